Context: an optimization exercise on an open-source flow, tuned for small area, a short achievable clock period and few clock cycles per item. The choices shown serve that exercise and are no tape-out recipe. At most, simulation tests tie the RTL to the original design; equivalence was not proved. Runs are listed by start time; runs that overlapped did not see each other's results, and the first one shown may already differ from the original design. Some runs may be left out. An edit can pass the tests and still lose a function that they never use. The RTL of runs 2 to 4 was laid out without a check of its function.

==> design/flow/design.v <==
module geomloc (
    input  wire        clk,
    input  wire        rst,
    input  wire        start,
    output wire        ready,
    input  wire        op,             
    input  wire [1:0]  plane,          
    input  wire [15:0] width,
    input  wire [15:0] height,
    input  wire [5:0]  bitdepth,
    input  wire [1:0]  format,         
    input  wire [31:0] frame_index,
    input  wire [31:0] stream_size,
    output reg         done,
    output reg  [3:0]  err,
    output reg  [2:0]  res_bps,
    output reg  [31:0] res_pdim,
    output reg  [31:0] res_pcount,
    output reg  [35:0] res_fbs,
    output reg  [31:0] res_offset,
    output reg  [31:0] res_frames
);
    localparam [3:0] E_OK        = 4'd0,
                     E_BITDEPTH  = 4'd1,
                     E_RANGE     = 4'd2,
                     E_FORMAT    = 4'd5,
                     E_NOCHROMA  = 4'd6,
                     E_INVALID   = 4'd8;
    localparam [2:0] S_IDLE  = 3'd0,
                     S_CHECK = 3'd1,
                     S_MUL   = 3'd2,
                     S_DIV   = 3'd3,
                     S_DONE  = 3'd4;
    reg [2:0]  state;
    reg [5:0]  cnt;
    reg        op_r;
    reg [1:0]  plane_r, fmt_r;
    reg [15:0] w_r, h_r;
    reg [5:0]  d_r;
    reg [31:0] idx_r, size_r;
    wire [2:0] bps = (d_r <= 6'd8)  ? 3'd1 :
                     (d_r <= 6'd16) ? 3'd2 :
                     (d_r <= 6'd24) ? 3'd3 : 3'd4;
    wire bad_cmd   = (fmt_r == 2'd3) || (!op_r && plane_r == 2'd3);
    wire bad_depth = (d_r == 6'd0) || (d_r > 6'd32);
    wire bad_half  = (fmt_r == 2'd1) && (w_r[0] || h_r[0]);
    wire no_chroma = !op_r && (plane_r != 2'd0) && (fmt_r == 2'd2);
    wire [3:0] chk_err = bad_cmd   ? E_INVALID  :
                         bad_depth ? E_BITDEPTH :
                         bad_half  ? E_FORMAT   :
                         no_chroma ? E_NOCHROMA : E_OK;
    wire        chroma_half = (plane_r != 2'd0) && (fmt_r == 2'd1);
    wire [15:0] pw = chroma_half ? {1'b0, w_r[15:1]} : w_r;
    wire [15:0] ph = chroma_half ? {1'b0, h_r[15:1]} : h_r;
    wire [31:0] pcount = pw * ph;
    wire [31:0] wh = w_r * h_r;
    wire [33:0] wh3 = {2'd0, wh} + {1'b0, wh, 1'b0};
    wire [33:0] spf = (fmt_r == 2'd0) ? wh3 :
                      (fmt_r == 2'd1) ? {1'b0, wh3[33:1]} : {2'd0, wh};
    wire [35:0] fbs = spf * bps;
    reg [35:0] fbs_r;
    reg [67:0] prod;           
    reg [67:0] madd;           
    reg [31:0] mq;             
    reg [36:0] rem;
    reg [31:0] quo;
    reg [31:0] dsh;            
    wire [36:0] rem_sh  = {rem[35:0], dsh[31]};
    wire [37:0] rem_sub = {1'b0, rem_sh} - {2'd0, fbs_r};
    wire        rem_ge  = !rem_sub[37];
    always @(posedge clk) begin
        if (rst) begin
            state <= S_IDLE;
            done  <= 1'b0;
            cnt   <= 6'd0;
        end else begin
            done <= 1'b0;
            case (state)
                S_IDLE: if (start) state <= S_CHECK;
                S_CHECK: begin
                    err     <= chk_err;
                    res_bps <= bps;
                    res_pdim   <= {ph, pw};
                    res_pcount <= pcount;
                    res_fbs    <= fbs;
                    fbs_r      <= fbs;
                    if (chk_err != E_OK || !op_r) begin
                        state <= S_DONE;
                        done  <= 1'b1;
                    end else begin
                        state <= S_MUL;
                        cnt   <= 6'd31;
                        prod  <= 68'd0;
                        madd  <= {32'd0, fbs};
                        mq    <= idx_r;
                    end
                end
                S_MUL: begin
                    if (mq[0])
                        prod <= prod + madd;
                    madd <= madd << 1;
                    mq   <= mq >> 1;
                    cnt  <= cnt - 6'd1;
                    if (cnt == 6'd0) begin
                        state <= S_DIV;
                        cnt   <= 6'd31;
                        rem   <= 37'd0;
                        quo   <= 32'd0;
                        dsh   <= size_r;
                    end
                end
                S_DIV: begin
                    rem <= rem_ge ? rem_sub[36:0] : rem_sh;
                    quo <= {quo[30:0], rem_ge};
                    dsh <= dsh << 1;
                    cnt <= cnt - 6'd1;
                    if (cnt == 6'd0) begin
                        state <= S_DONE;
                        done  <= 1'b1;
                        if (fbs_r == 36'd0) begin
                            res_offset <= 32'd0;
                            res_frames <= 32'hFFFF_FFFF;
                        end else if (prod >= {36'd0, size_r}) begin
                            err <= E_RANGE;
                        end else begin
                            res_offset <= prod[31:0];
                            res_frames <= {quo[30:0], rem_ge} +
                                          {31'd0, ((rem_ge ? rem_sub[36:0] : rem_sh) != 37'd0)};
                        end
                    end
                end
                S_DONE: state <= S_IDLE;
                default: state <= S_IDLE;
            endcase
        end
    end
    always @(posedge clk) begin
        if (state == S_IDLE && start) begin
            op_r    <= op;
            plane_r <= plane;
            fmt_r   <= format;
            w_r     <= width;
            h_r     <= height;
            d_r     <= bitdepth;
            idx_r   <= frame_index;
            size_r  <= stream_size;
        end
    end
    assign ready = (state == S_IDLE);
endmodule
==> design/flow/run.sh <==
#!/bin/bash
# synth_recipe.tcl (not shown) runs the flow's synth.tcl, then flattens the netlist and writes it again
# the make line also repeats each setting of config.mk as NAME=value (left out here)
make -C /OpenROAD-flow-scripts/flow DESIGN_CONFIG=/design/flow/config.mk WORK_HOME=/design/flow/orfs CLKGATE_MAP_FILE= SYNTH_SCRIPT=/design/flow/synth_recipe.tcl finish
==> design/flow/config.mk <==
export PLATFORM = sky130hd
export DESIGN_NAME = geomloc
export DESIGN_NICKNAME = geomloc
export VERILOG_FILES = /design/flow/design.v
export SDC_FILE = /design/flow/constraint.sdc
export NUM_CORES = 4
export LEC_CHECK = 0
export CAP_MARGIN = 20
export CORE_MARGIN = 2
export CORE_UTILIZATION = 40
export PLACE_DENSITY = 0.6
export SLEW_MARGIN = 20
==> design/flow/constraint.sdc <==
create_clock -name core_clock -period 13.0 [get_ports {clk}]
set_input_delay 2.6000 -clock core_clock [delete_from_list [all_inputs] [get_ports {clk}]]
set_output_delay 2.6000 -clock core_clock [all_outputs]
set_load 0.01 [all_outputs]
==> results of run 1 <==
final timing paths:
kind	endpoint	from	slack [ns]
setup / recovery	madd[35]	h_r[1]	1.03
hold / removal	mq[2]	mq[3]	0.50
setup reg to reg	madd[35]	h_r[1]	1.03
hold reg to reg	mq[2]	mq[3]	0.50
sequential cells by signal, indices dropped and copies added (netlist names), 36 cells and up:
signal,count
madd,68
prod,68
rem,36
res_fbs,36
layer usage:
layer / vias up / wire (µm)
met3: 228 / 7750
met5: - / 0
li1: 17600 / -
met4: 0 / 4670
met1: 18200 / 60600
met2: 1064 / 62200
metrics by stage:
stage	area, µm²	setup slack [ns]	util, %	instances	hold WS, ns
finish	56400	1.03	45.7	7031	0.503
global route	56400	0.310	45.7	7030	0.521
CTS	56300	1.03	45.7	7028	0.508
detailed placement	54100	1.12	43.9	6906	0.499
global placement	54100	1.13	43.9	6906	0.488
floorplan	49600	2.02	-	5136	0.464
critical path, delay by kind of cell (launching register included):
family | cells | cell delay [ns]
fa+ha+maj | 10 | 4.23
compound gates | 21 | 3.94
simple gates | 7 | 1.39
flops | 1 | 0.97
xor+xnor | 4 | 0.70
mux | 1 | 0.30
buf+inv | 4 | 0.18
layout make-up:
type	instances	area, µm²	area share [%]
repair buffers	336	3260	5.78
well taps	1637	2050	3.63
clock inverters	42	412	0.730
diodes	1	2.50	0.00444
inverters	676	2540	4.50
clock buffers	80	1800	3.19
flip-flops and latches	555	16600	29.4
multi-input cells	3704	29800	52.8
cell families (layout without fill, tap and decap cells):
kind of cell    Yosys count  after routing  share of synthesized area (%)
mux                      51             51                           1.06
buf+inv                 877           1134                           6.67
other cells               0              1                              0
simple gates           1773           1773                           16.6
xor+xnor                224            224                           4.06
compound gates          818            818                           10.6
flops                   555            555                           33.4
fa+ha+maj               838            838                           27.6
placed cells by master (no fill, tap or decap), drive strengths merged, types with 9 or more instances in the layout:
cell type and instances:
and3 72, mux2 13, clkinv 33, clkbuf 80, o31ai 13, xor2 84, nand2b 44, nand4 34
nor2 312, nand3 78, and2 228, a31oi 28, edfxtp 545, nor2b 42, nand2 820, or4 10
o21bai 27, o21a 34, or2 9, buf 54, o21ai 183, ha 414, mux2i 38, and4 9
inv 678, clkdlybuf4s50 282, dfxtp 10, fa 424, xnor2 139, or3 22, a21o 126, a21oi 266
a211oi 28, nor3b 9, o211ai 17, nor4 28, nor3 42
==> summary.md, run 1 <==
| Metric | Value |
|---|---|
| GP Congestion | `0.927` |
| Post-DP HPWL | `104000 µm` |
| Nets | `6289` |
| Post-CTS setup buffers | `0` |
| Period utilization | `92.1%` |
| Row count | `129` |
| CTS H-tree lvls | `3` |
| Pins Over Slew Limit | `0` |
| Cts hold-fix bufs | `0` |
| Min-delay worst type | `flip-flop to flip-flop` |
| DR vias | `37100` |
| DIE WIDTH | `356 µm` |
| M2 GR Usage | `34.8%` |
| Cell area after synthesis | `0.0496 mm²` |
| Worst Tran Pin Value | `0.955 ns` |
| Unrepaired setup endpoints after global routing | `no` |
| Clock skew | `0.0419 ns` |
| Status | `timing/DRC/antenna clean` |
| Synth area leaders | `edfxtp_1 (33%), fa_1 (17%), ha_1 (10%), nand2_1 (6.2%), inv_1 (5.1%)` |
| Post-synthesis cell count | `5136` |
| Synth area leader | `edfxtp_1` |
| Most numerous cell in the Yosys netlist | `nand2_1` |
| Total clock sinks | `555` |
| WP data arrival | `12.38 ns` |
| Setup violations, final | `0` |
| Clk pin slew, worst setup/hold paths | `0.06 ns` |
| Grt ovf | `0` |
| EDFF count, synth | `545` |
| I/O Buffers | `282` |
| Routed len/inst | `19.2 µm` |
| Number of synthesized register bits | `555` |
| M3 GR Usage | `3.20%` |
| Synth top area share | `33.0%` |
| Initial antenna violation count | `1` |
| FMAX | `83.5 MHz` |
| CTS Root Cell | `clkbuf_16` |
| Busiest layer in global routing | `met2` |
| Synth Net Count | `6084` |
| Residual DRC count | `0` |
| 1st-pass router iterations | `5` |
| Avg Synthesized Cell Area | `9.65 µm²` |
| Initial DRC Count | `2530` |
| Max_cap viols | `0` |
| Final hold vios | `0` |
| Setup TNS Final | `0 ns` |
| Startpoint Class | `flip-flop` |
| Worst R2R Path Depth | `47` |
| Vias/cell | `5.28` |
| Clock Path Buffers | `3` |
| Die area | `0.127 mm²` |
| Register area share after synthesis | `33.4%` |
| Critical path class | `flip-flop to flip-flop` |
| Global-route wire length before repair | `213000 µm` |
| CTS tree | `built` |
| Synth unique cells | `102` |
| Synthesis Warnings | `1` |
| Layout area overhead | `13.8%` |
| Fraction of layout cells with a size suffix above 1 | `4.45%` |
| Post_cts resized | `0` |
| DIE HEIGHT | `356 µm` |
| Final WL | `135000 µm` |
| Clock Latency Late Sink | `0.68 ns` |
| Ys async rst share | `0%` |
| Fillers | `11700` |
| M1 GR Usage | `29.3%` |
| Ports | `283` |
| Worst endpoint required time | `13.41 ns` |
| Slowest cell on crit path | `edfxtp_1` |
| Fin crit period | `11.97 ns` |
| Max_slew headroom | `36.3%` |
| Top cells by count, synth | `nand2_1 (819), inv_1 (667), edfxtp_1 (545), fa_1 (424), ha_1 (414)` |
| Synth Flop Type | `edfxtp_1` |
| Vias in the first global route | `37900` |
| Worst-path maximum fanout | `19` |
| Core area | `0.123 mm²` |
| Setup crit end kind | `flip-flop` |
| Initial Utilization | `40.2%` |
| Worst Hold Depth | `2` |
| Crit-path max cell delay | `0.97 ns` |
| Antenna violation net count after detailed routing | `0` |
| Most used cell, CP | `a21oi_1` |
| Gr usage total | `21.5%` |
| TritonCTS Buffers | `68` |
| Largest net degree at the start of global routing | `71` |
Testbench counts, summed over its fixed seeds: cycles 162,048, commands 3,200.
Power of run 1 is not shown: default switching activity piles up to over one toggle a cycle in this logic, so the estimate is an artifact.
==> run 2: changes to the inputs <==
==> design/flow/design.v (replaced) <==
module geomloc (
    input  wire        clk,
    input  wire        rst,
    input  wire        start,
    output wire        ready,
    input  wire        op,             
    input  wire [1:0]  plane,          
    input  wire [15:0] width,
    input  wire [15:0] height,
    input  wire [5:0]  bitdepth,
    input  wire [1:0]  format,         
    input  wire [31:0] frame_index,
    input  wire [31:0] stream_size,
    output wire        done,
    output wire [3:0]  err,
    output wire [2:0]  res_bps,
    output wire [31:0] res_pdim,
    output wire [31:0] res_pcount,
    output wire [35:0] res_fbs,
    output wire [31:0] res_offset,
    output wire [31:0] res_frames
);
    localparam [3:0] E_OK        = 4'd0,
                     E_BITDEPTH  = 4'd1,
                     E_RANGE     = 4'd2,
                     E_FORMAT    = 4'd5,
                     E_NOCHROMA  = 4'd6,
                     E_INVALID   = 4'd8;
    reg        ready_r, done_r;
    reg        s_mul, s_fbs, s_aln, s_loop;
    reg [4:0]  cnt;
    reg        op_r, chroma_r;
    reg [1:0]  plane_r, fmt_r;
    reg [5:0]  d_r;
    reg        hodd_r, wodd_r;
    reg [31:0] qpw;      
    reg [31:0] prod;     
    reg [31:0] rem;      
    reg [31:0] idx;
    reg [31:0] dv;       
    reg [35:0] fbs_r;
    reg [3:0]  err_r;
    reg [2:0]  bps_r;
    reg        big_r, zero_r, gt_r, eq_r, ib_r;
    wire chroma_in = !op && (plane != 2'd0) && (format == 2'd1);
    wire [15:0] pw_in = chroma_in ? {1'b0, width[15:1]}  : width;
    wire [15:0] ph_in = chroma_in ? {1'b0, height[15:1]} : height;
    wire [4:0] dig_in = (|height[15:12]) ? 5'd3 :
                        (|height[11:8])  ? 5'd2 :
                        (|height[7:4])   ? 5'd1 : 5'd0;
    wire [2:0] bps = (d_r <= 6'd8)  ? 3'd1 :
                     (d_r <= 6'd16) ? 3'd2 :
                     (d_r <= 6'd24) ? 3'd3 : 3'd4;
    wire bad_cmd   = (fmt_r == 2'd3) || (!op_r && plane_r == 2'd3);
    wire bad_depth = (d_r == 6'd0) || (d_r > 6'd32);
    wire bad_half  = (fmt_r == 2'd1) && (wodd_r || hodd_r);
    wire no_chroma = !op_r && (plane_r != 2'd0) && (fmt_r == 2'd2);
    wire [3:0] chk_err = bad_cmd   ? E_INVALID  :
                         bad_depth ? E_BITDEPTH :
                         bad_half  ? E_FORMAT   :
                         no_chroma ? E_NOCHROMA : E_OK;
    wire [15:0] pw = qpw[15:0];
    wire [15:0] ph = qpw[31:16];
    reg  [3:0]  digit;
    always @(*) begin
        case (cnt[1:0])
            2'd0: digit = ph[3:0];
            2'd1: digit = ph[7:4];
            2'd2: digit = ph[11:8];
            default: digit = ph[15:12];
        endcase
    end
    wire [19:0] pp = ({20{digit[0]}} & {4'd0, pw})
                   + ({20{digit[1]}} & {3'd0, pw, 1'b0})
                   + ({20{digit[2]}} & {2'd0, pw, 2'd0})
                   + ({20{digit[3]}} & {1'd0, pw, 3'd0});
    wire [31:0] acc_a = s_mul ? {prod[27:0], 4'd0} : {prod[30:0], 1'b0};
    wire [31:0] acc_b = s_mul ? {12'd0, pp} : (ib_r ? fbs_r[31:0] : 32'd0);
    wire [31:0] acc_sum = acc_a + acc_b;
    reg [2:0] ga, gc;
    reg       gc_en;
    always @(*) begin
        ga = 3'd1; gc = 3'd0; gc_en = 1'b0;
        case ({chroma_r, fmt_r})
            3'b100, 3'b101, 3'b110, 3'b111:  
                case (bps)
                    3'd1: begin ga = 3'd3; gc = 3'd2; gc_en = 1'b1; end
                    3'd2: begin ga = 3'd4; gc = 3'd3; gc_en = 1'b1; end
                    3'd3: begin ga = 3'd5; gc = 3'd2; gc_en = 1'b1; end
                    default: begin ga = 3'd5; gc = 3'd4; gc_en = 1'b1; end
                endcase
            3'b000:  
                case (bps)
                    3'd1: begin ga = 3'd2; gc = 3'd1; gc_en = 1'b1; end
                    3'd2: begin ga = 3'd3; gc = 3'd2; gc_en = 1'b1; end
                    3'd3: begin ga = 3'd4; gc = 3'd1; gc_en = 1'b1; end
                    default: begin ga = 3'd4; gc = 3'd3; gc_en = 1'b1; end
                endcase
            3'b001:  
                case (bps)
                    3'd1: begin ga = 3'd1; gc = 3'd0; gc_en = 1'b1; end
                    3'd2: begin ga = 3'd2; gc = 3'd1; gc_en = 1'b1; end
                    3'd3: begin ga = 3'd3; gc = 3'd0; gc_en = 1'b1; end
                    default: begin ga = 3'd3; gc = 3'd2; gc_en = 1'b1; end
                endcase
            default:  
                case (bps)
                    3'd1: begin ga = 3'd1; end
                    3'd2: begin ga = 3'd2; end
                    3'd3: begin ga = 3'd2; gc = 3'd1; gc_en = 1'b1; end
                    default: begin ga = 3'd3; end
                endcase
        endcase
    end
    wire [37:0] fa_t = {6'd0, prod} << ga;
    wire [37:0] fc_t = gc_en ? ({6'd0, prod} << gc) : 38'd0;
    wire [37:0] f_sum = fa_t + fc_t;
    wire [35:0] fbs_new = f_sum[36:1];
    wire big  = |fbs_r[35:32];
    wire zero = (fbs_r == 36'd0);
    reg  [4:0] lz;
    integer i;
    always @(*) begin
        lz = 5'd31;
        for (i = 0; i < 32; i = i + 1)
            if (fbs_r[i]) lz = 5'd31 - i[4:0];
    end
    wire [4:0]  lz_e = big ? 5'd0 : lz;
    wire [31:0] dv_new = fbs_r[31:0] << lz_e;
    reg  [31:0] himask;
    always @(*) begin
        for (i = 0; i < 32; i = i + 1)
            himask[i] = (i > lz_e);
    end
    wire hi = |(idx & himask);
    wire [32:0] r_sub = {1'b0, rem} - {1'b0, dv};
    wire        ge    = !r_sub[32] && !big_r;
    wire [31:0] rem_new = ge ? r_sub[31:0] : rem;
    wire        last  = (cnt == 5'd0);
    wire [4:0]  cnt_m1 = cnt - 5'd1;
    wire        rnz   = (ge ? (rem != dv) : (rem != 32'd0)) && !zero_r;
    wire [31:0] q_inc = qpw + 32'd1;
    wire [31:0] q_fin = (ge && rnz) ? {q_inc[30:0], 1'b0} : {qpw[30:0], ge | rnz};
    wire        gt_n  = gt_r || (eq_r && ib_r && !ge);
    wire        eq_n  = eq_r && (ib_r == ge);
    wire        rerr  = !zero_r && (gt_n || (eq_n && !rnz));
    always @(posedge clk) begin
        if (rst) begin
            ready_r <= 1'b1;
            done_r  <= 1'b0;
            s_mul   <= 1'b0;
            s_fbs   <= 1'b0;
            s_aln   <= 1'b0;
            s_loop  <= 1'b0;
        end else begin
            done_r <= 1'b0;
            if (ready_r) begin
                if (start) begin
                    ready_r <= 1'b0;
                    s_mul   <= 1'b1;
                end
            end
            if (s_mul && cnt[1:0] == 2'd0) begin
                s_mul <= 1'b0;
                s_fbs <= 1'b1;
            end
            if (s_fbs) begin
                s_fbs <= 1'b0;
                if (op_r && chk_err == E_OK) begin
                    s_aln <= 1'b1;
                end else begin
                    done_r  <= 1'b1;
                    ready_r <= 1'b1;
                end
            end
            if (s_aln) begin
                s_aln  <= 1'b0;
                s_loop <= 1'b1;
            end
            if (s_loop && last) begin
                s_loop  <= 1'b0;
                done_r  <= 1'b1;
                ready_r <= 1'b1;
            end
        end
    end
    always @(posedge clk) begin
        if (ready_r) begin
            op_r     <= op;
            plane_r  <= plane;
            fmt_r    <= format;
            d_r      <= bitdepth;
            chroma_r <= chroma_in;
            wodd_r   <= width[0];
            hodd_r   <= height[0];
            qpw      <= {ph_in, pw_in};
            rem      <= stream_size;
            idx      <= frame_index;
            prod     <= 32'd0;
            cnt      <= dig_in;
        end
        if (s_mul) begin
            prod <= acc_sum;
            cnt  <= cnt - 5'd1;
        end
        if (s_fbs) begin
            fbs_r <= fbs_new;
            err_r <= chk_err;
            bps_r <= bps;
        end
        if (s_aln) begin
            big_r  <= big;
            zero_r <= zero;
            dv     <= dv_new;
            cnt    <= lz_e;
            gt_r   <= hi;
            eq_r   <= !hi;
            ib_r   <= idx[lz_e];
            qpw    <= 32'd0;
            prod   <= 32'd0;
        end
        if (s_loop) begin
            rem  <= rem_new;
            dv   <= {1'b0, dv[31:1]};
            prod <= acc_sum;
            cnt  <= cnt_m1;
            ib_r <= idx[cnt_m1];
            gt_r <= gt_n;
            eq_r <= eq_n;
            if (last) begin
                qpw <= q_fin;
                if (rerr) err_r <= E_RANGE;
            end else begin
                qpw <= {qpw[30:0], ge};
            end
        end
    end
    assign ready      = ready_r;
    assign done       = done_r;
    assign err        = err_r;
    assign res_bps    = bps_r;
    assign res_pdim   = qpw;
    assign res_pcount = prod;
    assign res_fbs    = fbs_r;
    assign res_offset = prod;
    assign res_frames = qpw;
endmodule
==> summary.md, run 2 <==
| Metric | Value |
|---|---|
| Status | `timing/DRC/antenna clean` |
| Total clock sinks | `233` |
| Clock Latency Late Sink | `0.59 ns` |
| Synth unique cells | `97` |
| Ports | `283` |
| FMAX | `129 MHz` |
| DR vias | `19700` |
| Gr usage total | `25.8%` |
| Critical path class | `flip-flop to flip-flop` |
| Core area | `0.0549 mm²` |
| Min-delay worst type | `flip-flop to flip-flop` |
| Crit-path max cell delay | `0.55 ns` |
| Routed len/inst | `22.9 µm` |
| Synth area leaders | `edfxtp_1 (30%), mux2i_1 (9.0%), ha_1 (7.1%), nand2_1 (4.1%), a21oi_1 (4.0%)` |
| 1st-pass router iterations | `6` |
| Global-route wire length before repair | `115000 µm` |
| Setup violations, final | `0` |
| Initial antenna violation count | `0` |
| EDFF count, synth | `222` |
| CTS Root Cell | `clkbuf_16` |
| Initial DRC Count | `1554` |
| Max_slew headroom | `34.0%` |
| Antenna Cells | `0` |
| Post-CTS setup buffers | `0` |
| Residual DRC count | `0` |
| Post_cts resized | `0` |
| Ys async rst share | `0%` |
| Cts hold-fix bufs | `0` |
| Synth top area share | `30.1%` |
| CTS H-tree lvls | `1` |
| Unrepaired setup endpoints after global routing | `no` |
| Synth Net Count | `2699` |
| Top cells by count, synth | `nand2_1 (241), edfxtp_1 (222), mux2i_1 (200), a21oi_1 (178), nor2_1 (146)` |
| Antenna violation net count after detailed routing | `0` |
| Vias in the first global route | `19400` |
| Synthesis Warnings | `1` |
| Register area share after synthesis | `31.1%` |
| WP data arrival | `8.09 ns` |
| Max_cap viols | `0` |
| I/O Buffers | `282` |
| Synth Flop Type | `edfxtp_1` |
| DIE WIDTH | `239 µm` |
| Initial Utilization | `40.4%` |
| Worst-path maximum fanout | `16` |
| Die area | `0.0573 mm²` |
| Largest net degree at the start of global routing | `66` |
| Synth area leader | `edfxtp_1` |
| Most numerous cell in the Yosys netlist | `nand2_1` |
| Grt ovf | `0` |
| Setup TNS Final | `0 ns` |
| Setup crit end kind | `flip-flop` |
| Final hold vios | `0` |
| Commonest non-fill, non-tap cells in the layout | `clkdlybuf4s50_1 (282), nand2_1 (241), edfxtp_1 (222)` |
| Worst Tran Pin Value | `0.963 ns` |
| Vias/cell | `5.94` |
| Period utilization | `59.7%` |
| Final WL | `75900 µm` |
| Clk pin slew, worst setup/hold paths | `0.06 ns` |
| DIE HEIGHT | `239 µm` |
| Startpoint Class | `flip-flop` |
| Clock skew | `0.0119 ns` |
| Cell area after synthesis | `0.0221 mm²` |
| Most common cell after layout, fill and taps aside | `clkdlybuf4s50_1` |
| Post-DP HPWL | `56800 µm` |
| Fin crit period | `7.75 ns` |
| Slowest cell on crit path | `fa_1` |
| GP Congestion | `0.962` |
| Number of synthesized register bits | `233` |
| Pins Over Slew Limit | `0` |
| Avg Synthesized Cell Area | `9.11 µm²` |
| Clock Path Buffers | `3` |
| Largest register FFs | `36` |
| Largest Register | `fbs_r` |
| Row count | `86` |
| Placed inst area | `0.0251 mm²` |
| Worst endpoint required time | `13.33 ns` |
| Nets | `2861` |
| Layout area overhead | `17.8%` |
| TritonCTS Buffers | `29` |
| CTS tree | `built` |
| Final instance area | `0.0261 mm²` |
| Post-synthesis cell count | `2431` |
| Fraction of layout cells with a size suffix above 1 | `7.57%` |
-- run 2: cell families (layout without fill, tap and decap cells) --
group | count (synthesis) | count (layout) | synth area share [%]
flip-flops | 233 | 233 | 31.1
adder cells (fa/ha/maj) | 158 | 158 | 10.0
AND/OR/NAND/NOR | 686 | 686 | 15.1
buffers and inverters | 303 | 487 | 6.44
multiplexers | 264 | 264 | 12.4
XOR/XNOR | 128 | 128 | 5.06
other | 1 | 1 | 0.0169
AO/OA/AOI/OAI | 658 | 658 | 19.9
-- run 2: routing by layer --
layer  global-route usage, %  routed length, µm
met5                       0                  0
met4                    10.4               3270
met3                    3.69               4640
met2                    43.0              35600
met1                    33.6              32400
-- run 2: worst max-delay path, delay by kind of cell, from the launching register on --
kind            cells  cell delay, ns
simple gates        6            1.17
compound gates     14            2.59
mux                 1            0.22
fa+ha+maj           6            2.32
xor+xnor            2            0.23
buf+inv             3            0.48
flops               1            0.49
-- run 2: metrics by stage --
step / utilization [%] / cells / hold WS (ns) / setup WS (ns)
5_1_grt: 47.5 / 3319 / 0.603 / 4.71
3_3_place_gp: 45.8 / 3266 / 0.541 / 5.54
3_5_place_dp: 45.8 / 3266 / 0.567 / 5.38
2_1_floorplan: - / 2431 / 0.459 / 5.89
6_report: 47.5 / 3319 / 0.578 / 5.25
4_1_cts: 47.5 / 3319 / 0.581 / 5.32
-- run 2: worst paths after layout --
kind,startpoint,to,slack [ns],depth (start not counted)
max,cnt[0],prod[24],5.25,32
min,dv[28],dv[27],0.58,2
max reg2reg,cnt[0],prod[24],5.25,32
min reg2reg,dv[28],dv[27],0.58,2
-- run 2: final cells by class --
cell class | instances | area (µm²)
tap | 704 | 881
multi-input combinational | 1895 | 13900
clock inverter | 15 | 139
sequential | 233 | 6900
clock buffer | 38 | 800
timing repair buffer | 309 | 3030
inverter | 125 | 469
fill | 5230 | 28800
Power of run 2 is not shown: the default activity estimate is doubtful for this run.
==> run 3: changes to the inputs <==
==> design/flow/design.v (replaced) <==
module geomloc (
    input  wire        clk,
    input  wire        rst,
    input  wire        start,
    output wire        ready,
    input  wire        op,             
    input  wire [1:0]  plane,          
    input  wire [15:0] width,
    input  wire [15:0] height,
    input  wire [5:0]  bitdepth,
    input  wire [1:0]  format,         
    input  wire [31:0] frame_index,
    input  wire [31:0] stream_size,
    output wire        done,
    output wire [3:0]  err,
    output wire [2:0]  res_bps,
    output wire [31:0] res_pdim,
    output wire [31:0] res_pcount,
    output wire [35:0] res_fbs,
    output wire [31:0] res_offset,
    output wire [31:0] res_frames
);
    localparam [3:0] E_OK        = 4'd0,
                     E_BITDEPTH  = 4'd1,
                     E_RANGE     = 4'd2,
                     E_FORMAT    = 4'd5,
                     E_NOCHROMA  = 4'd6,
                     E_INVALID   = 4'd8;
    reg        a_mul, a_fbs, a_aln;         
    reg [1:0]  cnt_a;
    reg [3:0]  digit_a;
    reg        op_a, chroma_a, wodd_a, hodd_a;
    reg [1:0]  plane_a, fmt_a;
    reg [5:0]  d_a;
    reg [31:0] pwh_a;                       
    reg [35:0] acc_a;                       
    reg [31:0] idx_a, size_a;
    reg        b_loop, done_r, ready_r;
    reg [3:0]  cnt_b;
    reg [31:0] q;                           
    reg [31:0] qp;                          
    reg [31:0] prod;                        
    reg [35:0] yv;                          
    reg [31:0] rem;
    reg [31:0] idx_b;
    reg [3:0]  err_r;
    reg [2:0]  bps_r;
    reg        szero_b, gt_r, eq_r, ib1_r, ib0_r;
    wire chroma_in = !op && (plane != 2'd0) && (format == 2'd1);
    wire [15:0] pw_in = chroma_in ? {1'b0, width[15:1]}  : width;
    wire [15:0] ph_in = chroma_in ? {1'b0, height[15:1]} : height;
    wire [1:0] dig_in = (|height[15:12]) ? 2'd3 :
                        (|height[11:8])  ? 2'd2 :
                        (|height[7:4])   ? 2'd1 : 2'd0;
    wire [3:0] digv_in = ph_in[4*dig_in +: 4];
    wire [2:0] bps = (d_a <= 6'd8)  ? 3'd1 :
                     (d_a <= 6'd16) ? 3'd2 :
                     (d_a <= 6'd24) ? 3'd3 : 3'd4;
    wire bad_cmd   = (fmt_a == 2'd3) || (!op_a && plane_a == 2'd3);
    wire bad_depth = (d_a == 6'd0) || (d_a > 6'd32);
    wire bad_half  = (fmt_a == 2'd1) && (wodd_a || hodd_a);
    wire no_chroma = !op_a && (plane_a != 2'd0) && (fmt_a == 2'd2);
    wire [3:0] chk_err = bad_cmd   ? E_INVALID  :
                         bad_depth ? E_BITDEPTH :
                         bad_half  ? E_FORMAT   :
                         no_chroma ? E_NOCHROMA : E_OK;
    wire loc_ok = op_a && (chk_err == E_OK);
    wire [15:0] pw = pwh_a[15:0];
    wire [15:0] ph = pwh_a[31:16];
    wire [1:0]  cnt_a_m1 = cnt_a - 2'd1;
    wire [3:0]  digv_nx = ph[4*cnt_a_m1 +: 4];
    wire [31:0] mul_sum = {acc_a[27:0], 4'd0}
                        + ({32{digit_a[0]}} & {16'd0, pw})
                        + ({32{digit_a[1]}} & {15'd0, pw, 1'b0})
                        + ({32{digit_a[2]}} & {14'd0, pw, 2'd0})
                        + ({32{digit_a[3]}} & {13'd0, pw, 3'd0});
    reg [2:0] ga, gc;
    reg       gc_en;
    always @(*) begin
        ga = 3'd1; gc = 3'd0; gc_en = 1'b0;
        casez ({chroma_a, fmt_a})
            3'b1??:  
                case (bps)
                    3'd1: begin ga = 3'd3; gc = 3'd2; gc_en = 1'b1; end
                    3'd2: begin ga = 3'd4; gc = 3'd3; gc_en = 1'b1; end
                    3'd3: begin ga = 3'd5; gc = 3'd2; gc_en = 1'b1; end
                    default: begin ga = 3'd5; gc = 3'd4; gc_en = 1'b1; end
                endcase
            3'b000:  
                case (bps)
                    3'd1: begin ga = 3'd2; gc = 3'd1; gc_en = 1'b1; end
                    3'd2: begin ga = 3'd3; gc = 3'd2; gc_en = 1'b1; end
                    3'd3: begin ga = 3'd4; gc = 3'd1; gc_en = 1'b1; end
                    default: begin ga = 3'd4; gc = 3'd3; gc_en = 1'b1; end
                endcase
            3'b001:  
                case (bps)
                    3'd1: begin ga = 3'd1; gc = 3'd0; gc_en = 1'b1; end
                    3'd2: begin ga = 3'd2; gc = 3'd1; gc_en = 1'b1; end
                    3'd3: begin ga = 3'd3; gc = 3'd0; gc_en = 1'b1; end
                    default: begin ga = 3'd3; gc = 3'd2; gc_en = 1'b1; end
                endcase
            default:  
                case (bps)
                    3'd1: begin ga = 3'd1; end
                    3'd2: begin ga = 3'd2; end
                    3'd3: begin ga = 3'd2; gc = 3'd1; gc_en = 1'b1; end
                    default: begin ga = 3'd3; end
                endcase
        endcase
    end
    wire [37:0] fa_t  = {6'd0, acc_a[31:0]} << ga;
    wire [37:0] fc_t  = gc_en ? ({6'd0, acc_a[31:0]} << gc) : 38'd0;
    wire [37:0] f_sum = fa_t + fc_t;            
    wire [35:0] fbs_new = f_sum[36:1];
    wire        zero = (acc_a == 36'd0);
    wire        big  = |acc_a[35:32];
    reg  [4:0]  lz;
    integer i;
    always @(*) begin
        lz = 5'd31;
        for (i = 0; i < 32; i = i + 1)
            if (acc_a[i]) lz = 5'd31 - i[4:0];
    end
    wire [4:0]  ks = lz | 5'd1;                         
    wire [35:0] y_norm = {acc_a[33:0], 2'b00} << {lz[4:1], 1'b0};    
    reg  [31:0] himask;
    always @(*) begin
        for (i = 0; i < 32; i = i + 1)
            himask[i] = (i > ks);
    end
    wire        hi      = |(idx_a & himask);
    wire [32:0] size_m1 = {1'b0, size_a} - 33'd1;
    wire        szero   = size_m1[32];
    wire        idx_nz  = |idx_a;
    wire [32:0] dv  = yv[33:1];                         
    wire [31:0] dvh = yv[33:2];                         
    wire [34:0] r1  = {3'b0, rem} - {2'b0, dv};
    wire [34:0] r2a = {3'b0, rem} - {3'b0, dvh};
    wire [34:0] r2b = {3'b0, rem} - {2'b0, dv} - {3'b0, dvh};
    wire        ge1 = !r1[34];
    wire        ge2 = ge1 ? !r2b[34] : !r2a[34];
    wire [31:0] rem_n = ge1 ? (ge2 ? r2b[31:0] : r1[31:0]) : (ge2 ? r2a[31:0] : rem);
    wire [31:0] loop_sum = prod + (ib1_r ? dv[31:0] : 32'd0) + (ib0_r ? dvh : 32'd0);
    wire        last = (cnt_b == 4'd0);
    wire [3:0]  cnt_b_m1 = cnt_b - 4'd1;
    wire        pgt  = (ib1_r && !ge1) || ((ib1_r == ge1) && ib0_r && !ge2);
    wire        peq  = (ib1_r == ge1) && (ib0_r == ge2);
    wire        gt_n = gt_r || (eq_r && pgt);
    wire        eq_n = eq_r && peq;
    wire b_free  = !b_loop;
    wire xfer_f  = a_fbs && !loc_ok && b_free;          
    wire xfer_l  = a_aln && b_free;                     
    wire xfer    = xfer_f || xfer_l;
    wire loop_go = xfer_l && !zero && !big;
    wire accept  = ready_r && start;
    wire a_mul_n = accept || (a_mul && cnt_a != 2'd0);
    wire a_fbs_n = (a_mul && cnt_a == 2'd0) || (a_fbs && !loc_ok && !b_free);
    wire a_aln_n = (a_fbs && loc_ok) || (a_aln && !b_free);
    wire b_loop_n = loop_go || (b_loop && !last);
    wire done_n   = (xfer && !loop_go) || (b_loop && last);
    wire ready_n  = (!a_mul_n && !a_fbs_n && !a_aln_n) ||
                    (!b_loop_n && ((a_fbs_n && !loc_ok) || a_aln_n));
    always @(posedge clk) begin
        if (rst) begin
            a_mul   <= 1'b0;
            a_fbs   <= 1'b0;
            a_aln   <= 1'b0;
            b_loop  <= 1'b0;
            done_r  <= 1'b0;
            ready_r <= 1'b1;
        end else begin
            a_mul   <= a_mul_n;
            a_fbs   <= a_fbs_n;
            a_aln   <= a_aln_n;
            b_loop  <= b_loop_n;
            done_r  <= done_n;
            ready_r <= ready_n;
        end
    end
    always @(posedge clk) begin
        if (ready_r) begin
            op_a     <= op;
            plane_a  <= plane;
            fmt_a    <= format;
            d_a      <= bitdepth;
            chroma_a <= chroma_in;
            wodd_a   <= width[0];
            hodd_a   <= height[0];
            pwh_a    <= {ph_in, pw_in};
            idx_a    <= frame_index;
            size_a   <= stream_size;
            acc_a    <= 36'd0;
            cnt_a    <= dig_in;
            digit_a  <= digv_in;
        end else if (a_mul) begin
            acc_a    <= {4'd0, mul_sum};
            cnt_a    <= cnt_a_m1;
            digit_a  <= digv_nx;
        end else if (a_fbs && loc_ok) begin
            acc_a    <= fbs_new;
        end
    end
    always @(posedge clk) begin
        if (xfer_f) begin
            q      <= pwh_a;
            prod   <= acc_a[31:0];
            yv     <= fbs_new;
            err_r  <= chk_err;
            bps_r  <= bps;
        end
        if (xfer_l) begin
            bps_r   <= bps;
            err_r   <= E_OK;
            q       <= 32'd0;
            qp      <= 32'd1;
            prod    <= 32'd0;
            yv      <= acc_a;
            rem     <= size_m1[31:0];
            szero_b <= szero;
            idx_b   <= idx_a;
            cnt_b   <= lz[4:1];
            gt_r    <= hi;
            eq_r    <= !hi;
            ib1_r   <= idx_a[ks];
            ib0_r   <= idx_a[{lz[4:1], 1'b0}];
            if (zero) begin
                qp <= 32'hFFFF_FFFF;
            end else if (big) begin
                if (szero || idx_nz) err_r <= E_RANGE;
            end else begin
                yv <= y_norm;
            end
        end
        if (b_loop) begin
            rem   <= rem_n;
            yv    <= {2'b0, yv[35:2]};
            prod  <= loop_sum;
            cnt_b <= cnt_b_m1;
            ib1_r <= idx_b[{cnt_b_m1, 1'b1}];
            ib0_r <= idx_b[{cnt_b_m1, 1'b0}];
            gt_r  <= gt_n;
            eq_r  <= eq_n;
            q     <= {q[29:0], ge1, ge2};
            qp    <= (ge1 && ge2) ? {qp[29:0], 2'b00} : {q[29:0], ge1 | ge2, !ge2};
            if (last && (szero_b || gt_n)) err_r <= E_RANGE;
        end
    end
    assign ready      = ready_r;
    assign done       = done_r;
    assign err        = err_r;
    assign res_bps    = bps_r;
    assign res_pdim   = q;
    assign res_pcount = prod;
    assign res_fbs    = yv;
    assign res_offset = prod;
    assign res_frames = qp;
endmodule
==> summary.md, run 3 <==
| Metric | Value |
|---|---|
| CTS H-tree lvls | `2` |
| Ys async rst share | `0%` |
| Setup crit end kind | `flip-flop` |
| Fillers | `7589` |
| Synth Flop Type | `edfxtp_1` |
| FMAX | `137 MHz` |
| DIE WIDTH | `287 µm` |
| Row count | `103` |
| Worst R2R Path Depth | `24` |
| Worst-path maximum fanout | `30` |
| Clk pin slew, worst setup/hold paths | `0.06 ns` |
| Residual DRC count | `0` |
| Slowest cell on crit path | `a2111oi_1` |
| Most common cell after layout, fill and taps aside | `edfxtp_1` |
| Crit-path max cell delay | `0.70 ns` |
| Antenna Cells | `0` |
| Max_slew headroom | `24.8%` |
| Synth Net Count | `3815` |
| Most numerous cell in the Yosys netlist | `edfxtp_1` |
| CTS Root Cell | `clkbuf_16` |
| Min-delay worst type | `flip-flop to flip-flop` |
| Critical path class | `flip-flop to flip-flop` |
| Synthesis Warnings | `1` |
| Pins Over Slew Limit | `0` |
| Worst Path Buf+Inv | `3` |
| Status | `timing/DRC/antenna clean` |
| Global-route wire length before repair | `169000 µm` |
| Unrepaired setup endpoints after global routing | `no` |
| Gr usage total | `26.9%` |
| Worst Tran Pin Value | `1.13 ns` |
| WP data arrival | `7.66 ns` |
| Layout area overhead | `16.0%` |
| Startpoint Class | `flip-flop` |
| Total clock sinks | `370` |
| Clock skew | `0.0294 ns` |
| Initial DRC Count | `3013` |
| Crit-path leading delay family | `compound AO/OA/AOI/OAI gates` |
| Fin crit period | `7.32 ns` |
| Synth area leader | `edfxtp_1` |
| Post-synthesis cell count | `3430` |
| 1st-pass router iterations | `6` |
| Capture point of the worst reg-to-reg path | `qp[20]` |
| Pre-CTS setup slack | `5.68 ns` |
| TritonCTS Buffers | `45` |
| Worst Hold Launch | `idx_a[10]` |
| Setup TNS Final | `0 ns` |
| Die area | `0.0826 mm²` |
| Largest net degree at the start of global routing | `63` |
| Initial Utilization | `40.5%` |
| Worst endpoint required time | `13.33 ns` |
| Final worst setup slack | `5.68 ns` |
| CP cell instances | `inv_1 -> ha_1 -> nor2b_1 -> o31ai_1 -> a211oi_1 -> o211ai_1 -> nand2_1 -> a21o_1 -> a21oi_1 -> xnor2_1 -> ha_1 -> a211o_1 -> nand3b_1 -> a22oi_1 -> a2111oi_1 -> nor3_1 -> a211oi_2 -> and2_1 -> or2_1 -> inv_2 -> buf_4 -> ha_2 -> mux2i_1 -> a21oi_1` |
| Synth area leaders | `edfxtp_1 (30%), ha_1 (7.6%), mux2i_1 (7.5%), fa_1 (4.9%), a21oi_1 (4.3%)` |
| Vias/cell | `5.99` |
| Fraction of layout cells with a size suffix above 1 | `6.97%` |
| Nets | `3979` |
| CTS tree | `built` |
| Avg Synthesized Cell Area | `9.36 µm²` |
| DR vias | `28000` |
| Top cells by count, synth | `edfxtp_1 (322), nand2_1 (311), a21oi_1 (278), mux2i_1 (241), nor2_1 (226)` |
| Post-DP HPWL | `86300 µm` |
| Core area | `0.0793 mm²` |
| Setup violations, final | `0` |
| Grt ovf | `0` |
| Top Registers | `acc_a: 36 flops, yv: 36 flops` |
| Reg2reg start | `yv[2]` |
| Hold Crit Endpoint | `idx_b[10]` |
| Clock Latency Late Sink | `0.62 ns` |
| Final WL | `114000 µm` |
| Register area share after synthesis | `33.1%` |
| I/O Buffers | `282` |
| Number of synthesized register bits | `370` |
| Worst Hold Depth | `0` |
| Ports | `283` |
| Post-CTS setup buffers | `0` |
| Commonest non-fill, non-tap cells in the layout | `edfxtp_1 (322), nand2_1 (310), clkdlybuf4s50_1 (282)` |
| Clock Path Buffers | `3` |
| EDFF count, synth | `322` |
| Cts hold-fix bufs | `0` |
| Period utilization | `56.3%` |
| Final hold vios | `0` |
| Synth unique cells | `86` |
| R2R setup slack | `5.68 ns` |
| Antenna violation net count after detailed routing | `0` |
| Initial antenna violation count | `2` |
| Cell area after synthesis | `0.0321 mm²` |
| Max_cap viols | `0` |
| Post_cts resized | `0` |
| Synth top area share | `30.1%` |
| GP Congestion | `0.988` |
| Vias in the first global route | `26800` |
| DIE HEIGHT | `287 µm` |
| Routed len/inst | `24.4 µm` |
run 3: cell count changes after synthesis, moves of 41 or more:
cell	previous run	this run
clkbuf_1	72	150
fa_1	32	79
mux2i_1	200	241
o21ai_0	97	208
nor2_1	146	226
and2_1	48	137
nand2_1	241	311
a21oi_1	178	278
ha_1	126	196
edfxtp_1	222	322
run 3: final cells by class:
| class | instances | area (µm²) | area share (%) |
|---|---|---|---|
| repair buffers | 329 | 3180 | 8.52 |
| multi-input cells | 2742 | 20300 | 54.4 |
| well taps | 1050 | 1310 | 3.53 |
| clock inverters | 28 | 293 | 0.786 |
| clock buffers | 55 | 1180 | 3.16 |
| flip-flops and latches | 370 | 10600 | 28.6 |
| inverters | 106 | 399 | 1.07 |
run 3: routing by layer:
metal | GRT usage (%) | up-vias | wire length, µm
met5 | 0 | - | 24
met4 | 11.7 | 4 | 5360
met3 | 5.22 | 233 | 8980
met2 | 42.7 | 1149 | 51600
met1 | 35.7 | 13600 | 48100
li1 | - | 13100 | -
run 3: kinds of logic (layout without fill, tap and decap cells):
kind of cell	Yosys count	in the layout	synth area share, %
adder cells (fa/ha/maj)	275	275	12.6
XOR/XNOR	186	186	5.07
buffers and inverters	318	518	4.15
AND/OR/NAND/NOR	988	988	14.9
other	1	1	0.0117
multiplexers	316	316	10.6
flip-flops	370	370	33.1
AO/OA/AOI/OAI	976	976	19.5
run 3: worst max-delay path by stage:
| stage | start | end | depth (start not counted) | slack [ns] |
|---|---|---|---|---|
| 3_3_place_gp | yv[2] | qp[5] | 24 | 5.81 |
| 4_1_cts | yv[2] | qp[20] | 24 | 5.66 |
| 3_5_place_dp | yv[2] | qp[6] | 24 | 5.68 |
| 6_report | yv[2] | qp[20] | 24 | 5.68 |
| 2_1_floorplan | yv[2] | qp[10] | 27 | 7.39 |
| 5_1_grt | yv[2] | qp[7] | 24 | 5.27 |
run 3: metrics by stage:
step | cells | instance area (µm²) | utilization, % | hold WS [ns]
3_5_place_dp | 4597 | 35800 | 45.1 | 0.484
6_report | 4680 | 37300 | 47.0 | 0.493
4_1_cts | 4680 | 37200 | 47.0 | 0.502
3_3_place_gp | 4597 | 35800 | 45.1 | 0.480
5_1_grt | 4680 | 37300 | 47.0 | 0.510
2_1_floorplan | 3430 | 32100 | - | 0.450
Power of run 3 is not shown: the default activity estimate is doubtful for this run.
==> run 4: changes to the inputs <==
--- a/design/flow/design.v
+++ b/design/flow/design.v
@@ -35,7 +35,7 @@
     reg [31:0] pwh_a;                       
     reg [35:0] acc_a;                       
     reg [31:0] idx_a, size_a;
-    reg        b_loop, done_r, ready_r;
+    reg        b_loop, done_r, ready_r, rdy_a;
     reg [3:0]  cnt_b;
     reg [31:0] q;                           
     reg [31:0] qp;                          
@@ -47,12 +47,10 @@
     reg [2:0]  bps_r;
     reg        szero_b, gt_r, eq_r, ib1_r, ib0_r;
     wire chroma_in = !op && (plane != 2'd0) && (format == 2'd1);
-    wire [15:0] pw_in = chroma_in ? {1'b0, width[15:1]}  : width;
-    wire [15:0] ph_in = chroma_in ? {1'b0, height[15:1]} : height;
     wire [1:0] dig_in = (|height[15:12]) ? 2'd3 :
                         (|height[11:8])  ? 2'd2 :
                         (|height[7:4])   ? 2'd1 : 2'd0;
-    wire [3:0] digv_in = ph_in[4*dig_in +: 4];
+    wire [3:0] digv_in = height[4*dig_in +: 4];
     wire [2:0] bps = (d_a <= 6'd8)  ? 3'd1 :
                      (d_a <= 6'd16) ? 3'd2 :
                      (d_a <= 6'd24) ? 3'd3 : 3'd4;
@@ -64,7 +62,10 @@
                          bad_depth ? E_BITDEPTH :
                          bad_half  ? E_FORMAT   :
                          no_chroma ? E_NOCHROMA : E_OK;
-    wire loc_ok = op_a && (chk_err == E_OK);
+    reg  [3:0] err_a;
+    reg  [2:0] bps_a;
+    reg        loc_ok;
+    reg  [3:0] sa, sc;          
     wire [15:0] pw = pwh_a[15:0];
     wire [15:0] ph = pwh_a[31:16];
     wire [1:0]  cnt_a_m1 = cnt_a - 2'd1;
@@ -74,45 +75,40 @@
                         + ({32{digit_a[1]}} & {15'd0, pw, 1'b0})
                         + ({32{digit_a[2]}} & {14'd0, pw, 2'd0})
                         + ({32{digit_a[3]}} & {13'd0, pw, 3'd0});
-    reg [2:0] ga, gc;
-    reg       gc_en;
+    reg [3:0] sa_n, sc_n;
     always @(*) begin
-        ga = 3'd1; gc = 3'd0; gc_en = 1'b0;
-        casez ({chroma_a, fmt_a})
-            3'b1??:  
-                case (bps)
-                    3'd1: begin ga = 3'd3; gc = 3'd2; gc_en = 1'b1; end
-                    3'd2: begin ga = 3'd4; gc = 3'd3; gc_en = 1'b1; end
-                    3'd3: begin ga = 3'd5; gc = 3'd2; gc_en = 1'b1; end
-                    default: begin ga = 3'd5; gc = 3'd4; gc_en = 1'b1; end
-                endcase
-            3'b000:  
-                case (bps)
-                    3'd1: begin ga = 3'd2; gc = 3'd1; gc_en = 1'b1; end
-                    3'd2: begin ga = 3'd3; gc = 3'd2; gc_en = 1'b1; end
-                    3'd3: begin ga = 3'd4; gc = 3'd1; gc_en = 1'b1; end
-                    default: begin ga = 3'd4; gc = 3'd3; gc_en = 1'b1; end
-                endcase
-            3'b001:  
-                case (bps)
-                    3'd1: begin ga = 3'd1; gc = 3'd0; gc_en = 1'b1; end
-                    3'd2: begin ga = 3'd2; gc = 3'd1; gc_en = 1'b1; end
-                    3'd3: begin ga = 3'd3; gc = 3'd0; gc_en = 1'b1; end
-                    default: begin ga = 3'd3; gc = 3'd2; gc_en = 1'b1; end
-                endcase
-            default:  
-                case (bps)
-                    3'd1: begin ga = 3'd1; end
-                    3'd2: begin ga = 3'd2; end
-                    3'd3: begin ga = 3'd2; gc = 3'd1; gc_en = 1'b1; end
-                    default: begin ga = 3'd3; end
-                endcase
+        sa_n = 4'b0001; sc_n = 4'b0000;
+        case (fmt_a)
+            2'd0: case (bps)                       
+                3'd1: begin sa_n = 4'b0010; sc_n = 4'b0010; end  
+                3'd2: begin sa_n = 4'b0100; sc_n = 4'b0100; end  
+                3'd3: begin sa_n = 4'b1000; sc_n = 4'b0010; end  
+                default: begin sa_n = 4'b1000; sc_n = 4'b1000; end  
+            endcase
+            2'd2: case (bps)                       
+                3'd1: begin sa_n = 4'b0001; end
+                3'd2: begin sa_n = 4'b0010; end
+                3'd3: begin sa_n = 4'b0010; sc_n = 4'b0010; end  
+                default: begin sa_n = 4'b0100; end
+            endcase
+            default: case (bps)                    
+                3'd1: begin sa_n = 4'b0001; sc_n = 4'b0001; end  
+                3'd2: begin sa_n = 4'b0010; sc_n = 4'b0010; end  
+                3'd3: begin sa_n = 4'b0100; sc_n = 4'b0001; end  
+                default: begin sa_n = 4'b0100; sc_n = 4'b0100; end  
+            endcase
         endcase
     end
-    wire [37:0] fa_t  = {6'd0, acc_a[31:0]} << ga;
-    wire [37:0] fc_t  = gc_en ? ({6'd0, acc_a[31:0]} << gc) : 38'd0;
-    wire [37:0] f_sum = fa_t + fc_t;            
-    wire [35:0] fbs_new = f_sum[36:1];
+    wire [31:0] pc = acc_a[31:0];
+    wire [35:0] fa_t = ({36{sa[0]}} & {4'd0, pc})
+                     | ({36{sa[1]}} & {3'd0, pc, 1'b0})
+                     | ({36{sa[2]}} & {2'd0, pc, 2'b0})
+                     | ({36{sa[3]}} & {1'd0, pc, 3'b0});
+    wire [35:0] fc_t = ({36{sc[0]}} & {5'd0, pc[31:1]})
+                     | ({36{sc[1]}} & {4'd0, pc})
+                     | ({36{sc[2]}} & {3'd0, pc, 1'b0})
+                     | ({36{sc[3]}} & {2'd0, pc, 2'b0});
+    wire [35:0] fbs_new = fa_t + fc_t;
     wire        zero = (acc_a == 36'd0);
     wire        big  = |acc_a[35:32];
     reg  [4:0]  lz;
@@ -137,12 +133,18 @@
     wire [31:0] dvh = yv[33:2];                         
     wire [34:0] r1  = {3'b0, rem} - {2'b0, dv};
     wire [34:0] r2a = {3'b0, rem} - {3'b0, dvh};
-    wire [34:0] r2b = {3'b0, rem} - {2'b0, dv} - {3'b0, dvh};
+    wire [34:0] x0  = {3'b0, rem};
+    wire [34:0] x1  = ~{2'b0, dv};
+    wire [34:0] x2  = ~{3'b0, dvh};
+    wire [34:0] cs_s = x0 ^ x1 ^ x2;
+    wire [34:0] cs_c = (x0 & x1) | (x0 & x2) | (x1 & x2);
+    wire [34:0] r2b = cs_s + {cs_c[33:0], 1'b0} + 35'd2;
     wire        ge1 = !r1[34];
     wire        ge2 = ge1 ? !r2b[34] : !r2a[34];
     wire [31:0] rem_n = ge1 ? (ge2 ? r2b[31:0] : r1[31:0]) : (ge2 ? r2a[31:0] : rem);
     wire [31:0] loop_sum = prod + (ib1_r ? dv[31:0] : 32'd0) + (ib0_r ? dvh : 32'd0);
     wire        last = (cnt_b == 4'd0);
+    wire [29:0] qp_t = ge1 ? qp[29:0] : q[29:0];
     wire [3:0]  cnt_b_m1 = cnt_b - 4'd1;
     wire        pgt  = (ib1_r && !ge1) || ((ib1_r == ge1) && ib0_r && !ge2);
     wire        peq  = (ib1_r == ge1) && (ib0_r == ge2);
@@ -153,14 +155,15 @@
     wire xfer_l  = a_aln && b_free;                     
     wire xfer    = xfer_f || xfer_l;
     wire loop_go = xfer_l && !zero && !big;
-    wire accept  = ready_r && start;
+    wire accept  = rdy_a && start;
     wire a_mul_n = accept || (a_mul && cnt_a != 2'd0);
     wire a_fbs_n = (a_mul && cnt_a == 2'd0) || (a_fbs && !loc_ok && !b_free);
     wire a_aln_n = (a_fbs && loc_ok) || (a_aln && !b_free);
     wire b_loop_n = loop_go || (b_loop && !last);
     wire done_n   = (xfer && !loop_go) || (b_loop && last);
+    wire loc_ok_n = a_mul ? (op_a && chk_err == E_OK) : loc_ok;
     wire ready_n  = (!a_mul_n && !a_fbs_n && !a_aln_n) ||
-                    (!b_loop_n && ((a_fbs_n && !loc_ok) || a_aln_n));
+                    (!b_loop_n && ((a_fbs_n && !loc_ok_n) || a_aln_n));
     always @(posedge clk) begin
         if (rst) begin
             a_mul   <= 1'b0;
@@ -169,6 +172,7 @@
             b_loop  <= 1'b0;
             done_r  <= 1'b0;
             ready_r <= 1'b1;
+            rdy_a   <= 1'b1;
         end else begin
             a_mul   <= a_mul_n;
             a_fbs   <= a_fbs_n;
@@ -176,10 +180,11 @@
             b_loop  <= b_loop_n;
             done_r  <= done_n;
             ready_r <= ready_n;
+            rdy_a   <= ready_n;
         end
     end
     always @(posedge clk) begin
-        if (ready_r) begin
+        if (rdy_a) begin
             op_a     <= op;
             plane_a  <= plane;
             fmt_a    <= format;
@@ -187,13 +192,18 @@
             chroma_a <= chroma_in;
             wodd_a   <= width[0];
             hodd_a   <= height[0];
-            pwh_a    <= {ph_in, pw_in};
+            pwh_a    <= {height, width};
             idx_a    <= frame_index;
             size_a   <= stream_size;
             acc_a    <= 36'd0;
             cnt_a    <= dig_in;
             digit_a  <= digv_in;
         end else if (a_mul) begin
+            err_a    <= chk_err;
+            bps_a    <= bps;
+            loc_ok   <= op_a && (chk_err == E_OK);
+            sa       <= sa_n;
+            sc       <= sc_n;
             acc_a    <= {4'd0, mul_sum};
             cnt_a    <= cnt_a_m1;
             digit_a  <= digv_nx;
@@ -203,14 +213,14 @@
     end
     always @(posedge clk) begin
         if (xfer_f) begin
-            q      <= pwh_a;
-            prod   <= acc_a[31:0];
+            q      <= chroma_a ? {1'b0, pwh_a[31:17], 1'b0, pwh_a[15:1]} : pwh_a;
+            prod   <= chroma_a ? {2'b0, acc_a[31:2]} : acc_a[31:0];
             yv     <= fbs_new;
-            err_r  <= chk_err;
-            bps_r  <= bps;
+            err_r  <= err_a;
+            bps_r  <= bps_a;
         end
         if (xfer_l) begin
-            bps_r   <= bps;
+            bps_r   <= bps_a;
             err_r   <= E_OK;
             q       <= 32'd0;
             qp      <= 32'd1;
@@ -242,7 +252,7 @@
             gt_r  <= gt_n;
             eq_r  <= eq_n;
             q     <= {q[29:0], ge1, ge2};
-            qp    <= (ge1 && ge2) ? {qp[29:0], 2'b00} : {q[29:0], ge1 | ge2, !ge2};
+            qp    <= ge2 ? {qp_t, ge1 ? 2'b00 : 2'b10} : {q[29:0], ge1, 1'b1};
             if (last && (szero_b || gt_n)) err_r <= E_RANGE;
         end
     end
==> design/flow/flow/run.sh (new file) <==
#!/bin/bash
set -euo pipefail
bash standard.sh SETUP_SLACK_MARGIN=9 finish > standard_make.log 2>&1
==> design/flow/standard.sh (new file) <==
#!/bin/bash
# synth_recipe.tcl (not shown) runs the flow's synth.tcl, then flattens the netlist and writes it again
# the make line also repeats each setting of config.mk as NAME=value (left out here)
make -C /OpenROAD-flow-scripts/flow DESIGN_CONFIG=/design/flow/config.mk WORK_HOME=/design/flow/orfs CLKGATE_MAP_FILE= SYNTH_SCRIPT=/design/flow/synth_recipe.tcl "${@:-finish}"
removed: design/flow/run.sh
==> summary.md, run 4 <==
| Metric | Value |
|---|---|
| DIE HEIGHT | `291 µm` |
| Ys async rst share | `0%` |
| Cell area after synthesis | `0.0329 mm²` |
| Complex-gate fraction of the synthesized area | `21.4%` |
| CTS H-tree lvls | `2` |
| 1st-pass router iterations | `6` |
| GP Congestion | `0.961` |
| Largest family of logic cells by synthesized area | `compound AO/OA/AOI/OAI gates` |
| Most numerous cell in the Yosys netlist | `edfxtp_1` |
| I/O Buffers | `282` |
| DR vias | `30400` |
| Clock Path Buffers | `3` |
| CTS tree | `built` |
| Adder-Cell Fraction of Synth Area | `15.4%` |
| Grt ovf | `0` |
| Final hold vios | `0` |
| Fin crit period | `4.68 ns` |
| CP cell instances | `and2_4 -> fa_1 -> fa_1 -> fa_1 -> ha_2 -> inv_2 -> fa_2 -> nor2b_2 -> o21ai_2 -> a21boi_2 -> o2111ai_2 -> a21oi_2 -> o31ai_4 -> o21ai_4 -> buf_6 -> xnor2_2 -> nor2_1 -> a221o_1` |
| Synth Net Count | `3947` |
| Die area | `0.0847 mm²` |
| Pre-CTS setup slack | `7.40 ns` |
| Avg Synthesized Cell Area | `9.42 µm²` |
| Post-DP HPWL | `87300 µm` |
| Initial Utilization | `40.2%` |
| Fillers | `7491` |
| Worst endpoint required time | `13.52 ns` |
| Initial DRC Count | `3222` |
| Worst-path maximum fanout | `5` |
| Vias/cell | `6.08` |
| Ports | `283` |
| Synth unique cells | `99` |
| Most common cell after layout, fill and taps aside | `edfxtp_1` |
| Layout area overhead | `26.9%` |
| Gr usage total | `28.8%` |
| FMAX | `214 MHz` |
| Unrepaired setup endpoints after global routing | `yes` |
| Clock Latency Late Sink | `0.64 ns` |
| EDFF count, synth | `336` |
| Routed len/inst | `25.4 µm` |
| Initial antenna violation count | `3` |
| Non-filler cells, final | `5005` |
| Antenna violation net count after detailed routing | `0` |
| Period utilization | `36.0%` |
| Setup violations, final | `0` |
| Fraction of layout cells with a size suffix above 1 | `19.4%` |
| Synth top area share | `30.6%` |
| Number of synthesized register bits | `384` |
| Global-route wire length before repair | `187000 µm` |
| Core area | `0.0818 mm²` |
| Vias in the first global route | `29200` |
| Cts hold-fix bufs | `0` |
| WP data arrival | `5.19 ns` |
| Residual DRC count | `0` |
| Final WL | `127000 µm` |
| Synth Flop Type | `edfxtp_1` |
| Nets | `4342` |
| Most used cell, CP | `fa_1` |
| Synth area leaders | `edfxtp_1 (31%), ha_1 (8.7%), fa_1 (6.7%), mux2i_1 (4.5%), nand2_1 (3.8%)` |
| Top cells by count, synth | `edfxtp_1 (336), nand2_1 (335), o21ai_0 (248), ha_1 (229), nor2_1 (228)` |
| Register area share after synthesis | `33.6%` |
| Multi-input gate area | `0.0218 mm²` |
| Synthesis Warnings | `1` |
| Max_slew headroom | `27.9%` |
| Simple-Gate Fraction of Synth Area | `14.3%` |
| Max_cap viols | `0` |
| Hold WS | `0.419 ns` |
| Setup crit end kind | `flip-flop` |
| Top Registers | `acc_a: 36 flops, yv: 36 flops` |
| Mux contribution to synthesized area | `5.70%` |
| Worst Tran Pin Value | `1.08 ns` |
| Clk pin slew, worst setup/hold paths | `0.06 ns` |
| XOR/XNOR Fraction of Synth Area | `4.87%` |
| Status | `timing/DRC/antenna clean` |
| Pins Over Slew Limit | `0` |
| Commonest non-fill, non-tap cells in the layout | `edfxtp_1 (336), nand2_1 (326), buf_4 (208)` |
| Slowest cell on crit path | `edfxtp_1` |
| Crit-path max cell delay | `0.51 ns` |
| Startpoint Class | `flip-flop` |
| Reg area | `0.0111 mm²` |
| CTS Root Cell | `clkbuf_16` |
| DIE WIDTH | `291 µm` |
| Total clock sinks | `384` |
| TritonCTS Buffers | `49` |
| Row count | `105` |
| Largest net degree at the start of global routing | `80` |
| Clock skew | `0.0214 ns` |
| Cells after DPL | `4654` |
| Synth area leader | `edfxtp_1` |
| Post-synthesis cell count | `3497` |
| Critical path class | `flip-flop to flip-flop` |
| Min-delay worst type | `flip-flop to flip-flop` |
| Setup TNS Final | `0 ns` |
| Final worst setup slack | `8.32 ns` |
## run 4: changes by cell type in the layout (fill, tap and decap cells not counted), sizes merged, moves of 32 or more
| cell | delta |
|---|---|
| mux2i | -94 |
| clkbuf | +35 |
| a22oi | +106 |
| dlygate4sd2 | +65 |
| ha | +33 |
| clkdlybuf4s15 | +40 |
| fa | +32 |
| mux2 | -53 |
| clkdlybuf4s50 | -173 |
| buf | +305 |
| o21ai | +42 |
| a21oi | -52 |
## run 4: critical path, delay by kind of cell (launching register included)
kind                     cells  cell delay (ns)
buffers and inverters        2             0.19
AO/OA/AOI/OAI                7             1.31
adder cells (fa/ha/maj)      5             2.01
flip-flops                   1             0.51
AND/OR/NAND/NOR              3             0.42
XOR/XNOR                     1             0.10
## run 4: layout make-up
cell class	count	share of cell area, %
multi-input cells	2754	52.1
flip-flops and latches	384	26.5
repair buffers	590	13.2
clock buffers	66	3.24
well taps	1070	3.20
inverters	113	1.06
clock inverters	26	0.695
diodes	2	0.0120
## run 4: kinds of logic (layout without fill, tap and decap cells)
family,after synthesis,in the layout
adder cells (fa/ha/maj),340,340
buffers and inverters,363,795
flip-flops,384,384
AO/OA/AOI/OAI,1071,1075
other,0,2
XOR/XNOR,183,183
multiplexers,169,169
AND/OR/NAND/NOR,987,987
## run 4: repair_timing
action / CTS / global route
setup endpoints to repair: 355 / 205
cloned: 13 / 5
gates resized for setup: 630 / 220
setup buffers: 195 / 43
pin swaps: 129 / 78
## run 4: metal layers
| layer | wire length (µm) | share of wire, % | vias to the layer above | GRT usage (%) |
|---|---|---|---|---|
| li1 | - | - | 13800 | - |
| met1 | 51600 | 41 | 14900 | 37.6 |
| met2 | 59600 | 47 | 1389 | 47.3 |
| met3 | 9760 | 7.7 | 276 | 4.59 |
| met4 | 6010 | 4.7 | 0 | 12.2 |
| met5 | 0 | 0 | - | 0 |
## run 4: worst paths after layout
check / depth (start not counted) / start / endpoint / slack [ns]
setup reg to reg: 18 / digit_a[1] / acc_a[22] / 8.32
hold / removal: 0 / bps_a[2] / bps_r[2] / 0.42
setup / recovery: 18 / digit_a[1] / acc_a[22] / 8.32
hold reg to reg: 0 / bps_a[2] / bps_r[2] / 0.42
## run 4: stage by stage
step / instance area, µm² / utilization, %
after floorplan: 33000 / -
after global placement: 36500 / 44.6
after detailed placement: 36500 / 44.6
after CTS: 40900 / 49.9
after global routing: 41800 / 51.0
final: 41800 / 51.0
Power of run 4 is not shown: the default activity estimate is doubtful for this run.
==> run 5: changes to the inputs <==
--- a/design/flow/design.v
+++ b/design/flow/design.v
@@ -28,14 +28,14 @@
                      E_INVALID   = 4'd8;
     reg        a_mul, a_fbs, a_aln;         
     reg [1:0]  cnt_a;
-    reg [3:0]  digit_a;
+    reg [5:0]  bth_a;                       
     reg        op_a, chroma_a, wodd_a, hodd_a;
     reg [1:0]  plane_a, fmt_a;
     reg [5:0]  d_a;
     reg [31:0] pwh_a;                       
     reg [35:0] acc_a;                       
     reg [31:0] idx_a, size_a;
-    reg        b_loop, done_r, ready_r, rdy_a;
+    reg        b_loop, done_r, ready_r;
     reg [3:0]  cnt_b;
     reg [31:0] q;                           
     reg [31:0] qp;                          
@@ -47,10 +47,23 @@
     reg [2:0]  bps_r;
     reg        szero_b, gt_r, eq_r, ib1_r, ib0_r;
     wire chroma_in = !op && (plane != 2'd0) && (format == 2'd1);
+    function [5:0] booth;                   
+        input [3:0] n;
+        input       m;
+        begin
+            booth[0] = n[0] ^ m;                                    
+            booth[1] = (n[1] & !n[0] & !m) | (!n[1] & n[0] & m);
+            booth[2] = n[1];
+            booth[3] = n[2] ^ n[1];                                 
+            booth[4] = (n[3] & !n[2] & !n[1]) | (!n[3] & n[2] & n[1]);
+            booth[5] = n[3];
+        end
+    endfunction
     wire [1:0] dig_in = (|height[15:12]) ? 2'd3 :
                         (|height[11:8])  ? 2'd2 :
                         (|height[7:4])   ? 2'd1 : 2'd0;
-    wire [3:0] digv_in = height[4*dig_in +: 4];
+    wire [3:0] nib_in = height[4*dig_in +: 4];
+    wire       bm1_in = (dig_in == 2'd0) ? 1'b0 : height[4*dig_in - 1];
     wire [2:0] bps = (d_a <= 6'd8)  ? 3'd1 :
                      (d_a <= 6'd16) ? 3'd2 :
                      (d_a <= 6'd24) ? 3'd3 : 3'd4;
@@ -69,12 +82,15 @@
     wire [15:0] pw = pwh_a[15:0];
     wire [15:0] ph = pwh_a[31:16];
     wire [1:0]  cnt_a_m1 = cnt_a - 2'd1;
-    wire [3:0]  digv_nx = ph[4*cnt_a_m1 +: 4];
-    wire [31:0] mul_sum = {acc_a[27:0], 4'd0}
-                        + ({32{digit_a[0]}} & {16'd0, pw})
-                        + ({32{digit_a[1]}} & {15'd0, pw, 1'b0})
-                        + ({32{digit_a[2]}} & {14'd0, pw, 2'd0})
-                        + ({32{digit_a[3]}} & {13'd0, pw, 3'd0});
+    wire [3:0]  nib_nx  = ph[4*cnt_a_m1 +: 4];
+    wire        bm1_nx  = (cnt_a_m1 == 2'd0) ? 1'b0 : ph[4*cnt_a_m1 - 1];
+    wire [16:0] sel0 = ({17{bth_a[0]}} & {1'b0, pw}) | ({17{bth_a[1]}} & {pw, 1'b0});
+    wire [16:0] sel1 = ({17{bth_a[3]}} & {1'b0, pw}) | ({17{bth_a[4]}} & {pw, 1'b0});
+    wire [35:0] row0 = {{19{bth_a[2]}}, sel0 ^ {17{bth_a[2]}}};
+    wire [35:0] row1 = {{17{bth_a[5]}}, sel1 ^ {17{bth_a[5]}}, 2'b00};
+    wire [35:0] add_a  = ({36{a_mul}} & {acc_a[31:0], 1'b0, bth_a[5], 1'b0, bth_a[2]}) | fa_t;
+    wire [35:0] add_r0 = row0 | fc_t;
+    wire [35:0] sum_a  = add_a + add_r0 + row1;
     reg [3:0] sa_n, sc_n;
     always @(*) begin
         sa_n = 4'b0001; sc_n = 4'b0000;
@@ -108,26 +124,31 @@
                      | ({36{sc[1]}} & {4'd0, pc})
                      | ({36{sc[2]}} & {3'd0, pc, 1'b0})
                      | ({36{sc[3]}} & {2'd0, pc, 2'b0});
-    wire [35:0] fbs_new = fa_t + fc_t;
+    wire [35:0] fbs_new = sum_a;
     wire        zero = (acc_a == 36'd0);
     wire        big  = |acc_a[35:32];
-    reg  [4:0]  lz;
+    reg  [4:0]  lzf, lzs;
     integer i;
     always @(*) begin
-        lz = 5'd31;
-        for (i = 0; i < 32; i = i + 1)
-            if (acc_a[i]) lz = 5'd31 - i[4:0];
-    end
-    wire [4:0]  ks = lz | 5'd1;                         
-    wire [35:0] y_norm = {acc_a[33:0], 2'b00} << {lz[4:1], 1'b0};    
+        lzf = 5'd31;
+        lzs = 5'd31;
+        for (i = 0; i < 32; i = i + 1) begin
+            if (acc_a[i])  lzf = 5'd31 - i[4:0];
+            if (size_a[i]) lzs = 5'd31 - i[4:0];
+        end
+    end
+    wire [5:0]  km     = {1'b0, lzf} - {1'b0, lzs};      
+    wire [32:0] size_m1 = {1'b0, size_a} - 33'd1;
+    wire        szero  = size_m1[32];
+    wire        qzero  = big || km[5] || szero;           
+    wire [4:0]  ks     = km[4:0] | 5'd1;                  
+    wire [35:0] y_norm = {acc_a[33:0], 2'b00} << {km[4:1], 1'b0};    
     reg  [31:0] himask;
     always @(*) begin
         for (i = 0; i < 32; i = i + 1)
             himask[i] = (i > ks);
     end
     wire        hi      = |(idx_a & himask);
-    wire [32:0] size_m1 = {1'b0, size_a} - 33'd1;
-    wire        szero   = size_m1[32];
     wire        idx_nz  = |idx_a;
     wire [32:0] dv  = yv[33:1];                         
     wire [31:0] dvh = yv[33:2];                         
@@ -154,8 +175,9 @@
     wire xfer_f  = a_fbs && !loc_ok && b_free;          
     wire xfer_l  = a_aln && b_free;                     
     wire xfer    = xfer_f || xfer_l;
-    wire loop_go = xfer_l && !zero && !big;
-    wire accept  = rdy_a && start;
+    wire loop_go = xfer_l && !zero && !qzero;
+    wire accept  = ready_r && start;
+    wire cap_en  = !(a_mul || a_fbs || a_aln) || xfer;      
     wire a_mul_n = accept || (a_mul && cnt_a != 2'd0);
     wire a_fbs_n = (a_mul && cnt_a == 2'd0) || (a_fbs && !loc_ok && !b_free);
     wire a_aln_n = (a_fbs && loc_ok) || (a_aln && !b_free);
@@ -172,7 +194,6 @@
             b_loop  <= 1'b0;
             done_r  <= 1'b0;
             ready_r <= 1'b1;
-            rdy_a   <= 1'b1;
         end else begin
             a_mul   <= a_mul_n;
             a_fbs   <= a_fbs_n;
@@ -180,11 +201,10 @@
             b_loop  <= b_loop_n;
             done_r  <= done_n;
             ready_r <= ready_n;
-            rdy_a   <= ready_n;
         end
     end
     always @(posedge clk) begin
-        if (rdy_a) begin
+        if (cap_en) begin
             op_a     <= op;
             plane_a  <= plane;
             fmt_a    <= format;
@@ -195,18 +215,24 @@
             pwh_a    <= {height, width};
             idx_a    <= frame_index;
             size_a   <= stream_size;
-            acc_a    <= 36'd0;
+            acc_a    <= {20'd0, width & {16{nib_in[3]}}};    
             cnt_a    <= dig_in;
-            digit_a  <= digv_in;
+            bth_a    <= booth(nib_in, bm1_in);
+            sa       <= 4'd0;
+            sc       <= 4'd0;
         end else if (a_mul) begin
             err_a    <= chk_err;
             bps_a    <= bps;
             loc_ok   <= op_a && (chk_err == E_OK);
-            sa       <= sa_n;
-            sc       <= sc_n;
-            acc_a    <= {4'd0, mul_sum};
+            acc_a    <= sum_a;
             cnt_a    <= cnt_a_m1;
-            digit_a  <= digv_nx;
+            if (cnt_a == 2'd0) begin
+                sa      <= sa_n;
+                sc      <= sc_n;
+                bth_a   <= 6'd0;
+            end else begin
+                bth_a   <= booth(nib_nx, bm1_nx);
+            end
         end else if (a_fbs && loc_ok) begin
             acc_a    <= fbs_new;
         end
@@ -229,14 +255,14 @@
             rem     <= size_m1[31:0];
             szero_b <= szero;
             idx_b   <= idx_a;
-            cnt_b   <= lz[4:1];
+            cnt_b   <= km[4:1];
             gt_r    <= hi;
             eq_r    <= !hi;
             ib1_r   <= idx_a[ks];
-            ib0_r   <= idx_a[{lz[4:1], 1'b0}];
+            ib0_r   <= idx_a[{km[4:1], 1'b0}];
             if (zero) begin
                 qp <= 32'hFFFF_FFFF;
-            end else if (big) begin
+            end else if (qzero) begin
                 if (szero || idx_nz) err_r <= E_RANGE;
             end else begin
                 yv <= y_norm;
==> design/flow/flow/run.sh (replaced) <==
#!/bin/bash
set -euo pipefail
bash standard.sh SETUP_SLACK_MARGIN=8.5 finish > standard_make.log 2>&1
==> summary.md, run 5 <==
| Metric | Value |
|---|---|
| Startpoint Class | `flip-flop` |
| Gr usage total | `27.9%` |
| Clock skew | `0.0232 ns` |
| Routed len/inst | `25.8 µm` |
| Cts hold-fix bufs | `0` |
| Initial Utilization | `40.5%` |
| Top Registers | `acc_a: 36 flops, yv: 36 flops` |
| Antenna violation net count after detailed routing | `0` |
| Initial DRC Count | `4162` |
| Most numerous cell in the Yosys netlist | `edfxtp_1` |
| Fraction of layout cells with a size suffix above 1 | `16.6%` |
| Most common cell after layout, fill and taps aside | `edfxtp_1` |
| EDFF count, synth | `346` |
| Post-DP HPWL | `88400 µm` |
| Die area | `0.0855 mm²` |
| Final hold vios | `0` |
| Post-synthesis cell count | `3493` |
| DIE WIDTH | `292 µm` |
| CTS Root Cell | `clkbuf_16` |
| 1st-pass router iterations | `10` |
| Synth area leaders | `edfxtp_1 (31%), ha_1 (7.8%), fa_1 (6.1%), mux2i_1 (4.5%), nand2_1 (3.8%)` |
| Commonest non-fill, non-tap cells in the layout | `edfxtp_1 (346), nand2_1 (333), clkdlybuf4s50_1 (272)` |
| Synth unique cells | `104` |
| Max_cap viols | `0` |
| Top cells by count, synth | `edfxtp_1 (346), nand2_1 (339), a21oi_1 (220), ha_1 (208), clkbuf_1 (195)` |
| Core area | `0.0822 mm²` |
| Status | `timing/DRC/antenna clean` |
| CTS H-tree lvls | `2` |
| Largest net degree at the start of global routing | `80` |
| Grt ovf | `0` |
| Synth Net Count | `3913` |
| Synth area leader | `edfxtp_1` |
| Min-delay worst type | `flip-flop to flip-flop` |
| Pins Over Slew Limit | `0` |
| GP Congestion | `0.954` |
| I/O Buffers | `282` |
| Row count | `105` |
| Residual DRC count | `0` |
| FMAX | `214 MHz` |
| Clk pin slew, worst setup/hold paths | `0.06 ns` |
| Clock Path Buffers | `3` |
| Register area share after synthesis | `33.6%` |
| Clock Latency Late Sink | `0.61 ns` |
| Layout area overhead | `26.0%` |
| Unrepaired setup endpoints after global routing | `yes` |
| DR vias | `30800` |
| Most used cell, CP | `buf_4` |
| Cell area after synthesis | `0.0333 mm²` |
| Global-route wire length before repair | `183000 µm` |
| WP data arrival | `4.96 ns` |
| Avg Synthesized Cell Area | `9.52 µm²` |
| CTS tree | `built` |
| Synthesis Warnings | `1` |
| Setup violations, final | `0` |
| Worst-path maximum fanout | `5` |
| CP cell instances | `buf_4 -> nor2_2 -> o21ai_4 -> a211oi_2 -> nor3_2 -> nor3_2 -> o31ai_1 -> nand2_1 -> a211o_1 -> a311oi_1 -> o31a_1 -> buf_4 -> buf_4 -> ha_1 -> or3_4 -> o2111a_2 -> o311ai_4 -> buf_12 -> buf_12 -> nor4_1 -> a21oi_1 -> a222oi_1` |
| Period utilization | `35.9%` |
| Fillers | `7469` |
| Worst endpoint required time | `13.29 ns` |
| Ports | `283` |
| Initial antenna violation count | `3` |
| Fin crit period | `4.66 ns` |
| Synth Flop Type | `edfxtp_1` |
| Synth top area share | `31.2%` |
| Setup TNS Final | `0 ns` |
| Crit-path max cell delay | `0.43 ns` |
| Slowest cell on crit path | `o311ai_4` |
| Final WL | `127000 µm` |
| Vias in the first global route | `28900` |
| TritonCTS Buffers | `48` |
| Number of synthesized register bits | `386` |
| Vias/cell | `6.25` |
| Ys async rst share | `0%` |
| Critical path class | `flip-flop to flip-flop` |
| Nets | `4242` |
| Setup crit end kind | `flip-flop` |
| Max_slew headroom | `31.1%` |
| DIE HEIGHT | `292 µm` |
| Worst Tran Pin Value | `1.03 ns` |
| Total clock sinks | `386` |
[run 5: cell types whose count changed after synthesis, sizes merged, moves of 17 or more]
| cell | delta |
|---|---|
| a221oi | +18 |
| a222oi | +40 |
| a22oi | -39 |
| and2 | -58 |
| clkbuf | +22 |
| ha | -21 |
| inv | +37 |
| nand3 | +17 |
| nor2 | -44 |
| nor3 | +31 |
| o21ai | -66 |
| xnor2 | +32 |
| xor2 | -18 |
[run 5: repair_timing]
item	CTS	global route
pin swaps	30	97
gates cloned	6	9
setup buffers	108	85
endpoints found under the setup margin	194	136
gates resized for setup	161	182
[run 5: critical path, delay by kind of cell, from the launching register on]
| kind | cells | cell delay, ns |
|---|---|---|
| buffers and inverters | 5 | 0.78 |
| adder cells (fa/ha/maj) | 1 | 0.29 |
| AO/OA/AOI/OAI | 10 | 2.02 |
| flip-flops | 1 | 0.39 |
| AND/OR/NAND/NOR | 6 | 0.91 |
[run 5: layer usage]
layer | wire, µm | GRT usage, % | up-vias
met5 | 20 | 0 | -
met4 | 5290 | 8.66 | 4
met3 | 11400 | 4.22 | 316
met2 | 59000 | 45.5 | 1661
met1 | 51300 | 38.1 | 15100
li1 | - | - | 13800
[run 5: per-stage QoR]
step | utilization [%] | hold slack (ns) | cells | cell area (µm²) | setup slack (ns)
after global routing | 51.0 | 0.442 | 4932 | 41900 | 8.18
after CTS | 48.7 | 0.431 | 4837 | 40000 | 8.28
after global placement | 44.7 | 0.405 | 4634 | 36800 | 7.41
after floorplan | - | 0.400 | 3493 | 33300 | 8.38
after detailed placement | 44.7 | 0.408 | 4634 | 36800 | 7.48
final | 51.0 | 0.428 | 4932 | 41900 | 8.34
[run 5: cell families after synthesis]
kind of cell / synth area share, %
AOI/OAI and AO/OA: 21.1
xor gates and xnor gates: 5.21
adders and majority gates: 14.0
buffers and inverters: 5.22
DFF: 33.6
muxes: 6.78
and+or+nand+nor: 14.1
[run 5: cell type report]
type | instances | area (µm²) | area share [%]
multi-input cells | 2693 | 21700 | 51.7
well taps | 1070 | 1340 | 3.19
inverters | 150 | 593 | 1.41
flip-flops and latches | 386 | 11200 | 26.8
diodes | 1 | 2.50 | 0.00597
repair buffers | 543 | 5430 | 12.9
clock buffers | 59 | 1290 | 3.09
clock inverters | 30 | 362 | 0.862
[run 5: worst paths after layout]
kind	from	end	slack (ns)	cells after the start
setup reg to reg	acc_a[4]	yv[3]	8.34	22
hold / removal	bps_a[1]	bps_r[1]	0.43	0
hold reg to reg	bps_a[1]	bps_r[1]	0.43	0
setup / recovery	acc_a[4]	yv[3]	8.34	22
Testbench counts for the RTL of run 5, summed over its fixed seeds: cycles 18,989, commands 3,200.
Power of run 5 is not shown: the default activity estimate is doubtful for this run.
==> run 6: changes to the inputs <==
--- a/design/flow/design.v
+++ b/design/flow/design.v
@@ -63,7 +63,13 @@
                         (|height[11:8])  ? 2'd2 :
                         (|height[7:4])   ? 2'd1 : 2'd0;
     wire [3:0] nib_in = height[4*dig_in +: 4];
-    wire       bm1_in = (dig_in == 2'd0) ? 1'b0 : height[4*dig_in - 1];
+    wire [5:0] bth_h3 = booth(height[15:12], height[11]);
+    wire [5:0] bth_h2 = booth(height[11:8],  height[7]);
+    wire [5:0] bth_h1 = booth(height[7:4],   height[3]);
+    wire [5:0] bth_h0 = booth(height[3:0],   1'b0);
+    wire [5:0] bth_in = (dig_in == 2'd3) ? bth_h3 :
+                        (dig_in == 2'd2) ? bth_h2 :
+                        (dig_in == 2'd1) ? bth_h1 : bth_h0;
     wire [2:0] bps = (d_a <= 6'd8)  ? 3'd1 :
                      (d_a <= 6'd16) ? 3'd2 :
                      (d_a <= 6'd24) ? 3'd3 : 3'd4;
@@ -137,10 +143,13 @@
             if (size_a[i]) lzs = 5'd31 - i[4:0];
         end
     end
-    wire [5:0]  km     = {1'b0, lzf} - {1'b0, lzs};      
+    reg  [4:0]  lzs_r;                                    
+    reg         szero_r;                                  
+    wire [5:0]  km_s   = {1'b0, lzf} - {1'b0, lzs_r};
+    wire [5:0]  km     = km_s[5] ? 6'd0 : km_s;           
     wire [32:0] size_m1 = {1'b0, size_a} - 33'd1;
-    wire        szero  = size_m1[32];
-    wire        qzero  = big || km[5] || szero;           
+    wire        szero  = szero_r;
+    wire        qzero  = big || szero;                    
     wire [4:0]  ks     = km[4:0] | 5'd1;                  
     wire [35:0] y_norm = {acc_a[33:0], 2'b00} << {km[4:1], 1'b0};    
     reg  [31:0] himask;
@@ -217,12 +226,14 @@
             size_a   <= stream_size;
             acc_a    <= {20'd0, width & {16{nib_in[3]}}};    
             cnt_a    <= dig_in;
-            bth_a    <= booth(nib_in, bm1_in);
+            bth_a    <= bth_in;
             sa       <= 4'd0;
             sc       <= 4'd0;
         end else if (a_mul) begin
             err_a    <= chk_err;
             bps_a    <= bps;
+            lzs_r    <= lzs;
+            szero_r  <= (size_a == 32'd0);
             loc_ok   <= op_a && (chk_err == E_OK);
             acc_a    <= sum_a;
             cnt_a    <= cnt_a_m1;
@@ -238,49 +249,47 @@
         end
     end
     always @(posedge clk) begin
+        rem   <= rem_n;
+        yv    <= {2'b0, yv[35:2]};
+        prod  <= loop_sum;
+        cnt_b <= cnt_b_m1;
+        ib1_r <= idx_b[{cnt_b_m1, 1'b1}];
+        ib0_r <= idx_b[{cnt_b_m1, 1'b0}];
+        gt_r  <= gt_n;
+        eq_r  <= eq_n;
+        q     <= {q[29:0], ge1, ge2};
+        qp    <= ge2 ? {qp_t, ge1 ? 2'b00 : 2'b10} : {q[29:0], ge1, 1'b1};
         if (xfer_f) begin
             q      <= chroma_a ? {1'b0, pwh_a[31:17], 1'b0, pwh_a[15:1]} : pwh_a;
             prod   <= chroma_a ? {2'b0, acc_a[31:2]} : acc_a[31:0];
             yv     <= fbs_new;
-            err_r  <= err_a;
-            bps_r  <= bps_a;
         end
         if (xfer_l) begin
-            bps_r   <= bps_a;
-            err_r   <= E_OK;
             q       <= 32'd0;
-            qp      <= 32'd1;
+            qp      <= zero ? 32'hFFFF_FFFF : 32'd1;
             prod    <= 32'd0;
-            yv      <= acc_a;
+            yv      <= (zero || qzero) ? acc_a : y_norm;
             rem     <= size_m1[31:0];
-            szero_b <= szero;
-            idx_b   <= idx_a;
             cnt_b   <= km[4:1];
             gt_r    <= hi;
             eq_r    <= !hi;
             ib1_r   <= idx_a[ks];
             ib0_r   <= idx_a[{km[4:1], 1'b0}];
-            if (zero) begin
-                qp <= 32'hFFFF_FFFF;
-            end else if (qzero) begin
-                if (szero || idx_nz) err_r <= E_RANGE;
-            end else begin
-                yv <= y_norm;
-            end
-        end
-        if (b_loop) begin
-            rem   <= rem_n;
-            yv    <= {2'b0, yv[35:2]};
-            prod  <= loop_sum;
-            cnt_b <= cnt_b_m1;
-            ib1_r <= idx_b[{cnt_b_m1, 1'b1}];
-            ib0_r <= idx_b[{cnt_b_m1, 1'b0}];
-            gt_r  <= gt_n;
-            eq_r  <= eq_n;
-            q     <= {q[29:0], ge1, ge2};
-            qp    <= ge2 ? {qp_t, ge1 ? 2'b00 : 2'b10} : {q[29:0], ge1, 1'b1};
-            if (last && (szero_b || gt_n)) err_r <= E_RANGE;
-        end
+        end
+    end
+    always @(posedge clk) begin
+        if (xfer_f) begin
+            err_r   <= err_a;
+            bps_r   <= bps_a;
+        end
+        if (xfer_l) begin
+            bps_r   <= bps_a;
+            err_r   <= (!zero && qzero && (szero || idx_nz)) ? E_RANGE : E_OK;
+            szero_b <= szero;
+            idx_b   <= idx_a;
+        end
+        if (b_loop && last && (szero_b || gt_n))
+            err_r <= E_RANGE;
     end
     assign ready      = ready_r;
     assign done       = done_r;
==> design/flow/flow/run.sh (replaced) <==
#!/bin/bash
# The standard layout (standard synthesis and ORFS steps) with two knobs:
#  - timing repair asked to leave more setup slack than the default,
#  - port buffers made with buf_2 cells (every port still gets its own buffer).
# make's output goes to standard_make.log; each ORFS step logs under orfs/logs/.
set -euo pipefail
bash standard.sh SETUP_SLACK_MARGIN=8.5 "BUFFER_PORTS_ARGS=-buffer_cell sky130_fd_sc_hd__buf_2" finish > standard_make.log 2>&1
==> summary.md, run 6 <==
| Metric | Value |
|---|---|
| Status | `timing/DRC/antenna clean` |
| EDFF count, synth | `214` |
| Synth area leader | `edfxtp_1` |
| Max_slew headroom | `25.2%` |
| Register area share after synthesis | `31.0%` |
| Most common cell after layout, fill and taps aside | `nand2_1` |
| Top cells by count, synth | `nand2_1 (355), nor2_1 (263), a21oi_1 (215), edfxtp_1 (214), ha_1 (207)` |
| Avg Synthesized Cell Area | `8.89 µm²` |
| Final hold vios | `0` |
| Fraction of layout cells with a size suffix above 1 | `19.9%` |
| Setup TNS Final | `0 ns` |
| Setup crit end kind | `flip-flop` |
| Most numerous cell in the Yosys netlist | `nand2_1` |
| Antenna violation net count after detailed routing | `0` |
| Final WL | `123000 µm` |
| Worst-path maximum fanout | `7` |
| Initial antenna violation count | `1` |
| Unrepaired setup endpoints after global routing | `yes` |
| Synth area leaders | `edfxtp_1 (20%), dfxtp_1 (11%), ha_1 (8.0%), fa_1 (6.3%), nand2_1 (4.1%)` |
| Synthesis Warnings | `1` |
| Ys async rst share | `0%` |
| FMAX | `216 MHz` |
| Clock skew | `0.0230 ns` |
| Fillers | `7808` |
| Routed len/inst | `24.8 µm` |
| Critical path class | `flip-flop to flip-flop` |
| CTS H-tree lvls | `2` |
| Clock Latency Late Sink | `0.62 ns` |
| Startpoint Class | `flip-flop` |
| CTS Root Cell | `clkbuf_16` |
| Synth Flop Type | `edfxtp_1` |
| Setup violations, final | `0` |
| Commonest non-fill, non-tap cells in the layout | `nand2_1 (349), buf_2 (282), nor2_1 (249)` |
| Synth unique cells | `96` |
| Total clock sinks | `392` |
| Number of synthesized register bits | `392` |
| Die area | `0.0828 mm²` |
| Max_cap viols | `0` |
| DR vias | `30600` |
| Synth Net Count | `4042` |
| Global-route wire length before repair | `182000 µm` |
| Synth top area share | `20.0%` |
| Largest net degree at the start of global routing | `72` |
| Grt ovf | `0` |
| Period utilization | `35.6%` |
| Fin crit period | `4.62 ns` |
| DIE WIDTH | `288 µm` |
| Nets | `4264` |
| Pins Over Slew Limit | `0` |
| Initial DRC Count | `3530` |
| Gr usage total | `28.7%` |
| Min-delay worst type | `flip-flop to flip-flop` |
| CTS tree | `built` |
| Layout area overhead | `17.8%` |
| Post-DP HPWL | `89200 µm` |
| Initial Utilization | `40.2%` |
| Row count | `104` |
| Worst Tran Pin Value | `1.12 ns` |
| Clk pin slew, worst setup/hold paths | `0.07 ns` |
| Cell area after synthesis | `0.0322 mm²` |
| Ports | `283` |
| 1st-pass router iterations | `10` |
| Worst endpoint required time | `13.50 ns` |
| Clock Path Buffers | `3` |
| WP data arrival | `5.13 ns` |
| Core area | `0.0802 mm²` |
| Vias/cell | `6.18` |
| Residual DRC count | `0` |
| DIE HEIGHT | `288 µm` |
| Post-synthesis cell count | `3623` |
| Top Registers | `acc_a: 36 flops, yv: 36 flops` |
| I/O Buffers | `282` |
| Vias in the first global route | `28700` |
| TritonCTS Buffers | `49` |
| GP Congestion | `0.991` |
-- run 6: cell count changes in the layout (fill, tap and decap cells not counted), moves of 24 or more --
cell and delta:
a31oi_1 +26, buf_4 -70, o21ai_0 +26, clkdlybuf4s50_1 -272, ha_4 -24, edfxtp_1 -132, nor2_1 +73, dfxtp_1 +128
buf_2 +282, mux2i_1 -53
-- run 6: path summary, 6_finish.rpt --
check                              start  endpoint  slack [ns]  cells after the start
worst min-delay path            bps_a[1]  bps_r[1]        0.42                      0
worst max register to register  acc_a[5]    yv[34]        8.38                     23
worst max-delay path            acc_a[5]    yv[34]        8.38                     23
worst min register to register  bps_a[1]  bps_r[1]        0.42                      0
-- run 6: metrics by stage --
step	cells	worst slack [ns]	area [µm²]	utilization, %	hold slack, ns
6_report	4946	8.38	37900	47.3	0.420
5_1_grt	4945	8.18	37900	47.3	0.437
4_1_cts	4905	8.42	37000	46.1	0.421
3_5_place_dp	4735	6.81	34200	42.7	0.410
3_3_place_gp	4735	6.77	34200	42.7	0.404
2_1_floorplan	3623	8.54	32200	-	0.400
-- run 6: routing by layer --
metal	GRT usage, %	vias up	wire, µm
met4	11.0	2	5250
li1	-	13900	-
met3	6.60	292	12000
met2	44.4	1596	54200
met5	0	-	65
met1	38.8	14800	51200
-- run 6: logic make-up (layout without fill, tap and decap cells) --
family | after synthesis | count (layout) | share of synthesized area (%)
muxes | 116 | 116 | 4.19
DFF | 392 | 392 | 31.0
and+or+nand+nor | 1026 | 1027 | 14.9
adders and majority gates | 309 | 309 | 14.4
xor gates and xnor gates | 197 | 197 | 5.36
other | 0 | 1 | 0
AOI/OAI and AO/OA | 1146 | 1146 | 24.5
buffers and inverters | 437 | 698 | 5.61
-- run 6: final cells by class --
class | count | area [µm²] | share of cell area (%)
repair buffers | 455 | 3020 | 7.96
well taps | 1060 | 1330 | 3.50
diodes | 1 | 2.50 | 0.00659
repair inverters | 1 | 8.76 | 0.0231
multi-input cells | 2795 | 21400 | 56.4
inverters | 151 | 614 | 1.62
clock buffers | 66 | 1370 | 3.62
clock inverters | 25 | 173 | 0.455
flip-flops and latches | 392 | 10000 | 26.4
-- run 6: repair_timing --
action | 4_1_cts | 5_1_grt
gates resized for setup | 131 | 145
gates cloned | 4 | 1
pin swaps | 35 | 70
setup endpoints to repair | 182 | 163
hold buffers | 0 | 0
setup buffers | 75 | 39
-- run 6: critical path, stage by stage (launching register included) --
cell and delay (ns):
edfxtp_1 0.42, nor2_2 0.14, o21ai_1 0.08, a211oi_2 0.23, o31ai_2 0.09, a211oi_2 0.27
o31ai_1 0.10, a211oi_1 0.24, nor3_1 0.07, nor3_1 0.22, nor3_2 0.09, ha_1 0.41
nor2b_4 0.15, o21ai_2 0.17, nand2_2 0.11, a21oi_4 0.21, o211a_4 0.24, nor3_4 0.09
buf_6 0.17, buf_6 0.11, a22o_1 0.18, a221oi_2 0.34, a2111oi_2 0.13, a211o_1 0.24
Testbench counts for the RTL of run 6, summed over its fixed seeds: cycles 18,989, commands 3,200.
Power of run 6 is not shown: the default activity estimate is doubtful for this run.
==> run 7: changes to the inputs <==
--- a/design/flow/design.v
+++ b/design/flow/design.v
@@ -94,8 +94,9 @@
     wire [16:0] sel1 = ({17{bth_a[3]}} & {1'b0, pw}) | ({17{bth_a[4]}} & {pw, 1'b0});
     wire [35:0] row0 = {{19{bth_a[2]}}, sel0 ^ {17{bth_a[2]}}};
     wire [35:0] row1 = {{17{bth_a[5]}}, sel1 ^ {17{bth_a[5]}}, 2'b00};
-    wire [35:0] add_a  = ({36{a_mul}} & {acc_a[31:0], 1'b0, bth_a[5], 1'b0, bth_a[2]}) | fa_t;
-    wire [35:0] add_r0 = row0 | fc_t;
+    wire [35:0] add_a  = ({36{a_mul}} & {acc_a[31:0], 1'b0, bth_a[5], 1'b0, bth_a[2]}) | fa_t
+                       | ({36{a_aln}} & {4'd0, size_a});
+    wire [35:0] add_r0 = row0 | fc_t | {36{a_aln}};
     wire [35:0] sum_a  = add_a + add_r0 + row1;
     reg [3:0] sa_n, sc_n;
     always @(*) begin
@@ -133,32 +134,30 @@
     wire [35:0] fbs_new = sum_a;
     wire        zero = (acc_a == 36'd0);
     wire        big  = |acc_a[35:32];
-    reg  [4:0]  lzf, lzs;
+    reg  [4:0]  lzf, lzs, lzi;
     integer i;
     always @(*) begin
         lzf = 5'd31;
         lzs = 5'd31;
+        lzi = 5'd31;
         for (i = 0; i < 32; i = i + 1) begin
             if (acc_a[i])  lzf = 5'd31 - i[4:0];
             if (size_a[i]) lzs = 5'd31 - i[4:0];
+            if (idx_a[i])  lzi = 5'd31 - i[4:0];
         end
     end
     reg  [4:0]  lzs_r;                                    
     reg         szero_r;                                  
     wire [5:0]  km_s   = {1'b0, lzf} - {1'b0, lzs_r};
     wire [5:0]  km     = km_s[5] ? 6'd0 : km_s;           
-    wire [32:0] size_m1 = {1'b0, size_a} - 33'd1;
     wire        szero  = szero_r;
     wire        qzero  = big || szero;                    
     wire [4:0]  ks     = km[4:0] | 5'd1;                  
     wire [35:0] y_norm = {acc_a[33:0], 2'b00} << {km[4:1], 1'b0};    
-    reg  [31:0] himask;
-    always @(*) begin
-        for (i = 0; i < 32; i = i + 1)
-            himask[i] = (i > ks);
-    end
-    wire        hi      = |(idx_a & himask);
-    wire        idx_nz  = |idx_a;
+    reg  [4:0]  lzi_r;                                    
+    reg         inz_r;                                    
+    wire        hi      = inz_r && ((5'd31 - lzi_r) > ks);    
+    wire        idx_nz  = inz_r;
     wire [32:0] dv  = yv[33:1];                         
     wire [31:0] dvh = yv[33:2];                         
     wire [34:0] r1  = {3'b0, rem} - {2'b0, dv};
@@ -234,6 +233,8 @@
             bps_a    <= bps;
             lzs_r    <= lzs;
             szero_r  <= (size_a == 32'd0);
+            lzi_r    <= lzi;
+            inz_r    <= (idx_a != 32'd0);
             loc_ok   <= op_a && (chk_err == E_OK);
             acc_a    <= sum_a;
             cnt_a    <= cnt_a_m1;
@@ -245,6 +246,8 @@
                 bth_a   <= booth(nib_nx, bm1_nx);
             end
         end else if (a_fbs && loc_ok) begin
+            sa       <= 4'd0;
+            sc       <= 4'd0;
             acc_a    <= fbs_new;
         end
     end
@@ -269,7 +272,7 @@
             qp      <= zero ? 32'hFFFF_FFFF : 32'd1;
             prod    <= 32'd0;
             yv      <= (zero || qzero) ? acc_a : y_norm;
-            rem     <= size_m1[31:0];
+            rem     <= sum_a[31:0];      
             cnt_b   <= km[4:1];
             gt_r    <= hi;
             eq_r    <= !hi;
==> summary.md, run 7 <==
| Metric | Value |
|---|---|
| Critical path class | `flip-flop to flip-flop` |
| Clk pin slew, worst setup/hold paths | `0.07 ns` |
| Pins Over Slew Limit | `0` |
| Fraction of layout cells with a size suffix above 1 | `22.3%` |
| Hold Crit Endpoint | `bps_r[1]` |
| Top sig layer | `met5` |
| Synth area leader | `edfxtp_1` |
| Residual DRC count | `0` |
| Clock Path Buffers | `3` |
| Clock skew | `0.0234 ns` |
| Routed wl met3 | `12400 µm` |
| Worst R2R Path Depth | `16` |
| Top Registers | `acc_a: 36 flops, yv: 36 flops` |
| Max_slew headroom | `23.9%` |
| Crit-path leading delay family | `compound AO/OA/AOI/OAI gates` |
| M1 wire length | `51300 µm` |
| WP data arrival | `5.07 ns` |
| Global-route wire length before repair | `178000 µm` |
| Post-DP HPWL | `87300 µm` |
| CP cell instances | `a22oi_1 -> xnor2_1 -> fa_1 -> ha_1 -> nand2_1 -> a21oi_1 -> nand4_1 -> a31oi_2 -> o211ai_1 -> buf_4 -> a221o_2 -> nand2_1 -> o211ai_1 -> buf_4 -> o221ai_4 -> a21oi_1` |
| Synth unique cells | `94` |
| Slowest cell on crit path | `edfxtp_1` |
| DIE WIDTH | `289 µm` |
| Vias in the first global route | `28400` |
| Fin crit period | `4.71 ns` |
| Initial antenna violation count | `3` |
| Setup crit end kind | `flip-flop` |
| Layout area overhead | `20.6%` |
| Reg2reg start | `bth_a[4]` |
| Worst Tran Pin Value | `1.14 ns` |
| Final instance area | `0.0391 mm²` |
| Complex-gate fraction of the synthesized area | `25.5%` |
| R2R setup slack | `8.29 ns` |
| Ports | `283` |
| CTS Root Cell | `clkbuf_16` |
| Top cells by count, synth | `nand2_1 (340), a21oi_1 (266), nor2_1 (254), edfxtp_1 (220), ha_1 (208)` |
| Startpoint Class | `flip-flop` |
| Final hold vios | `0` |
| Most common cell after layout, fill and taps aside | `nand2_1` |
| TritonCTS Buffers | `49` |
| GP Congestion | `1.01` |
| I/O Buffers | `282` |
| Period utilization | `36.2%` |
| Unrepaired setup endpoints after global routing | `yes` |
| Worst-path maximum fanout | `16` |
| Mux contribution to synthesized area | `4.01%` |
| Number of synthesized register bits | `398` |
| Row count | `104` |
| FMAX | `212 MHz` |
| Initial DRC Count | `4018` |
| Avg Synthesized Cell Area | `8.92 µm²` |
| Synth top area share | `20.4%` |
| Setup violations, final | `0` |
| Commonest non-fill, non-tap cells in the layout | `nand2_1 (333), buf_2 (283), a21oi_1 (256)` |
| Met2 WL post-DR | `53500 µm` |
| Simple-Gate Fraction of Synth Area | `14.6%` |
| Synth Flop Type | `edfxtp_1` |
| Core area | `0.0803 mm²` |
| Synth area leaders | `edfxtp_1 (20%), dfxtp_1 (11%), ha_1 (8.0%), fa_1 (6.3%), a21oi_1 (4.1%)` |
| Synthesis Warnings | `1` |
| Worst endpoint required time | `13.36 ns` |
| Most numerous cell in the Yosys netlist | `nand2_1` |
| Ys async rst share | `0%` |
| Total clock sinks | `398` |
| Setup TNS Final | `0 ns` |
| Largest family of logic cells by synthesized area | `compound AO/OA/AOI/OAI gates` |
| Worst Hold Depth | `0` |
| Antenna violation net count after detailed routing | `0` |
| Nets | `4311` |
| Largest net degree at the start of global routing | `103` |
| Vias/cell | `6.20` |
| 1st-pass router iterations | `9` |
| Die area | `0.0832 mm²` |
| Adder-Cell Fraction of Synth Area | `14.3%` |
| DR vias | `31000` |
| CTS tree | `built` |
| Max_cap viols | `0` |
| Grt ovf | `0` |
| DIE HEIGHT | `289 µm` |
| Register area share after synthesis | `31.4%` |
| Routed len/inst | `24.5 µm` |
| Status | `timing/DRC/antenna clean` |
| Worst Hold Launch | `bps_a[1]` |
| Min-delay worst type | `flip-flop to flip-flop` |
| Gr usage total | `27.9%` |
| Initial Utilization | `40.3%` |
| Synth Net Count | `4049` |
| Placed inst area | `0.0344 mm²` |
| Capture point of the worst reg-to-reg path | `rem[31]` |
| Post-synthesis cell count | `3629` |
| Final WL | `122000 µm` |
| Clock Latency Late Sink | `0.63 ns` |
| Cell area after synthesis | `0.0324 mm²` |
| Crit-path max cell delay | `0.73 ns` |
| CTS H-tree lvls | `2` |
| EDFF count, synth | `220` |
| Worst Path Buf+Inv | `2` |
| XOR/XNOR Fraction of Synth Area | `4.54%` |
-- run 7: cell count changes after synthesis, sizes merged, moves of 11 or more --
cell    before  now
a21oi      215  274
xnor2      138   94
a222oi      50   26
a31oi       84   61
a211oi      58   79
a221oi      45   65
nor2b       20   39
a22oi      107  124
and3        32   16
nand2      355  340
nand3       65   80
xor2        59   74
nor3        77   65
o21ai      198  187
-- run 7: worst max-delay path by stage --
stage                   from       end  slack [ns]  depth (start not counted)
finish              bth_a[4]   rem[31]        8.29                         16
global route        acc_a[4]    yv[28]        8.01                         22
CTS                 acc_a[2]    yv[27]        8.47                         23
detailed placement     yv[4]  err_r[3]        7.44                         16
global placement       yv[4]  err_r[2]        7.53                         16
floorplan           bth_a[2]   rem[28]        8.50                         16
-- run 7: final cells by class --
type / count / area (µm²)
Tap cell: 1060 / 1330
Clock inverter: 24 / 280
Antenna cell: 2 / 5.00
Fill cell: 7630 / 41200
Clock buffer: 67 / 1450
Timing Repair Buffer: 495 / 3370
Inverter: 141 / 586
Sequential cell: 398 / 10200
Multi-Input combinational cell: 2806 / 21800
-- run 7: kinds of logic after synthesis --
logic type | count (synthesis)
buf+inv | 426
simple gates | 1010
mux | 111
compound gates | 1206
xor+xnor | 168
fa+ha+maj | 310
flops | 398
-- run 7: routing by layer --
| layer | GRT usage [%] | vias to the layer above |
|---|---|---|
| met4 | 10.4 | 4 |
| li1 | - | 14000 |
| met2 | 42.8 | 1620 |
| met1 | 38.9 | 15000 |
| met5 | 0 | - |
| met3 | 5.64 | 339 |
-- run 7: what timing repair did --
| item | in CTS | in global routing |
|---|---|---|
| pin swaps | 43 | 69 |
| resized for setup | 149 | 211 |
| cloned | 2 | 6 |
| hold buffers | 0 | 0 |
| setup buffers | 89 | 61 |
| endpoints found under the setup margin | 161 | 146 |
-- run 7: stage by stage --
| stage | hold WS, ns | util, % | worst slack, ns | instances |
|---|---|---|---|---|
| 2_1_floorplan | 0.400 | - | 8.50 | 3629 |
| 3_3_place_gp | 0.405 | 42.8 | 7.53 | 4742 |
| 3_5_place_dp | 0.405 | 42.8 | 7.44 | 4742 |
| 4_1_cts | 0.419 | 46.6 | 8.47 | 4924 |
| 5_1_grt | 0.431 | 48.6 | 8.01 | 4991 |
| 6_report | 0.417 | 48.7 | 8.29 | 4993 |
Testbench counts for the RTL of run 7, summed over its fixed seeds: cycles 18,989, commands 3,200.
Power of run 7 is not shown: the default activity estimate is doubtful for this run.
==> run 8: changes to the inputs <==
--- a/design/flow/design.v
+++ b/design/flow/design.v
@@ -59,6 +59,66 @@
             booth[5] = n[3];
         end
     endfunction
+    function [36:0] skadd;
+        input [35:0] a;
+        input [35:0] b;
+        input        cin;
+        reg   [35:0] g, p, gg, pp, g2, p2;
+        integer l, k, j;
+        begin
+            g = a & b;
+            p = a ^ b;
+            gg = g;
+            gg[0] = g[0] | (p[0] & cin);
+            pp = p;
+            for (l = 0; l < 6; l = l + 1) begin
+                g2 = gg;
+                p2 = pp;
+                for (k = 0; k < 36; k = k + 1)
+                    if (((k >> l) & 1) == 1) begin
+                        j = ((k >> l) << l) - 1;
+                        g2[k] = gg[k] | (pp[k] & gg[j]);
+                        p2[k] = pp[k] & pp[j];
+                    end
+                gg = g2;
+                pp = p2;
+            end
+            skadd[0] = p[0] ^ cin;
+            for (k = 1; k < 36; k = k + 1)
+                skadd[k] = p[k] ^ gg[k-1];
+            skadd[36] = gg[35];
+        end
+    endfunction
+    function [4:0] lzc32;
+        input [31:0] x;
+        reg   [15:0] z1, c1;
+        reg   [7:0]  z2;
+        reg   [15:0] c2;
+        reg   [3:0]  z3;
+        reg   [11:0] c3;
+        reg   [1:0]  z4;
+        reg   [7:0]  c4;
+        integer k;
+        begin
+            for (k = 0; k < 16; k = k + 1) begin
+                z1[k] = !(x[2*k+1] | x[2*k]);
+                c1[k] = !x[2*k+1];
+            end
+            for (k = 0; k < 8; k = k + 1) begin
+                z2[k] = z1[2*k+1] & z1[2*k];
+                c2[2*k +: 2] = z1[2*k+1] ? {1'b1, c1[2*k]} : {1'b0, c1[2*k+1]};
+            end
+            for (k = 0; k < 4; k = k + 1) begin
+                z3[k] = z2[2*k+1] & z2[2*k];
+                c3[3*k +: 3] = z2[2*k+1] ? {1'b1, c2[4*k +: 2]} : {1'b0, c2[4*k+2 +: 2]};
+            end
+            for (k = 0; k < 2; k = k + 1) begin
+                z4[k] = z3[2*k+1] & z3[2*k];
+                c4[4*k +: 4] = z3[2*k+1] ? {1'b1, c3[6*k +: 3]} : {1'b0, c3[6*k+3 +: 3]};
+            end
+            lzc32 = z4[1] ? {1'b1, c4[3:0]} : {1'b0, c4[7:4]};
+        end
+    endfunction
     wire [1:0] dig_in = (|height[15:12]) ? 2'd3 :
                         (|height[11:8])  ? 2'd2 :
                         (|height[7:4])   ? 2'd1 : 2'd0;
@@ -94,10 +154,12 @@
     wire [16:0] sel1 = ({17{bth_a[3]}} & {1'b0, pw}) | ({17{bth_a[4]}} & {pw, 1'b0});
     wire [35:0] row0 = {{19{bth_a[2]}}, sel0 ^ {17{bth_a[2]}}};
     wire [35:0] row1 = {{17{bth_a[5]}}, sel1 ^ {17{bth_a[5]}}, 2'b00};
-    wire [35:0] add_a  = ({36{a_mul}} & {acc_a[31:0], 1'b0, bth_a[5], 1'b0, bth_a[2]}) | fa_t
-                       | ({36{a_aln}} & {4'd0, size_a});
-    wire [35:0] add_r0 = row0 | fc_t | {36{a_aln}};
-    wire [35:0] sum_a  = add_a + add_r0 + row1;
+    wire [35:0] add_a  = ({36{a_mul}} & {acc_a[31:0], 1'b0, bth_a[5], 1'b0, bth_a[2]}) | fa_t;
+    wire [35:0] add_r0 = row0 | fc_t;
+    wire [35:0] sa_s   = add_a ^ add_r0 ^ row1;
+    wire [35:0] sa_c   = (add_a & add_r0) | (add_a & row1) | (add_r0 & row1);
+    wire [36:0] sa_sum = skadd(sa_s, {sa_c[34:0], 1'b0}, 1'b0);
+    wire [35:0] sum_a  = sa_sum[35:0];
     reg [3:0] sa_n, sc_n;
     always @(*) begin
         sa_n = 4'b0001; sc_n = 4'b0000;
@@ -134,24 +196,17 @@
     wire [35:0] fbs_new = sum_a;
     wire        zero = (acc_a == 36'd0);
     wire        big  = |acc_a[35:32];
-    reg  [4:0]  lzf, lzs, lzi;
-    integer i;
-    always @(*) begin
-        lzf = 5'd31;
-        lzs = 5'd31;
-        lzi = 5'd31;
-        for (i = 0; i < 32; i = i + 1) begin
-            if (acc_a[i])  lzf = 5'd31 - i[4:0];
-            if (size_a[i]) lzs = 5'd31 - i[4:0];
-            if (idx_a[i])  lzi = 5'd31 - i[4:0];
-        end
-    end
+    wire [4:0]  lzf = lzc32(acc_a[31:0]);
+    wire [4:0]  lzs = lzc32(size_a);
+    wire [4:0]  lzi = lzc32(idx_a);
     reg  [4:0]  lzs_r;                                    
     reg         szero_r;                                  
     wire [5:0]  km_s   = {1'b0, lzf} - {1'b0, lzs_r};
-    wire [5:0]  km     = km_s[5] ? 6'd0 : km_s;           
+    wire [5:0]  km     = km_s;                            
+    wire [36:0] sm1_s  = skadd({4'd0, size_a}, {36{1'b1}}, 1'b0);
+    wire [31:0] size_m1 = sm1_s[31:0];                    
     wire        szero  = szero_r;
-    wire        qzero  = big || szero;                    
+    wire        qzero  = big || szero || km_s[5];         
     wire [4:0]  ks     = km[4:0] | 5'd1;                  
     wire [35:0] y_norm = {acc_a[33:0], 2'b00} << {km[4:1], 1'b0};    
     reg  [4:0]  lzi_r;                                    
@@ -160,18 +215,26 @@
     wire        idx_nz  = inz_r;
     wire [32:0] dv  = yv[33:1];                         
     wire [31:0] dvh = yv[33:2];                         
-    wire [34:0] r1  = {3'b0, rem} - {2'b0, dv};
-    wire [34:0] r2a = {3'b0, rem} - {3'b0, dvh};
+    wire [36:0] r1s = skadd({4'b0, rem}, ~{3'b0, dv}, 1'b1);
+    wire [36:0] r2s = skadd({4'b0, rem}, ~{4'b0, dvh}, 1'b1);
+    wire [34:0] r1  = r1s[34:0];
+    wire [34:0] r2a = r2s[34:0];
     wire [34:0] x0  = {3'b0, rem};
     wire [34:0] x1  = ~{2'b0, dv};
     wire [34:0] x2  = ~{3'b0, dvh};
     wire [34:0] cs_s = x0 ^ x1 ^ x2;
     wire [34:0] cs_c = (x0 & x1) | (x0 & x2) | (x1 & x2);
-    wire [34:0] r2b = cs_s + {cs_c[33:0], 1'b0} + 35'd2;
+    wire [36:0] r2bs = skadd({1'b0, cs_s}, {cs_c, 1'b1}, 1'b1);
+    wire [34:0] r2b = r2bs[34:0];
     wire        ge1 = !r1[34];
     wire        ge2 = ge1 ? !r2b[34] : !r2a[34];
     wire [31:0] rem_n = ge1 ? (ge2 ? r2b[31:0] : r1[31:0]) : (ge2 ? r2a[31:0] : rem);
-    wire [31:0] loop_sum = prod + (ib1_r ? dv[31:0] : 32'd0) + (ib0_r ? dvh : 32'd0);
+    wire [31:0] lp_x  = ib1_r ? dv[31:0] : 32'd0;
+    wire [31:0] lp_y  = ib0_r ? dvh : 32'd0;
+    wire [31:0] lp_s  = prod ^ lp_x ^ lp_y;
+    wire [31:0] lp_c  = (prod & lp_x) | (prod & lp_y) | (lp_x & lp_y);
+    wire [36:0] lp_sum = skadd({4'd0, lp_s}, {3'd0, lp_c, 1'b0}, 1'b0);
+    wire [31:0] loop_sum = lp_sum[31:0];
     wire        last = (cnt_b == 4'd0);
     wire [29:0] qp_t = ge1 ? qp[29:0] : q[29:0];
     wire [3:0]  cnt_b_m1 = cnt_b - 4'd1;
@@ -272,7 +335,7 @@
             qp      <= zero ? 32'hFFFF_FFFF : 32'd1;
             prod    <= 32'd0;
             yv      <= (zero || qzero) ? acc_a : y_norm;
-            rem     <= sum_a[31:0];      
+            rem     <= size_m1;
             cnt_b   <= km[4:1];
             gt_r    <= hi;
             eq_r    <= !hi;
==> design/flow/flow/run.sh (replaced) <==
#!/bin/bash
# The standard layout (standard synthesis and ORFS steps) with two knobs:
#  - timing repair asked to leave more setup slack than the default,
#  - port buffers made with buf_2 cells (every port still gets its own buffer).
# make's output goes to standard_make.log; each ORFS step logs under orfs/logs/.
set -euo pipefail
bash standard.sh SETUP_SLACK_MARGIN=9 "BUFFER_PORTS_ARGS=-buffer_cell sky130_fd_sc_hd__buf_2" finish > standard_make.log 2>&1
==> summary.md, run 8 <==
| Metric | Value |
|---|---|
| Antenna violation net count after detailed routing | `0` |
| Multi-input gate area | `0.0201 mm²` |
| Unrepaired setup endpoints after global routing | `yes` |
| Clock skew | `0.0366 ns` |
| DR vias | `27600` |
| Largest net degree at the start of global routing | `75` |
| Avg Synthesized Cell Area | `9.38 µm²` |
| Routed len/inst | `24.2 µm` |
| Worst Tran Pin Value | `1.23 ns` |
| Clock Latency Late Sink | `0.62 ns` |
| EDFF count, synth | `220` |
| Clock Path Buffers | `3` |
| Register area share after synthesis | `33.6%` |
| Synth area leader | `edfxtp_1` |
| Critical path class | `flip-flop to flip-flop` |
| DIE WIDTH | `279 µm` |
| Setup violations, final | `0` |
| Crit-path leading delay family | `simple AND/OR/NAND/NOR gates` |
| Most used cell, CP | `mux2i_1` |
| Vias in the first global route | `26000` |
| WP data arrival | `4.85 ns` |
| FMAX | `229 MHz` |
| Core area | `0.0747 mm²` |
| Final WL | `110000 µm` |
| Setup TNS Final | `0 ns` |
| Total clock sinks | `398` |
| CTS tree | `built` |
| TritonCTS Buffers | `49` |
| Initial antenna violation count | `2` |
| CP cell instances | `or4_4 -> or4b_4 -> or3_4 -> o221a_4 -> inv_2 -> fa_2 -> buf_12 -> xnor2_4 -> buf_6 -> buf_6 -> inv_8 -> mux2i_1 -> mux2i_1 -> mux2i_1 -> mux2i_2 -> a22oi_1 -> o21ai_1` |
| 1st-pass router iterations | `9` |
| Nets | `3951` |
| Worst Path Buf+Inv | `5` |
| Initial DRC Count | `3044` |
| Most common cell after layout, fill and taps aside | `nand2_1` |
| Vias/cell | `6.07` |
| Reg area | `0.0102 mm²` |
| Synth Net Count | `3637` |
| Max_slew headroom | `17.5%` |
| Number of synthesized register bits | `398` |
| Global-route wire length before repair | `161000 µm` |
| Synth area leaders | `edfxtp_1 (22%), dfxtp_1 (12%), fa_1 (7.9%), ha_1 (7.4%), nand2_1 (4.2%)` |
| Slowest cell on crit path | `or4_4` |
| Synth top area share | `21.8%` |
| Top cells by count, synth | `nand2_1 (340), a21oi_1 (224), edfxtp_1 (220), nor2_1 (207)` |
| Top Registers | `acc_a: 36 flops, yv: 36 flops` |
| Die area | `0.0779 mm²` |
| Final Core Density | `50.5%` |
| Worst-path maximum fanout | `6` |
| Synth unique cells | `86` |
| Final hold vios | `0` |
| Pins Over Slew Limit | `0` |
| Crit-path max cell delay | `0.53 ns` |
| Hold WS | `0.431 ns` |
| Initial Utilization | `40.5%` |
| Most numerous cell in the Yosys netlist | `nand2_1` |
| Fillers | `6749` |
| Worst endpoint required time | `13.49 ns` |
| Grt ovf | `0` |
| Synthesis Warnings | `1` |
| Fin crit period | `4.36 ns` |
| Post-DP HPWL | `76700 µm` |
| Setup crit end kind | `flip-flop` |
| Synth Flop Type | `edfxtp_1` |
| Status | `timing/DRC/antenna clean` |
| Ys async rst share | `0%` |
| Ports | `283` |
| Fraction of layout cells with a size suffix above 1 | `26.1%` |
| Period utilization | `33.6%` |
| Gr usage total | `26.9%` |
| CTS H-tree lvls | `2` |
| Clk pin slew, worst setup/hold paths | `0.06 ns` |
| Max_cap viols | `0` |
| Cell area after synthesis | `0.0303 mm²` |
| Row count | `100` |
| DIE HEIGHT | `279 µm` |
| GP Congestion | `0.931` |
| Layout area overhead | `24.6%` |
| I/O Buffers | `282` |
| CTS Root Cell | `clkbuf_16` |
| Commonest non-fill, non-tap cells in the layout | `nand2_1 (327), buf_2 (283), edfxtp_1 (220)` |
| Min-delay worst type | `flip-flop to flip-flop` |
| R2R setup slack | `8.64 ns` |
| Cts hold-fix bufs | `0` |
| Startpoint Class | `flip-flop` |
| Post-synthesis cell count | `3229` |
| Residual DRC count | `0` |
==> run 8: per-layer routing <==
metal	part of all wire [%]	global-route usage [%]	vias up	wire length (µm)
met1	41	36.7	13500	45400
met4	4.7	10.4	0	5160
met3	8.2	3.65	331	9050
li1	-	-	12400	-
met2	46	43.3	1410	50900
met5	0	0	-	0
==> run 8: logic make-up (layout without fill, tap and decap cells) <==
group / Yosys count / after routing / synth area share, %
buf+inv: 414 / 764 / 5.67
simple gates: 881 / 885 / 13.6
fa+ha+maj: 298 / 298 / 15.3
other cells: 0 / 4 / 0
mux: 159 / 159 / 6.36
xor+xnor: 200 / 200 / 5.79
compound gates: 879 / 880 / 19.7
flops: 398 / 398 / 33.6
==> run 8: metrics by stage <==
| step | setup slack (ns) | instances | area, µm² |
|---|---|---|---|
| finish | 8.64 | 4557 | 37700 |
| global placement | 7.42 | 4277 | 32400 |
| CTS | 8.77 | 4469 | 36000 |
| detailed placement | 7.30 | 4278 | 32500 |
| floorplan | 8.68 | 3229 | 30600 |
| global route | 8.56 | 4555 | 37700 |
==> run 8: final timing paths <==
| check | depth (start not counted) | start | to |
|---|---|---|---|
| worst min register to register | 0 | bps_a[2] | bps_r[2] |
| worst max-delay path | 17 | acc_a[31] | yv[35] |
| worst min-delay path | 0 | bps_a[2] | bps_r[2] |
| worst max register to register | 17 | acc_a[31] | yv[35] |
==> run 8: cell type report <==
class                   instances  share of cell area, %
well taps                     969                   3.21
repair inverters                6                  0.206
inverters                     161                   1.82
repair buffers                505                   9.81
clock inverters                21                  0.471
multi-input cells            2422                   53.4
flip-flops and latches        398                   27.2
clock buffers                  71                   3.94
diodes                          4                 0.0265
==> run 8: worst register-to-register path, delay by kind of cell, from the launching register on <==
family | cells | cell delay (ns)
buffers and inverters | 5 | 0.57
adder cells (fa/ha/maj) | 1 | 0.24
AND/OR/NAND/NOR | 3 | 1.42
AO/OA/AOI/OAI | 3 | 0.55
XOR/XNOR | 1 | 0.12
flip-flops | 1 | 0.35
multiplexers | 4 | 0.99
==> run 8: repair_timing <==
item	in CTS	in global routing
cloned	13	8
setup endpoints to repair	211	184
pin swaps	46	73
resized for setup	197	221
setup buffers	86	76
Testbench counts for the RTL of run 8, summed over its fixed seeds: cycles 18,989, commands 3,200.
Power of run 8 is not shown: the default activity estimate is doubtful for this run.
==> run 9: changes to the inputs <==
==> design/flow/flow/run.sh (replaced) <==
#!/bin/bash
# The standard layout (standard synthesis and ORFS steps) with two knobs:
#  - timing repair asked to leave more setup slack than the default,
#  - port buffers made with buf_2 cells (every port still gets its own buffer).
# make's output goes to standard_make.log; each ORFS step logs under orfs/logs/.
set -euo pipefail
bash standard.sh SETUP_SLACK_MARGIN=8.75 "BUFFER_PORTS_ARGS=-buffer_cell sky130_fd_sc_hd__buf_2" finish > standard_make.log 2>&1
==> summary.md, run 9 <==
| Metric | Value |
|---|---|
| Worst R2R Path Depth | `17` |
| Clock Latency Late Sink | `0.63 ns` |
| Total clock sinks | `398` |
| Nets | `3899` |
| Fraction of layout cells with a size suffix above 1 | `21.5%` |
| Setup crit end kind | `flip-flop` |
| EDFF count, synth | `220` |
| Synth Flop Type | `edfxtp_1` |
| Top Registers | `acc_a: 36 flops, yv: 36 flops` |
| Crit-path max cell delay | `0.50 ns` |
| Synth unique cells | `86` |
| Die area | `0.0779 mm²` |
| Ports | `283` |
| Commonest non-fill, non-tap cells in the layout | `nand2_1 (333), buf_2 (282), edfxtp_1 (220)` |
| Synth area leaders | `edfxtp_1 (22%), dfxtp_1 (12%), fa_1 (7.9%), ha_1 (7.4%), nand2_1 (4.2%)` |
| Post-DP HPWL | `77300 µm` |
| Number of synthesized register bits | `398` |
| Vias/cell | `6.04` |
| Initial Utilization | `40.5%` |
| DR vias | `27200` |
| I/O Buffers | `282` |
| Top cells by count, synth | `nand2_1 (340), a21oi_1 (224), edfxtp_1 (220), nor2_1 (207)` |
| Routed len/inst | `24.2 µm` |
| Unrepaired setup endpoints after global routing | `yes` |
| DIE WIDTH | `279 µm` |
| Period utilization | `33.2%` |
| Slowest cell on crit path | `edfxtp_1` |
| Residual DRC count | `0` |
| Max_cap viols | `0` |
| Fin crit period | `4.32 ns` |
| FMAX | `231 MHz` |
| CTS Root Cell | `clkbuf_16` |
| Gr usage total | `26.6%` |
| DIE HEIGHT | `279 µm` |
| Final WL | `109000 µm` |
| Global-route wire length before repair | `160000 µm` |
| Pins Over Slew Limit | `0` |
| Grt ovf | `0` |
| Core area | `0.0747 mm²` |
| Ys async rst share | `0%` |
| Post-synthesis cell count | `3229` |
| Initial antenna violation count | `3` |
| Initial DRC Count | `3289` |
| CTS tree | `built` |
| Critical Path Start | `acc_a[3]` |
| Capture point of the worst reg-to-reg path | `yv[18]` |
| Min-delay worst type | `flip-flop to flip-flop` |
| Status | `timing/DRC/antenna clean` |
| Row count | `100` |
| CP cell instances | `buf_4 -> a222oi_1 -> inv_1 -> a221oi_4 -> fa_1 -> inv_1 -> ha_4 -> o211ai_1 -> a2111oi_4 -> o21ai_0 -> a21boi_0 -> o21ai_0 -> nand2b_1 -> xor2_2 -> mux2_2 -> o22ai_1 -> a21oi_2` |
| Startpoint Class | `flip-flop` |
| WP data arrival | `4.80 ns` |
| GP Congestion | `0.946` |
| Register area share after synthesis | `33.6%` |
| Worst Path Buf+Inv | `3` |
| Final hold vios | `0` |
| WP depth | `17` |
| Clock Path Buffers | `3` |
| Crit-path leading delay family | `compound AO/OA/AOI/OAI gates` |
| Reg2reg start | `acc_a[3]` |
| Clock skew | `0.0319 ns` |
| Critical path class | `flip-flop to flip-flop` |
| Antenna violation net count after detailed routing | `0` |
| Synth top area share | `21.8%` |
| Worst setup path endpoint | `yv[18]` |
| Synth Net Count | `3637` |
| Worst endpoint required time | `13.48 ns` |
| CTS H-tree lvls | `2` |
| Layout area overhead | `19.5%` |
| Cell area after synthesis | `0.0303 mm²` |
| Clk pin slew, worst setup/hold paths | `0.06 ns` |
| Largest net degree at the start of global routing | `72` |
| 1st-pass router iterations | `10` |
| Most common cell after layout, fill and taps aside | `nand2_1` |
| Vias in the first global route | `25600` |
| Worst Tran Pin Value | `1.03 ns` |
| Setup TNS Final | `0 ns` |
| Setup violations, final | `0` |
| Synth area leader | `edfxtp_1` |
| Most numerous cell in the Yosys netlist | `nand2_1` |
| Max_slew headroom | `31.0%` |
| Cts hold-fix bufs | `0` |
| R2R setup slack | `8.68 ns` |
| Synthesis Warnings | `1` |
| TritonCTS Buffers | `50` |
| Worst-path maximum fanout | `4` |
| Avg Synthesized Cell Area | `9.38 µm²` |
-- run 9: cell count changes in the layout (fill, tap and decap cells not counted), moves of 9 or more --
cell,previous run,this run
dfxtp_1,139,148
a21oi_1,189,209
ha_1,160,169
buf_12,21,11
a21oi_2,27,13
mux2i_4,12,0
buf_4,158,138
a221oi_1,10,21
mux2i_2,11,2
mux2i_1,96,117
-- run 9: cell type report --
cell class,instances,area [µm²]
sequential,398,10200
clock inverter,23,243
timing repair buffer,460,3120
clock buffer,71,1470
antenna,4,10.0
timing repair inverter,1,8.76
multi-input combinational,2419,19200
inverter,161,659
fill,6949,38500
tap,969,1210
-- run 9: worst min-delay path by stage --
stage / cells after the start / endpoint / start
after floorplan: 0 / bps_r[0] / bps_a[0]
after global placement: 0 / bps_r[2] / bps_a[2]
after detailed placement: 0 / bps_r[0] / bps_a[0]
after CTS: 0 / bps_r[2] / bps_a[2]
after global routing: 0 / bps_r[0] / bps_a[0]
final: 0 / bps_r[0] / bps_a[0]
-- run 9: what timing repair did --
| item | 4_1_cts | 5_1_grt |
|---|---|---|
| resized for setup | 109 | 109 |
| gates cloned | 4 | 6 |
| setup buffers | 73 | 53 |
| hold endpoints to repair | 0 | 0 |
| pin swaps | 26 | 59 |
| endpoints found under the setup margin | 185 | 185 |
-- run 9: logic make-up after synthesis --
kind of cell             count (synthesis)  share of synthesized area, %
AND/OR/NAND/NOR                        881                          13.6
AO/OA/AOI/OAI                          879                          19.7
buffers and inverters                  414                          5.67
flip-flops                             398                          33.6
adder cells (fa/ha/maj)                298                          15.3
XOR/XNOR                               200                          5.79
multiplexers                           159                          6.36
-- run 9: metrics by stage --
stage	util (%)	hold WS [ns]	cell area [µm²]	instances	setup slack (ns)
floorplan	-	0.400	30400	3229	8.70
global placement	43.2	0.401	32300	4271	7.94
detailed placement	43.2	0.407	32300	4272	7.76
CTS	47.0	0.418	35100	4443	8.67
global route	48.4	0.418	36200	4502	8.51
finish	48.4	0.418	36200	4506	8.68
-- run 9: worst register-to-register path, stage by stage (launching register included) --
cell       delay, ns
edfxtp_1        0.50
buf_4           0.19
a222oi_1        0.34
inv_1           0.12
a221oi_4        0.25
fa_1            0.23
inv_1           0.07
ha_4            0.27
o211ai_1        0.17
a2111oi_4       0.35
o21ai_0         0.21
a21boi_0        0.26
o21ai_0         0.11
nand2b_1        0.15
xor2_2          0.31
mux2_2          0.22
o22ai_1         0.10
a21oi_2         0.34
-- run 9: routing by layer --
metal / vias to the layer above / track usage (%) / routed length [µm]
met5: - / 0 / 0
li1: 12300 / - / -
met1: 13300 / 37.2 / 46200
met2: 1372 / 42.0 / 49200
met3: 228 / 4.23 / 9620
met4: 0 / 9.00 / 3880
Power of run 9 is not shown: the default activity estimate is doubtful for this run.
==> run 10: changes to the inputs <==
--- a/design/flow/design.v
+++ b/design/flow/design.v
@@ -194,43 +194,48 @@
                      | ({36{sc[2]}} & {3'd0, pc, 1'b0})
                      | ({36{sc[3]}} & {2'd0, pc, 2'b0});
     wire [35:0] fbs_new = sum_a;
-    wire        zero = (acc_a == 36'd0);
-    wire        big  = |acc_a[35:32];
-    wire [4:0]  lzf = lzc32(acc_a[31:0]);
+    wire [4:0]  lzp = lzc32(acc_a[31:0]);
     wire [4:0]  lzs = lzc32(size_a);
     wire [4:0]  lzi = lzc32(idx_a);
     reg  [4:0]  lzs_r;                                    
     reg         szero_r;                                  
-    wire [5:0]  km_s   = {1'b0, lzf} - {1'b0, lzs_r};
-    wire [5:0]  km     = km_s;                            
+    reg  [4:0]  lzi_r;                                    
+    reg         inz_r;                                    
+    wire [1:0]  ea     = {sa[3] | sa[2], sa[3] | sa[1]};
+    wire [6:0]  kmu_n  = {2'b0, lzp} - {2'b0, lzs_r} - {5'b0, ea};
+    reg  [6:0]  kmu_r;
+    wire        zero = (acc_a == 36'd0);
+    wire        big  = |acc_a[35:32];
+    wire [4:0]  ks   = kmu_r[4:0] | 5'd1;                 
+    wire [3:0]  kp   = kmu_r[4:1];                        
+    wire [35:0] y_norm = {acc_a[33:0], 2'b00} << {kmu_r[4:1], 1'b0};    
     wire [36:0] sm1_s  = skadd({4'd0, size_a}, {36{1'b1}}, 1'b0);
     wire [31:0] size_m1 = sm1_s[31:0];                    
     wire        szero  = szero_r;
-    wire        qzero  = big || szero || km_s[5];         
-    wire [4:0]  ks     = km[4:0] | 5'd1;                  
-    wire [35:0] y_norm = {acc_a[33:0], 2'b00} << {km[4:1], 1'b0};    
-    reg  [4:0]  lzi_r;                                    
-    reg         inz_r;                                    
-    wire        hi      = inz_r && ((5'd31 - lzi_r) > ks);    
+    wire        qzero  = big || szero || kmu_r[6];        
+    wire [4:0]  msbi   = 5'd31 - lzi_r;
+    wire        hi     = inz_r && (msbi > ks);            
+    wire        ib1_n  = idx_a[ks];
+    wire        ib0_n  = idx_a[ks - 5'd1];
     wire        idx_nz  = inz_r;
-    wire [32:0] dv  = yv[33:1];                         
-    wire [31:0] dvh = yv[33:2];                         
-    wire [36:0] r1s = skadd({4'b0, rem}, ~{3'b0, dv}, 1'b1);
-    wire [36:0] r2s = skadd({4'b0, rem}, ~{4'b0, dvh}, 1'b1);
-    wire [34:0] r1  = r1s[34:0];
-    wire [34:0] r2a = r2s[34:0];
-    wire [34:0] x0  = {3'b0, rem};
-    wire [34:0] x1  = ~{2'b0, dv};
-    wire [34:0] x2  = ~{3'b0, dvh};
-    wire [34:0] cs_s = x0 ^ x1 ^ x2;
-    wire [34:0] cs_c = (x0 & x1) | (x0 & x2) | (x1 & x2);
-    wire [36:0] r2bs = skadd({1'b0, cs_s}, {cs_c, 1'b1}, 1'b1);
-    wire [34:0] r2b = r2bs[34:0];
-    wire        ge1 = !r1[34];
-    wire        ge2 = ge1 ? !r2b[34] : !r2a[34];
+    wire [33:0] dv  = yv[34:1];                         
+    wire [32:0] dvh = yv[34:2];                         
+    wire [36:0] r1s = skadd({4'b0, rem}, ~{2'b0, dv}, 1'b1);
+    wire [36:0] r2s = skadd({4'b0, rem}, ~{3'b0, dvh}, 1'b1);
+    wire [35:0] r1  = r1s[35:0];
+    wire [35:0] r2a = r2s[35:0];
+    wire [35:0] x0  = {4'b0, rem};
+    wire [35:0] x1  = ~{2'b0, dv};
+    wire [35:0] x2  = ~{3'b0, dvh};
+    wire [35:0] cs_s = x0 ^ x1 ^ x2;
+    wire [35:0] cs_c = (x0 & x1) | (x0 & x2) | (x1 & x2);
+    wire [36:0] r2bs = skadd(cs_s, {cs_c[34:0], 1'b1}, 1'b1);
+    wire [35:0] r2b = r2bs[35:0];
+    wire        ge1 = !r1[35];
+    wire        ge2 = ge1 ? !r2b[35] : !r2a[35];
     wire [31:0] rem_n = ge1 ? (ge2 ? r2b[31:0] : r1[31:0]) : (ge2 ? r2a[31:0] : rem);
     wire [31:0] lp_x  = ib1_r ? dv[31:0] : 32'd0;
-    wire [31:0] lp_y  = ib0_r ? dvh : 32'd0;
+    wire [31:0] lp_y  = ib0_r ? dvh[31:0] : 32'd0;
     wire [31:0] lp_s  = prod ^ lp_x ^ lp_y;
     wire [31:0] lp_c  = (prod & lp_x) | (prod & lp_y) | (lp_x & lp_y);
     wire [36:0] lp_sum = skadd({4'd0, lp_s}, {3'd0, lp_c, 1'b0}, 1'b0);
@@ -312,6 +317,7 @@
             sa       <= 4'd0;
             sc       <= 4'd0;
             acc_a    <= fbs_new;
+            kmu_r    <= kmu_n;
         end
     end
     always @(posedge clk) begin
@@ -336,11 +342,11 @@
             prod    <= 32'd0;
             yv      <= (zero || qzero) ? acc_a : y_norm;
             rem     <= size_m1;
-            cnt_b   <= km[4:1];
+            cnt_b   <= kp;
             gt_r    <= hi;
             eq_r    <= !hi;
-            ib1_r   <= idx_a[ks];
-            ib0_r   <= idx_a[{km[4:1], 1'b0}];
+            ib1_r   <= ib1_n;
+            ib0_r   <= ib0_n;
         end
     end
     always @(posedge clk) begin
==> summary.md, run 10 <==
| Metric | Value |
|---|---|
| M2 GR Usage | `41.3%` |
| Worst Hold Depth | `0` |
| Crit-path leading delay family | `compound AO/OA/AOI/OAI gates` |
| Fillers | `7256` |
| Period utilization | `31.9%` |
| Crit-path max cell delay | `0.47 ns` |
| Clock Path Buffers | `3` |
| CP cell instances | `buf_6 -> a222oi_1 -> inv_1 -> a221oi_1 -> fa_1 -> inv_1 -> ha_4 -> o21ai_0 -> nor2_1 -> nor3_2 -> a211o_1 -> o21ba_4 -> o31ai_4 -> a31oi_4 -> inv_2 -> fa_2 -> a22oi_1 -> nand2_1` |
| TritonCTS Buffers | `49` |
| Hold WS | `0.418 ns` |
| M1 GR Usage | `34.1%` |
| Busiest layer in global routing | `met2` |
| Max_slew headroom | `37.8%` |
| CTS Root Cell | `clkbuf_16` |
| Total clock sinks | `403` |
| Routed len/inst | `22.8 µm` |
| Synth Flop Type | `edfxtp_1` |
| Max_cap viols | `0` |
| WP data arrival | `4.66 ns` |
| Vias/cell | `5.91` |
| Grt ovf | `0` |
| CTS tree | `built` |
| Most numerous cell in the Yosys netlist | `nand2_1` |
| Startpoint Class | `flip-flop` |
| Worst R2R Path Depth | `18` |
| Setup TNS Final | `0 ns` |
| Initial antenna violation count | `3` |
| Reg2reg start | `sa[2]` |
| Worst Path Buf+Inv | `4` |
| Number of synthesized register bits | `403` |
| Row count | `101` |
| Clock skew | `0.0376 ns` |
| EDFF count, synth | `225` |
| GP Congestion | `0.935` |
| Vias in the first global route | `25400` |
| FMAX | `241 MHz` |
| Initial Utilization | `40.2%` |
| Setup crit end kind | `flip-flop` |
| Most used cell, CP | `inv_1` |
| Final hold vios | `0` |
| Ports | `283` |
| I/O Buffers | `282` |
| Synth unique cells | `83` |
| Post-synthesis cell count | `3259` |
| Post-DP HPWL | `72500 µm` |
| M3 GR Usage | `3.84%` |
| Worst endpoint required time | `13.51 ns` |
| Synth area leader | `edfxtp_1` |
| Final WL | `103000 µm` |
| Critical Path Start | `sa[2]` |
| Register area share after synthesis | `34.0%` |
| Most common cell after layout, fill and taps aside | `nand2_1` |
| Min-delay worst type | `flip-flop to flip-flop` |
| Pins Over Slew Limit | `0` |
| 1st-pass router iterations | `10` |
| Layout area overhead | `17.0%` |
| Cells after DPL | `4296` |
| Fraction of layout cells with a size suffix above 1 | `19.4%` |
| Synth Net Count | `3673` |
| R2R setup slack | `8.86 ns` |
| Largest net degree at the start of global routing | `145` |
| Synth area leaders | `edfxtp_1 (22%), dfxtp_1 (12%), fa_1 (8.0%), ha_1 (7.5%), xnor2_1 (3.9%)` |
| Clock Latency Late Sink | `0.63 ns` |
| Capture point of the worst reg-to-reg path | `yv[32]` |
| Fin crit period | `4.14 ns` |
| Cell area after synthesis | `0.0304 mm²` |
| Setup violations, final | `0` |
| Worst-path maximum fanout | `33` |
| Core area | `0.0756 mm²` |
| Non-filler cells, final | `4497` |
| CTS H-tree lvls | `2` |
| Critical path class | `flip-flop to flip-flop` |
| DIE WIDTH | `280 µm` |
| Synth top area share | `22.3%` |
| Gr usage total | `25.3%` |
| Synthesis Warnings | `1` |
| Clk pin slew, worst setup/hold paths | `0.06 ns` |
| Die area | `0.0781 mm²` |
| Antenna violation net count after detailed routing | `0` |
| Nets | `3890` |
| Worst Tran Pin Value | `0.930 ns` |
| Status | `timing/DRC/antenna clean` |
| Initial DRC Count | `2671` |
| Top cells by count, synth | `nand2_1 (301), nor2_1 (232), edfxtp_1 (225), a21oi_1 (218), clkbuf_1 (200)` |
| WP depth | `18` |
| Residual DRC count | `0` |
| DIE HEIGHT | `280 µm` |
| Avg Synthesized Cell Area | `9.32 µm²` |
| DR vias | `26600` |
| Global-route wire length before repair | `154000 µm` |
| Top Registers | `acc_a: 36 flops, yv: 36 flops` |
| Ys async rst share | `0%` |
| Worst setup path endpoint | `yv[32]` |
| Slowest cell on crit path | `fa_1` |
| Unrepaired setup endpoints after global routing | `yes` |
| Commonest non-fill, non-tap cells in the layout | `nand2_1 (299), buf_2 (282), nor2_1 (226)` |
-- run 10: worst min path at each step --
stage	start	endpoint	slack (ns)
floorplan	bps_a[0]	bps_r[0]	0.40
global placement	bps_a[2]	bps_r[2]	0.40
detailed placement	bps_a[0]	bps_r[0]	0.41
CTS	bps_a[1]	bps_r[1]	0.42
global route	bps_a[1]	bps_r[1]	0.43
finish	bps_a[2]	bps_r[2]	0.42
-- run 10: cells by family (layout without fill, tap and decap cells) --
logic type / Yosys count / count (layout) / synth area share, %
AO/OA/AOI/OAI: 918 / 918 / 20.5
XOR/XNOR: 187 / 187 / 5.39
adder cells (fa/ha/maj): 304 / 304 / 15.5
buffers and inverters: 441 / 698 / 5.95
flip-flops: 403 / 403 / 34.0
multiplexers: 130 / 130 / 5.29
other: 0 / 3 / 0
AND/OR/NAND/NOR: 876 / 876 / 13.4
-- run 10: stage by stage --
step / worst slack (ns) / area [µm²] / util (%)
floorplan: 8.76 / 30400 / -
global placement: 7.88 / 32300 / 42.7
detailed placement: 7.80 / 32300 / 42.7
CTS: 8.72 / 34700 / 45.9
global route: 8.67 / 35500 / 47.0
finish: 8.86 / 35500 / 47.0
-- run 10: per-layer routing --
layer | wire, µm | up-vias
met5 | 0 | -
met4 | 3440 | 0
met3 | 8220 | 203
met2 | 48300 | 1197
met1 | 42700 | 12900
li1 | - | 12300
-- run 10: final cells by class --
cell class	count	area (µm²)	area share, %
clock buffers	62	1280	3.62
repair inverters	1	7.51	0.0211
diodes	3	7.51	0.0211
well taps	978	1220	3.44
inverters	174	682	1.92
clock inverters	29	304	0.856
flip-flops and latches	403	10400	29.1
repair buffers	432	2830	7.96
multi-input cells	2415	18800	53.0
-- run 10: worst reg2reg max path: stages (launching register included) --
cell and delay, ns:
dfxtp_1 0.32, buf_6 0.20, a222oi_1 0.36, inv_1 0.08, a221oi_1 0.29, fa_1 0.47
inv_1 0.10, ha_4 0.15, o21ai_0 0.09, nor2_1 0.20, nor3_2 0.08, a211o_1 0.36
o21ba_4 0.27, o31ai_4 0.24, a31oi_4 0.13, inv_2 0.08, fa_2 0.43, a22oi_1 0.15
nand2_1 0.07
-- run 10: timing repair --
action | in CTS | in global routing
endpoints found under the hold margin | 0 | 0
hold buffers | 0 | 0
setup endpoints to repair | 159 | 39
setup buffers | 69 | 33
pin swaps | 8 | 35
resized for setup | 51 | 104
cloned | 2 | 3
Testbench counts for the RTL of run 10, summed over its fixed seeds: cycles 19,460, commands 3,200.
Power of run 10 is not shown: the default activity estimate is doubtful for this run.

## afterwards: timing with drivers on the ports
How much do the figures lean on ideal ports? The routed layouts below were timed once more, with nothing changed but the port constraints. Step 1 assumes that a clkbuf_16 drives the clock port and a buf_2 every other input. Step 2 times the ports against the registers' clock, not the clock port: input delays grow and output delays shrink by t, the midpoint of the rising clock arrivals with the driver on. Slacks: ideal ports / drivers / drivers and shift; pairs: ideal ports / drivers.
run | t (ns) | slack for setup (ns) | worst setup path after step 2 | worst data-port slew with drivers (ns) | pins driven straight from the clock port
run 1 | 0.734 | 1.029 / 1.029 / 1.029 | register to register | 0.12 | 1
run 2 | 0.649 | 5.245 / 5.245 / 5.245 | register to register | 0.07 | 1
run 3 | 0.672 | 5.677 / 5.677 / 5.677 | register to register | 0.07 | 1
run 4 | 0.692 | 8.321 / 8.321 / 8.321 | register to register | 0.08 | 1
run 5 | 0.667 | 8.335 / 8.335 / 7.990 | input to register | 0.10 | 1
run 6 | 0.674 | 8.375 / 8.375 / 8.255 | input to register | 0.06 | 1
run 7 | 0.678 | 8.291 / 8.291 / 8.291 | register to register | 0.07 | 1
run 8 | 0.670 | 8.636 / 8.636 / 8.620 | input to register | 0.09 | 1
run 9 | 0.676 | 8.679 / 8.679 / 8.418 | input to register | 0.08 | 1
run 10 | 0.675 | 8.856 / 8.856 / 8.392 | input to register | 0.08 | 1
After both steps every run listed still meets setup and hold. The setup slack of run 10, which loses most, moves by 0.000 ns with the drivers and by -0.464 ns with both steps.
